What follows belongs to an exercise in optimizing a design on an open flow for small area; a production flow would make more cautious choices. In this exercise RTL edits were held to simulation tests only and were not proved equivalent to the original. The runs stand in the order in which they began. Some may have run side by side, so a run need not build on the results above it, and the first need not be the original design. The series may have gaps, and a smaller design here may also do less where the tests do not look.

==> flow/design.v <==
module gbx_link (
    input  wire        clk,
    input  wire        rst,           
    input  wire        tick,          
    input  wire        start,         
    input  wire [63:0] desc,          
    input  wire        cancel,        
    input  wire        rx_valid,
    input  wire [7:0]  rx_data,
    output wire        rx_ready,
    output wire        rx_flush,      
    output wire        tx_valid,
    output wire [7:0]  tx_data,
    input  wire        tx_ready,
    input  wire        src_valid,
    input  wire [7:0]  src_data,
    output wire        src_ready,
    output wire        sink_valid,
    output wire [7:0]  sink_data,
    input  wire        sink_ready,
    input  wire [4:0]  buf_raddr,
    output wire [7:0]  buf_rdata,
    output reg         busy,
    output reg  [2:0]  op,            
    output reg         done,
    output reg  [3:0]  status,
    output reg  [2:0]  cause,
    output reg  [2:0]  rxsm,
    output reg  [31:0] result_len,
    output reg  [31:0] offset,
    output reg  [31:0] remaining,
    output reg         progress,
    output reg  [31:0] progress_count
);
    localparam [31:0] T_TIMEOUT   = 32'd3000;
    localparam [31:0] P_POLL_RX   = 32'd10;
    localparam [31:0] P_POLL_BULK = 32'd20;
    localparam [31:0] D_THROTTLE  = 32'd20;
    localparam [31:0] CHUNK_TX    = 32'd32;
    localparam [15:0] BUF_SIZE    = 16'd32;
    localparam [2:0] OP_REQUEST   = 3'd1;
    localparam [2:0] OP_RECV_LEN  = 3'd2;
    localparam [2:0] OP_RECV_BUF  = 3'd3;
    localparam [2:0] OP_RECV_SINK = 3'd4;
    localparam [2:0] OP_SEND      = 3'd5;
    localparam [2:0] S_IDLE       = 3'd0;
    localparam [2:0] S_REQ_SEND   = 3'd1;
    localparam [2:0] S_RX_RUN     = 3'd2;
    localparam [2:0] S_BUF_RUN    = 3'd3;
    localparam [2:0] S_SINK_RUN   = 3'd4;
    localparam [2:0] S_SEND_FETCH = 3'd5;
    localparam [2:0] S_SEND_WRITE = 3'd6;
    localparam [2:0] RX_SEEK_DLE    = 3'd0;
    localparam [2:0] RX_SEEK_STX    = 3'd1;
    localparam [2:0] RX_READ_LENGTH = 3'd2;
    localparam [2:0] RX_DONE        = 3'd3;
    localparam [2:0] RX_TIMEOUT     = 3'd4;
    localparam [2:0] RX_CANCELLED   = 3'd5;
    localparam [3:0] ST_NONE              = 4'd0;
    localparam [3:0] ST_OK                = 4'd1;
    localparam [3:0] ST_NO_FRAME_MARKER   = 4'd2;
    localparam [3:0] ST_INCOMPLETE_LENGTH = 4'd3;
    localparam [3:0] ST_CANCELLED         = 4'd4;
    localparam [3:0] ST_CAPACITY          = 4'd5;
    localparam [3:0] ST_SHORT_TRANSFER    = 4'd6;
    localparam [3:0] ST_SINK_WRITE        = 4'd7;
    localparam [3:0] ST_SHORT_SOURCE      = 4'd8;
    localparam [3:0] ST_TRANSPORT_WRITE   = 4'd9;
    localparam [3:0] ST_ILLEGAL_OP        = 4'd10;
    localparam [2:0] CA_NONE         = 3'd0;
    localparam [2:0] CA_DEADLINE     = 3'd1;
    localparam [2:0] CA_CANCEL       = 3'd2;
    localparam [2:0] CA_BAD_STX      = 3'd3;
    localparam [2:0] CA_SHORT_ACCEPT = 3'd4;
    localparam [7:0] DLE = 8'h10;
    localparam [7:0] STX = 8'h02;
    reg  [2:0]  state;
    reg  [31:0] len_acc;
    reg  [2:0]  len_count;
    reg  [31:0] now;
    reg  [31:0] deadline;
    reg         waiting;
    reg  [31:0] wake;
    reg  [15:0] capacity_r;
    reg  [7:0]  cmd_r;
    reg  [31:0] txc_len;
    reg  [31:0] txc_pos;
    reg  [7:0]  rxc;
    reg  [2:0]  req_idx;      
    reg         fetching;     
    reg  [5:0]  fetch_cnt;    
    reg         sink_pend;    
    reg  [7:0]  bufm [0:31];
    reg  [7:0]  txc  [0:31];
    wire [2:0]  d_op  = desc[2:0];
    wire [7:0]  d_cmd = desc[15:8];
    wire [15:0] d_cap = desc[31:16];
    wire [31:0] d_len = desc[63:32];
    reg desc_valid;
    always @* begin
        case (d_op)
            OP_REQUEST:   desc_valid = (desc[7:3] == 5'd0) && (desc[63:16] == 48'd0);
            OP_RECV_LEN:  desc_valid = (desc[63:3] == 61'd0);
            OP_RECV_BUF:  desc_valid = (desc[15:3] == 13'd0) && (d_cap <= BUF_SIZE);
            OP_RECV_SINK: desc_valid = (desc[31:3] == 29'd0);
            OP_SEND:      desc_valid = (desc[31:3] == 29'd0);
            default:      desc_valid = 1'b0;
        endcase
    end
    wire [31:0] dl_diff     = now - deadline;
    wire        dl_expired  = ~dl_diff[31];           
    wire [31:0] wake_diff   = now - wake;
    wire        wake_reached = ~wake_diff[31];        
    wire [31:0] new_deadline = now + T_TIMEOUT;
    reg [7:0] frame_byte;
    always @* begin
        case (req_idx)
            3'd0:    frame_byte = DLE;
            3'd1:    frame_byte = STX;
            3'd2:    frame_byte = 8'h00;
            3'd3:    frame_byte = 8'h00;
            3'd4:    frame_byte = 8'h00;
            3'd5:    frame_byte = 8'h01;
            default: frame_byte = cmd_r;
        endcase
    end
    wire [31:0] chunk_k = (remaining < CHUNK_TX) ? remaining : CHUNK_TX;
    assign rx_ready   = !waiting && !cancel &&
                        ((state == S_RX_RUN) || (state == S_BUF_RUN) ||
                         ((state == S_SINK_RUN) && !sink_pend));
    assign rx_flush   = (state == S_REQ_SEND) && (req_idx == 3'd0);
    assign tx_valid   = (state == S_REQ_SEND) ||
                        ((state == S_SEND_WRITE) && !waiting && !cancel);
    assign tx_data    = (state == S_REQ_SEND) ? frame_byte : txc[txc_pos[4:0]];
    assign src_ready  = (state == S_SEND_FETCH) && !waiting &&
                        (fetching || ((remaining != 32'd0) && !cancel));
    assign sink_valid = (state == S_SINK_RUN) && sink_pend;
    assign sink_data  = rxc;
    assign buf_rdata  = bufm[buf_raddr];
    always @(posedge clk) begin
        if (rst) begin
            busy           <= 1'b0;
            done           <= 1'b0;
            status         <= ST_NONE;
            cause          <= CA_NONE;
            rxsm           <= RX_SEEK_DLE;
            result_len     <= 32'd0;
            offset         <= 32'd0;
            remaining      <= 32'd0;
            progress       <= 1'b0;
            progress_count <= 32'd0;
            state          <= S_IDLE;
            op             <= 3'd0;
            len_acc        <= 32'd0;
            len_count      <= 3'd0;
            now            <= 32'd0;
            deadline       <= 32'd0;
            waiting        <= 1'b0;
            wake           <= 32'd0;
            capacity_r     <= 16'd0;
            cmd_r          <= 8'd0;
            txc_len        <= 32'd0;
            txc_pos        <= 32'd0;
            rxc            <= 8'd0;
            req_idx        <= 3'd0;
            fetching       <= 1'b0;
            fetch_cnt      <= 6'd0;
            sink_pend      <= 1'b0;
        end else begin
            done     <= 1'b0;
            progress <= 1'b0;
            if (tick)
                now <= now + 32'd1;
            if (waiting) begin
                if (wake_reached)
                    waiting <= 1'b0;
            end else begin
                case (state)
                S_IDLE: begin
                    if (start) begin
                        op     <= d_op;
                        status <= ST_NONE;
                        cause  <= CA_NONE;
                        if (!desc_valid) begin
                            status <= ST_ILLEGAL_OP;
                            cause  <= CA_NONE;
                            done   <= 1'b1;
                        end else begin
                            case (d_op)
                            OP_REQUEST: begin
                                cmd_r   <= d_cmd;
                                req_idx <= 3'd0;
                                state   <= S_REQ_SEND;
                                busy    <= 1'b1;
                            end
                            OP_RECV_LEN: begin
                                rxsm      <= RX_SEEK_DLE;
                                len_acc   <= 32'd0;
                                len_count <= 3'd0;
                                deadline  <= new_deadline;
                                state     <= S_RX_RUN;
                                busy      <= 1'b1;
                            end
                            OP_RECV_BUF: begin
                                remaining  <= d_len;
                                offset     <= 32'd0;
                                capacity_r <= d_cap;
                                deadline   <= new_deadline;
                                if (d_len > {16'd0, d_cap}) begin
                                    status <= ST_CAPACITY;
                                    done   <= 1'b1;
                                end else if (d_len == 32'd0) begin
                                    status <= ST_OK;
                                    done   <= 1'b1;
                                end else begin
                                    state <= S_BUF_RUN;
                                    busy  <= 1'b1;
                                end
                            end
                            OP_RECV_SINK: begin
                                remaining <= d_len;
                                offset    <= 32'd0;
                                deadline  <= new_deadline;
                                sink_pend <= 1'b0;
                                if (d_len == 32'd0) begin
                                    status <= ST_OK;
                                    done   <= 1'b1;
                                end else begin
                                    state <= S_SINK_RUN;
                                    busy  <= 1'b1;
                                end
                            end
                            default: begin  
                                remaining <= d_len;
                                offset    <= 32'd0;
                                txc_len   <= 32'd0;
                                txc_pos   <= 32'd0;
                                deadline  <= new_deadline;
                                fetching  <= 1'b0;
                                if (d_len == 32'd0) begin
                                    status <= ST_OK;
                                    done   <= 1'b1;
                                end else begin
                                    state <= S_SEND_FETCH;
                                    busy  <= 1'b1;
                                end
                            end
                            endcase
                        end
                    end
                end
                S_REQ_SEND: begin
                    if (tx_ready) begin
                        req_idx <= req_idx + 3'd1;
                        if (req_idx == 3'd6) begin
                            status <= ST_OK;
                            cause  <= CA_NONE;
                            busy   <= 1'b0;
                            done   <= 1'b1;
                            state  <= S_IDLE;
                        end
                    end else begin
                        status <= ST_TRANSPORT_WRITE;
                        cause  <= CA_SHORT_ACCEPT;
                        busy   <= 1'b0;
                        done   <= 1'b1;
                        state  <= S_IDLE;
                    end
                end
                S_RX_RUN: begin
                    if (cancel) begin
                        rxsm   <= RX_CANCELLED;
                        status <= ST_CANCELLED;
                        cause  <= CA_CANCEL;
                        busy   <= 1'b0;
                        done   <= 1'b1;
                        state  <= S_IDLE;
                    end else if (rx_valid) begin
                        deadline <= new_deadline;
                        case (rxsm)
                        RX_SEEK_DLE: begin
                            if (rx_data == DLE)
                                rxsm <= RX_SEEK_STX;
                        end
                        RX_SEEK_STX: begin
                            if (rx_data == STX) begin
                                rxsm      <= RX_READ_LENGTH;
                                len_acc   <= 32'd0;
                                len_count <= 3'd0;
                            end else begin
                                rxsm   <= RX_TIMEOUT;
                                status <= ST_NO_FRAME_MARKER;
                                cause  <= CA_BAD_STX;
                                busy   <= 1'b0;
                                done   <= 1'b1;
                                state  <= S_IDLE;
                            end
                        end
                        default: begin  
                            len_acc   <= {len_acc[23:0], rx_data};
                            len_count <= len_count + 3'd1;
                            if (len_count == 3'd3) begin
                                result_len <= {len_acc[23:0], rx_data};
                                rxsm       <= RX_DONE;
                                status     <= ST_OK;
                                cause      <= CA_NONE;
                                busy       <= 1'b0;
                                done       <= 1'b1;
                                state      <= S_IDLE;
                            end
                        end
                        endcase
                    end else if (dl_expired) begin
                        rxsm   <= RX_TIMEOUT;
                        status <= (rxsm == RX_READ_LENGTH) ? ST_INCOMPLETE_LENGTH
                                                           : ST_NO_FRAME_MARKER;
                        cause  <= CA_DEADLINE;
                        busy   <= 1'b0;
                        done   <= 1'b1;
                        state  <= S_IDLE;
                    end else begin
                        wake      <= now + P_POLL_RX;
                        waiting   <= 1'b1;
                    end
                end
                S_BUF_RUN: begin
                    if (cancel) begin
                        status <= ST_SHORT_TRANSFER;
                        cause  <= CA_CANCEL;
                        busy   <= 1'b0;
                        done   <= 1'b1;
                        state  <= S_IDLE;
                    end else if (rx_valid) begin
                        if ({1'b0, offset} + 33'd1 > {17'd0, capacity_r}) begin
                            status <= ST_CAPACITY;
                            cause  <= CA_NONE;
                            busy   <= 1'b0;
                            done   <= 1'b1;
                            state  <= S_IDLE;
                        end else begin
                            bufm[offset[4:0]] <= rx_data;
                            offset         <= offset + 32'd1;
                            remaining      <= remaining - 32'd1;
                            deadline       <= new_deadline;
                            progress       <= 1'b1;
                            progress_count <= progress_count + 32'd1;
                            if (remaining == 32'd1) begin
                                status <= ST_OK;
                                cause  <= CA_NONE;
                                busy   <= 1'b0;
                                done   <= 1'b1;
                                state  <= S_IDLE;
                            end
                        end
                    end else if (dl_expired) begin
                        status <= ST_SHORT_TRANSFER;
                        cause  <= CA_DEADLINE;
                        busy   <= 1'b0;
                        done   <= 1'b1;
                        state  <= S_IDLE;
                    end else begin
                        wake      <= now + P_POLL_BULK;
                        waiting   <= 1'b1;
                    end
                end
                S_SINK_RUN: begin
                    if (sink_pend) begin
                        sink_pend <= 1'b0;
                        if (sink_ready) begin
                            offset         <= offset + 32'd1;
                            progress       <= 1'b1;
                            progress_count <= progress_count + 32'd1;
                            if (remaining == 32'd0) begin
                                status <= ST_OK;
                                cause  <= CA_NONE;
                                busy   <= 1'b0;
                                done   <= 1'b1;
                                state  <= S_IDLE;
                            end
                        end else begin
                            status <= ST_SINK_WRITE;
                            cause  <= CA_SHORT_ACCEPT;
                            busy   <= 1'b0;
                            done   <= 1'b1;
                            state  <= S_IDLE;
                        end
                    end else if (cancel) begin
                        status <= ST_SHORT_TRANSFER;
                        cause  <= CA_CANCEL;
                        busy   <= 1'b0;
                        done   <= 1'b1;
                        state  <= S_IDLE;
                    end else if (rx_valid) begin
                        rxc       <= rx_data;
                        remaining <= remaining - 32'd1;
                        deadline  <= new_deadline;
                        sink_pend <= 1'b1;
                    end else if (dl_expired) begin
                        status <= ST_SHORT_TRANSFER;
                        cause  <= CA_DEADLINE;
                        busy   <= 1'b0;
                        done   <= 1'b1;
                        state  <= S_IDLE;
                    end else begin
                        wake      <= now + P_POLL_BULK;
                        waiting   <= 1'b1;
                    end
                end
                S_SEND_FETCH: begin
                    if (!fetching) begin
                        if (remaining == 32'd0) begin
                            status <= ST_OK;
                            cause  <= CA_NONE;
                            busy   <= 1'b0;
                            done   <= 1'b1;
                            state  <= S_IDLE;
                        end else if (cancel) begin
                            status <= ST_SHORT_TRANSFER;
                            cause  <= CA_CANCEL;
                            busy   <= 1'b0;
                            done   <= 1'b1;
                            state  <= S_IDLE;
                        end else if (!src_valid) begin
                            status <= ST_SHORT_SOURCE;
                            cause  <= CA_NONE;
                            busy   <= 1'b0;
                            done   <= 1'b1;
                            state  <= S_IDLE;
                        end else begin
                            txc[0]    <= src_data;
                            txc_len   <= chunk_k;
                            txc_pos   <= 32'd0;
                            fetch_cnt <= 6'd1;
                            if (chunk_k == 32'd1)
                                state <= S_SEND_WRITE;
                            else
                                fetching <= 1'b1;
                        end
                    end else begin
                        if (!src_valid) begin
                            fetching <= 1'b0;
                            status   <= ST_SHORT_SOURCE;
                            cause    <= CA_NONE;
                            busy     <= 1'b0;
                            done     <= 1'b1;
                            state    <= S_IDLE;
                        end else begin
                            txc[fetch_cnt[4:0]] <= src_data;
                            fetch_cnt <= fetch_cnt + 6'd1;
                            if ({26'd0, fetch_cnt} + 32'd1 == txc_len) begin
                                fetching <= 1'b0;
                                state    <= S_SEND_WRITE;
                            end
                        end
                    end
                end
                S_SEND_WRITE: begin
                    if (cancel) begin
                        status <= ST_SHORT_TRANSFER;
                        cause  <= CA_CANCEL;
                        busy   <= 1'b0;
                        done   <= 1'b1;
                        state  <= S_IDLE;
                    end else if (tx_ready) begin
                        txc_pos   <= txc_pos + 32'd1;
                        offset    <= offset + 32'd1;
                        remaining <= remaining - 32'd1;
                        deadline  <= new_deadline;
                        if (txc_pos + 32'd1 == txc_len) begin
                            progress       <= 1'b1;
                            progress_count <= progress_count + 32'd1;
                            state          <= S_SEND_FETCH;
                            wake           <= now + D_THROTTLE;
                            waiting        <= 1'b1;
                        end
                    end else if (dl_expired) begin
                        status <= ST_SHORT_TRANSFER;
                        cause  <= CA_DEADLINE;
                        busy   <= 1'b0;
                        done   <= 1'b1;
                        state  <= S_IDLE;
                    end else begin
                        wake      <= now + P_POLL_BULK;
                        waiting   <= 1'b1;
                    end
                end
                default: state <= S_IDLE;
                endcase
            end
        end
    end
endmodule
==> flow/run.sh <==
#!/bin/bash
# synth_recipe.tcl (not shown) runs the flow's synth.tcl, then flattens the netlist and writes it again
# the make line also repeats each setting of config.mk as NAME=value (left out here)
make -C /OpenROAD-flow-scripts/flow DESIGN_CONFIG=/design/flow/config.mk WORK_HOME=/design/flow/orfs CLKGATE_MAP_FILE= SYNTH_SCRIPT=/design/flow/synth_recipe.tcl finish
==> flow/config.mk <==
export PLATFORM = sky130hd
export DESIGN_NAME = gbx_link
export DESIGN_NICKNAME = gbx_link
export VERILOG_FILES = /design/flow/design.v
export SDC_FILE = /design/flow/constraint.sdc
export NUM_CORES = 4
export LEC_CHECK = 0
export CAP_MARGIN = 20
export CORE_MARGIN = 2
export CORE_UTILIZATION = 40
export PLACE_DENSITY = 0.6
export SLEW_MARGIN = 20
==> flow/constraint.sdc <==
create_clock -name core_clock -period 10.0 [get_ports {clk}]
set_input_delay 2.0000 -clock core_clock [delete_from_list [all_inputs] [get_ports {clk}]]
set_output_delay 2.0000 -clock core_clock [all_outputs]
set_load 0.01 [all_outputs]
==> flow_summary.ini, run 1 <==
[global_route]
grt_busiest_layer = met2
grt_pass1_wl_um = 196000
overflow = 0
grt_antenna_before_repair = 5
gr-usage-met2 = 0.348
use_met3 = 0.0490
grt_pass1_vias = 30794
gr-usage-met1 = 0.329
track_usage = 0.229
grt_max_degree = 180

[place]
hpwl_um = 88100
routabilityCongestion = 0.934
port_buffers = 266

[clock_network]
cts-hold-fix-buffers = 0
post_cts_buffers = 0
clockBufferDepth = 3
root_buffer = clkbuf_16
cts_made_buffers = 97
cts_resized = 0
insertion_delay_ns = 0.72
path_clk_slew_ns = 0.06
cts-htree-levels = 3
cts.sink_count = 895
cts_tree = built

[hold_path]
hold_path_end = result_len[31]$_SDFFE_PP0P_
hold_depth = 2
min_path_type = reg2reg
holdCritStartpoint = len_acc[23]$_SDFFE_PP0P_

[setup_path]
required_ns = 10.35
cp.arrival_ns = 7.57
cp_slowest_cell = nor2_1
reg2reg_to = bufm[5][3]$_DFFE_PP_
cp-end-kind = flip-flop
rrSetupSlack_ns = 2.78
r2r_start = offset[0]$_SDFFE_PP0P_
path_max_fanout = 8
slowest_delay_ns = 0.77
critical_path_class = reg2reg
crit_chain = ha_1 -> nand4_1 -> nor2_1 -> nand2_1 -> nor2_1 -> and3_1 -> nand3_1 -> xnor2_1 -> ha_1 -> nand4_1 -> or3_1 -> o32a_1 -> a21boi_0 -> or4_4 -> nor3_2 -> nand2_1 -> nor3_1 -> nand2_1 -> nor2_1
start_kind = flip-flop
worstRegToRegCells = 19

[synthesis]
syn_avg_cell_area_um2 = 10.9
syn_area_um2 = 43500
ys_seq_area_frac = 0.530
syn-num-nets = 4198
ys_ff_latch = 895
ys.flop_type = edfxtp_1
async_reset_ff_frac = 0
synth_edf_count = 512
yosys_warnings = 1
synth_cells = 3989
yosysUniqueCellTypes = 91

[sta]
grt_setup_unrepaired = no
fin_setup_tns_ns = 0
setup_viol = 0
slew_headroom = 0.225
worst_pin_slew_ns = 1.15
fin_crit_ns = 7.22
max_freq_mhz = 139
fin_crit_sh = 0.722
finalHoldViolCount = 0
final-max-slew-violation-count = 0
fin_worst_skew_ns = 0.0697

[route]
ant_nets = 0
drt-total-wl_um = 130000
drc = 0
first_pass_iters = 6
wl_per_cell_um = 23.1
num_vias = 32854
drtIter0Drc = 3445
routed_via_density = 5.84

[floorplan]
dieArea_um2 = 111000
initial_core_util = 0.405
die_w_um = 334
io-pin-count = 267
die_h_um = 334
num_rows = 120
core_area_um2 = 107000

[cells_and_area]
area_growth_pct = 16.7
fin_util = 0.472
layout-drive-gt1-share = 0.108
nFillCells = 9718
nets = 4352

[run]
cap_violations = 0

[run_status]
status = complete, no violations
## per-layer routing
layer / routed length, µm / vias to the layer above
li1: - / 15184
met1: 58100 / 16140
met2: 57600 / 1341
met3: 11100 / 187
met4: 3340 / 2
met5: 9 / -
## cell usage after synthesis, types with 28 or more instances
| library cell | count | area (µm²) |
|---|---|---|
| a211oi_1 | 67 | 503 |
| a21oi_1 | 332 | 1660 |
| a311oi_1 | 31 | 272 |
| a31oi_1 | 30 | 188 |
| and2_1 | 41 | 257 |
| and3_1 | 30 | 188 |
| buf_1 | 28 | 105 |
| clkbuf_1 | 214 | 803 |
| dfxtp_1 | 383 | 7670 |
| edfxtp_1 | 512 | 15400 |
| ha_1 | 115 | 1440 |
| inv_1 | 139 | 522 |
| mux2i_1 | 49 | 490 |
| mux4_2 | 160 | 3600 |
| nand2_1 | 365 | 1370 |
| nand3_1 | 119 | 596 |
| nand4_1 | 58 | 363 |
| nor2_1 | 363 | 1360 |
| nor3_1 | 92 | 460 |
| nor4_1 | 50 | 313 |
| o21ai_0 | 207 | 1040 |
| or3_1 | 54 | 338 |
| xnor2_1 | 77 | 674 |
| xor2_1 | 83 | 727 |
## cells in the final DEF, fill, tap and decap left out, types with 58 or more instances in the layout
cell type        Yosys  final
a211oi_1            67     67
a21oi_1            332    330
clkbuf_16            0     97
clkdlybuf4s50_1      0    256
dfxtp_1            383    381
edfxtp_1           512    512
ha_1               115    115
inv_1              139    139
mux4_2             160    160
nand2_1            365    363
nand3_1            119    119
nand4_1             58     58
nor2_1             363    361
nor3_1              92     92
o21ai_0            207    207
xnor2_1             77     77
xor2_1              83     83
## cells by family after synthesis
family / Yosys count / synth area share
simple gates: 1319 / 0.147
flops: 895 / 0.530
compound gates: 875 / 0.125
buf+inv: 405 / 0.0362
mux: 220 / 0.0970
xor+xnor: 160 / 0.0322
fa+ha+maj: 115 / 0.0331
## per-stage QoR
step | worst slack (ns) | cell area [µm²] | hold WS (ns) | instances
after detailed placement | 2.87 | 47300 | 0.445 | 5446
final | 2.78 | 50700 | 0.453 | 5629
after CTS | 2.83 | 50700 | 0.454 | 5626
after floorplan | 3.78 | 43500 | 0.430 | 3989
after global routing | 2.35 | 50700 | 0.475 | 5628
after global placement | 2.94 | 47300 | 0.440 | 5446
## cell type report
cell class	count	area, µm²	share of cell area
clock buffer	115	2530	0.0500
clock inverter	65	886	0.0175
inverter	140	526	0.0104
sequential	895	23000	0.454
multi-input combinational	2689	18900	0.373
timing repair buffer	320	3040	0.0600
tap	1403	1760	0.0346
antenna	2	5.00	0.0000987
## worst max path at each step
stage,startpoint,endpoint,cells past startpoint
floorplan,buf_raddr[0],buf_rdata[0],5
global placement,buf_raddr[0],buf_rdata[4],6
detailed placement,offset[0]$_SDFFE_PP0P_,bufm[7][2]$_DFFE_PP_,19
CTS,offset[0]$_SDFFE_PP0P_,bufm[7][5]$_DFFE_PP_,19
global route,offset[0]$_SDFFE_PP0P_,bufm[19][2]$_DFFE_PP_,19
finish,offset[0]$_SDFFE_PP0P_,bufm[5][3]$_DFFE_PP_,19
## registers in the layout, indices dropped and copies added (netlist names), 4 cells and up, named ones only
name            flops
now                32
txc               256
remaining          32
fetch_cnt           6
progress_count     32
rxc                 8
bufm              256
offset             32
result_len         32
capacity_r         16
cmd_r               8
txc_pos            32
txc_len            32
wake               32
status              4
deadline           32
len_acc            24
## critical path, delay by kind of cell (launching register included)
family | cells | cell delay (ns)
simple gates | 14 | 5.10
fa+ha+maj | 2 | 0.66
flops | 1 | 0.45
compound gates | 2 | 0.44
xor+xnor | 1 | 0.17
Power of run 1 is not shown: the default activity estimate is doubtful for this run.
==> run 2: changes to the inputs <==
==> flow/design.v (replaced) <==
module gbx_link (
    input  wire        clk,
    input  wire        rst,           
    input  wire        tick,          
    input  wire        start,         
    input  wire [63:0] desc,          
    input  wire        cancel,        
    input  wire        rx_valid,
    input  wire [7:0]  rx_data,
    output wire        rx_ready,
    output wire        rx_flush,      
    output wire        tx_valid,
    output wire [7:0]  tx_data,
    input  wire        tx_ready,
    input  wire        src_valid,
    input  wire [7:0]  src_data,
    output wire        src_ready,
    output wire        sink_valid,
    output wire [7:0]  sink_data,
    input  wire        sink_ready,
    input  wire [4:0]  buf_raddr,
    output wire [7:0]  buf_rdata,
    output reg         busy,
    output reg  [2:0]  op,            
    output reg         done,
    output reg  [3:0]  status,
    output reg  [2:0]  cause,
    output reg  [2:0]  rxsm,
    output reg  [31:0] result_len,
    output reg  [31:0] offset,
    output reg  [31:0] remaining,
    output reg         progress,
    output reg  [31:0] progress_count
);
    localparam [11:0] T_TIMEOUT = 12'd3000;
    localparam [3:0] ST_NONE              = 4'd0;
    localparam [3:0] ST_OK                = 4'd1;
    localparam [3:0] ST_NO_FRAME_MARKER   = 4'd2;
    localparam [3:0] ST_INCOMPLETE_LENGTH = 4'd3;
    localparam [3:0] ST_CANCELLED         = 4'd4;
    localparam [3:0] ST_CAPACITY          = 4'd5;
    localparam [3:0] ST_SHORT_TRANSFER    = 4'd6;
    localparam [3:0] ST_SINK_WRITE        = 4'd7;
    localparam [3:0] ST_SHORT_SOURCE      = 4'd8;
    localparam [3:0] ST_TRANSPORT_WRITE   = 4'd9;
    localparam [3:0] ST_ILLEGAL_OP        = 4'd10;
    localparam [2:0] CA_NONE         = 3'd0;
    localparam [2:0] CA_DEADLINE     = 3'd1;
    localparam [2:0] CA_CANCEL       = 3'd2;
    localparam [2:0] CA_BAD_STX      = 3'd3;
    localparam [2:0] CA_SHORT_ACCEPT = 3'd4;
    localparam [2:0] RX_SEEK_DLE    = 3'd0;
    localparam [2:0] RX_SEEK_STX    = 3'd1;
    localparam [2:0] RX_READ_LENGTH = 3'd2;
    localparam [2:0] RX_DONE        = 3'd3;
    localparam [2:0] RX_TIMEOUT     = 3'd4;
    localparam [2:0] RX_CANCELLED   = 3'd5;
    reg         ph;         
    reg         waiting;
    reg  [4:0]  wk;         
    reg  [11:0] dl;         
    reg  [4:0]  cnt;        
    reg  [23:0] sc;         
    reg  [4:0]  ptr;        
    reg  [255:0] ring;      
    reg  [7:0]  bufm [0:31];
    wire run_req   = busy & ~op[2] & ~op[1];
    wire run_rx    = busy &  op[1] & ~op[0];
    wire run_buf   = busy &  op[1] &  op[0];
    wire run_sink  = busy &  op[2] & ~op[0];
    wire run_send  = busy &  op[2] &  op[0];
    wire run_fetch = run_send & ~ph;
    wire run_write = run_send &  ph;
    wire expired   = (dl == 12'd0);
    wire rem_hi0   = (remaining[31:1] == 31'd0);
    wire rem_zero  = rem_hi0 & ~remaining[0];
    wire rem_one   = rem_hi0 &  remaining[0];
    wire [2:0]  d_op  = desc[2:0];
    wire [7:0]  d_cmd = desc[15:8];
    wire [15:0] d_cap = desc[31:16];
    wire [31:0] d_len = desc[63:32];
    wire cap_ok   = (d_cap[15:6] == 10'd0) && (d_cap[5:0] <= 6'd32);
    wire len_over = (d_len[31:6] != 26'd0) || (d_len[5:0] > d_cap[5:0]);
    wire len_zero = (d_len == 32'd0);
    reg desc_valid;
    always @* begin
        case (d_op)
            3'd1:    desc_valid = (desc[7:3] == 5'd0) && (desc[63:16] == 48'd0);
            3'd2:    desc_valid = (desc[63:3] == 61'd0);
            3'd3:    desc_valid = (desc[15:3] == 13'd0) && cap_ok;
            3'd4:    desc_valid = (desc[31:3] == 29'd0);
            3'd5:    desc_valid = (desc[31:3] == 29'd0);
            default: desc_valid = 1'b0;
        endcase
    end
    reg [7:0] frame_byte;
    always @* begin
        case (cnt[2:0])
            3'd0:    frame_byte = 8'h10;
            3'd1:    frame_byte = 8'h02;
            3'd5:    frame_byte = 8'h01;
            3'd6:    frame_byte = sc[7:0];
            default: frame_byte = 8'h00;
        endcase
    end
    wire step      = ~waiting;
    wire rx_take   = rx_valid & rx_ready;
    wire tx_acc    = run_write & step & ~cancel & tx_ready;
    wire fetch_any = run_fetch & step & (cnt != 5'd0);
    wire src_take  = src_ready & src_valid;
    wire [4:0] cnt_p1 = cnt + 5'd1;
    wire fetch_last = (remaining[31:5] != 27'd0) ? (cnt_p1 == 5'd0)
                                                 : (cnt_p1 == remaining[4:0]);
    wire chunk_end = (offset[4:0] == 5'd31) | rem_one;
    assign rx_ready   = step & ~cancel & (run_rx | run_buf | (run_sink & ~ph));
    assign rx_flush   = run_req & (cnt[2:0] == 3'd0);
    assign tx_valid   = run_req | (run_write & step & ~cancel);
    assign tx_data    = run_req ? frame_byte : ring[{ptr, 3'b000} +: 8];
    assign src_ready  = run_fetch & step & ((cnt != 5'd0) | (~rem_zero & ~cancel));
    assign sink_valid = run_sink & ph;
    assign sink_data  = sc[7:0];
    assign buf_rdata  = bufm[buf_raddr];
    always @(posedge clk) begin
        ring <= {ring[247:0], src_take ? src_data : ring[255:248]};
        ptr  <= (src_take & (cnt == 5'd0)) ? 5'd0 : ptr + {4'd0, ~tx_acc};
        if (run_buf & rx_take)
            bufm[offset[4:0]] <= rx_data;
    end
    wire set_dl = ~busy | rx_take | tx_acc;
    reg  set_wait;
    always @(posedge clk) begin
        if (set_dl)
            dl <= T_TIMEOUT - {11'd0, tick};
        else
            dl <= dl - {11'd0, tick & ~expired};
        if (set_wait)
            wk <= (run_rx ? 5'd10 : 5'd20) - {4'd0, tick};
        else
            wk <= wk - {4'd0, tick};
    end
    wire load     = ~busy & start & desc_valid & (d_op[2] | (d_op[1] & d_op[0]));
    wire buf_take = run_buf & rx_take;
    wire snk_take = run_sink & rx_take;
    wire snk_acc  = run_sink & ph & sink_ready;
    wire off_inc  = buf_take | snk_acc | tx_acc;
    wire rem_dec  = buf_take | snk_take | tx_acc;
    wire pc_inc   = buf_take | snk_acc | (tx_acc & chunk_end);
    always @(posedge clk) begin
        if (rst) begin
            offset         <= 32'd0;
            remaining      <= 32'd0;
            progress_count <= 32'd0;
            progress       <= 1'b0;
        end else begin
            offset         <= load ? 32'd0 : offset + {31'd0, off_inc};
            remaining      <= load ? d_len : remaining - {31'd0, rem_dec};
            progress_count <= progress_count + {31'd0, pc_inc};
            progress       <= pc_inc;
        end
    end
    reg       fin;         
    reg [3:0] fin_st;
    reg [2:0] fin_ca;
    always @* begin
        fin      = 1'b0;
        fin_st   = ST_NONE;
        fin_ca   = CA_NONE;
        set_wait = 1'b0;
        if (step && busy) begin
            if (run_req) begin
                if (!tx_ready) begin
                    fin = 1'b1; fin_st = ST_TRANSPORT_WRITE; fin_ca = CA_SHORT_ACCEPT;
                end else if (cnt[2:0] == 3'd6) begin
                    fin = 1'b1; fin_st = ST_OK;
                end
            end else if (run_rx) begin
                if (cancel) begin
                    fin = 1'b1; fin_st = ST_CANCELLED; fin_ca = CA_CANCEL;
                end else if (rx_valid) begin
                    if (rxsm == RX_SEEK_STX && rx_data != 8'h02) begin
                        fin = 1'b1; fin_st = ST_NO_FRAME_MARKER; fin_ca = CA_BAD_STX;
                    end else if (rxsm == RX_READ_LENGTH && cnt[1:0] == 2'd3) begin
                        fin = 1'b1; fin_st = ST_OK;
                    end
                end else if (expired) begin
                    fin = 1'b1;
                    fin_st = (rxsm == RX_READ_LENGTH) ? ST_INCOMPLETE_LENGTH : ST_NO_FRAME_MARKER;
                    fin_ca = CA_DEADLINE;
                end else
                    set_wait = 1'b1;
            end else if (run_buf || (run_sink && !ph)) begin
                if (cancel) begin
                    fin = 1'b1; fin_st = ST_SHORT_TRANSFER; fin_ca = CA_CANCEL;
                end else if (rx_valid) begin
                    if (run_buf && rem_one) begin
                        fin = 1'b1; fin_st = ST_OK;
                    end
                end else if (expired) begin
                    fin = 1'b1; fin_st = ST_SHORT_TRANSFER; fin_ca = CA_DEADLINE;
                end else
                    set_wait = 1'b1;
            end else if (run_sink) begin
                if (!sink_ready) begin
                    fin = 1'b1; fin_st = ST_SINK_WRITE; fin_ca = CA_SHORT_ACCEPT;
                end else if (rem_zero) begin
                    fin = 1'b1; fin_st = ST_OK;
                end
            end else if (run_fetch) begin
                if (cnt == 5'd0 && rem_zero) begin
                    fin = 1'b1; fin_st = ST_OK;
                end else if (cnt == 5'd0 && cancel) begin
                    fin = 1'b1; fin_st = ST_SHORT_TRANSFER; fin_ca = CA_CANCEL;
                end else if (!src_valid) begin
                    fin = 1'b1; fin_st = ST_SHORT_SOURCE;
                end
            end else begin  
                if (cancel) begin
                    fin = 1'b1; fin_st = ST_SHORT_TRANSFER; fin_ca = CA_CANCEL;
                end else if (tx_ready) begin
                    if (chunk_end)
                        set_wait = 1'b1;
                end else if (expired) begin
                    fin = 1'b1; fin_st = ST_SHORT_TRANSFER; fin_ca = CA_DEADLINE;
                end else
                    set_wait = 1'b1;
            end
        end
    end
    always @(posedge clk) begin
        if (rst) begin
            busy    <= 1'b0;
            done    <= 1'b0;
            status  <= ST_NONE;
            cause   <= CA_NONE;
            rxsm    <= RX_SEEK_DLE;
            result_len <= 32'd0;
            op      <= 3'd0;
            waiting <= 1'b0;
        end else begin
            done <= 1'b0;
            if (waiting) begin
                if (wk == 5'd0)
                    waiting <= 1'b0;
            end else if (!busy) begin
                if (start) begin
                    op     <= d_op;
                    status <= ST_NONE;
                    cause  <= CA_NONE;
                    if (!desc_valid) begin
                        status <= ST_ILLEGAL_OP;
                        done   <= 1'b1;
                    end else if (d_op == 3'd3 && len_over) begin
                        status <= ST_CAPACITY;
                        done   <= 1'b1;
                    end else if (d_op[2] | (d_op[1] & d_op[0])) begin
                        if (len_zero) begin
                            status <= ST_OK;
                            done   <= 1'b1;
                        end else
                            busy <= 1'b1;
                    end else begin
                        busy <= 1'b1;
                        if (d_op == 3'd2)
                            rxsm <= RX_SEEK_DLE;
                    end
                end
            end else begin
                if (fin) begin
                    busy   <= 1'b0;
                    done   <= 1'b1;
                    status <= fin_st;
                    cause  <= fin_ca;
                end
                if (set_wait)
                    waiting <= 1'b1;
                if (run_rx) begin
                    if (cancel)
                        rxsm <= RX_CANCELLED;
                    else if (rx_valid) begin
                        case (rxsm)
                        RX_SEEK_DLE:
                            if (rx_data == 8'h10) rxsm <= RX_SEEK_STX;
                        RX_SEEK_STX:
                            rxsm <= (rx_data == 8'h02) ? RX_READ_LENGTH : RX_TIMEOUT;
                        default:
                            if (cnt[1:0] == 2'd3) begin
                                result_len <= {sc, rx_data};
                                rxsm       <= RX_DONE;
                            end
                        endcase
                    end else if (expired)
                        rxsm <= RX_TIMEOUT;
                end
            end
        end
    end
    always @(posedge clk) begin
        if (!busy) begin
            ph  <= 1'b0;
            cnt <= 5'd0;
            sc[7:0] <= d_cmd;
        end else if (step) begin
            if (run_req && tx_ready)
                cnt <= cnt + 5'd1;
            if (run_rx && !cancel && rx_valid && rxsm == RX_READ_LENGTH) begin
                cnt <= cnt + 5'd1;
                sc  <= {sc[15:0], rx_data};
            end
            if (snk_take) begin
                sc[7:0] <= rx_data;
                ph      <= 1'b1;
            end
            if (run_sink && ph)
                ph <= 1'b0;
            if (src_take) begin
                cnt <= fetch_last ? 5'd0 : cnt_p1;
                if (fetch_last)
                    ph <= 1'b1;
            end
            if (tx_acc && chunk_end)
                ph <= 1'b0;
        end
    end
endmodule
==> flow_summary.ini, run 2 <==
[setup_path]
reg2reg_to = remaining[30]$_SDFF_PP0_
start_kind = input pin
cp.arrival_ns = 5.07
slowest_delay_ns = 0.61
cp-end-kind = primary output
worstRegToRegCells = 14
critPathBufInv = 3
required_ns = 8.00
crit_start = buf_raddr[0]
path_delay_family = buffers and inverters
path_max_fanout = 35
rrSetupSlack_ns = 5.54
crit_chain = buf_4 -> buf_4 -> mux4_2 -> mux4_2 -> mux2_2 -> clkdlybuf4s50_1
critical_path_class = in2out
cp_slowest_cell = mux4_2
r2r_start = op[2]$_SDFFE_PP0P_

[hold_path]
min_path_type = reg2reg
hold_path_end = ring[53]$_DFF_P_
holdCritStartpoint = ring[45]$_DFF_P_
hold_depth = 0

[cells_and_area]
nets = 2297
final_common_cell = dfxtp_1
area_growth_pct = 23.0
layout_common_cells = dfxtp_1, edfxtp_1, clkdlybuf4s50_1
layout-drive-gt1-share = 0.161

[clock_network]
cts.sink_count = 709
cts_tree = built
post_cts_buffers = 0
insertion_delay_ns = 0.62
cts-htree-levels = 3
path_clk_slew_ns = 0.06
cts_resized = 0
root_buffer = clkbuf_16
cts-hold-fix-buffers = 0
clockBufferDepth = 3
cts_made_buffers = 76

[synthesis]
synth_commonest_cells = dfxtp_1, edfxtp_1, nor2_1, mux4_2, nand2_1
syn-num-nets = 2029
synth_edf_count = 280
yosysTopAreaCellShare = 0.322
ys_ff_latch = 709
ys_seq_area_frac = 0.637
async_reset_ff_frac = 0
ys.flop_type = dfxtp_1
yosysMostFrequentCell = dfxtp_1
yosysUniqueCellTypes = 80
yosys_warnings = 1
synth_area_leaders = dfxtp_1, edfxtp_1, mux4_2
syn_area_um2 = 26700
syn_avg_cell_area_um2 = 14.0
synth_cells = 1912
synth_top_area_cell = dfxtp_1

[sta]
slew_headroom = 0.236
max_freq_mhz = 141
grt_setup_unrepaired = no
fin_crit_sh = 0.707
worst_pin_slew_ns = 1.14
final-max-slew-violation-count = 0
fin_setup_tns_ns = 0
fin_worst_skew_ns = 0.0320
finalHoldViolCount = 0
setup_viol = 0
fin_crit_ns = 7.07
hold_ws_ns = 0.335

[global_route]
grt_antenna_before_repair = 2
grt_max_degree = 71
overflow = 0
track_usage = 0.193
grt_pass1_wl_um = 104000
grt_pass1_vias = 17054

[route]
routed_via_density = 5.36
wl_per_cell_um = 21.5
ant_nets = 0
drt-total-wl_um = 66900
drc = 0
first_pass_iters = 5
num_vias = 16680
drtIter0Drc = 1283

[place]
routabilityCongestion = 0.897
hpwl_um = 45800
port_buffers = 266

[floorplan]
die_h_um = 262
core_area_um2 = 65900
num_rows = 94
io-pin-count = 267
dieArea_um2 = 68800
die_w_um = 262
initial_core_util = 0.405

[run]
cap_violations = 0

[run_status]
status = complete, no violations
[run 2: cell count changes in the layout (fill, tap and decap cells not counted), moves of 92 or more]
cell | before | now
a21oi_1 | 330 | 57
nor2_1 | 361 | 191
inv_1 | 139 | 26
nand2_1 | 363 | 156
o21ai_0 | 207 | 18
edfxtp_1 | 512 | 280
ha_1 | 115 | 23
[run 2: kinds of logic (layout without fill, tap and decap cells)]
kind of cell / Yosys count / in the layout / share of synthesized area
other: 0 / 2 / 0
AND/OR/NAND/NOR: 578 / 578 / 0.105
XOR/XNOR: 110 / 110 / 0.0361
adder cells (fa/ha/maj): 23 / 23 / 0.0108
multiplexers: 196 / 196 / 0.150
AO/OA/AOI/OAI: 170 / 170 / 0.0425
buffers and inverters: 126 / 458 / 0.0195
flip-flops: 709 / 709 / 0.637
[run 2: worst register-to-register path: stages, from the launching register on]
cell and delay (ns):
dfxtp_1 0.53, nor3b_1 0.30, o21ai_0 0.28, nor4b_1 0.42, nand2_1 0.29, nand3_1 0.20
ha_1 0.28, ha_1 0.21, nor3b_1 0.47, and3b_1 0.30, nand4_1 0.17, or2_1 0.32
nor3b_1 0.25, xnor2_1 0.09, a211oi_1 0.24
[run 2: worst max-delay path by stage]
stage | to | cells past startpoint
floorplan | buf_rdata[0] | 5
global placement | buf_rdata[7] | 6
detailed placement | buf_rdata[7] | 6
CTS | buf_rdata[7] | 6
global route | buf_rdata[7] | 6
finish | buf_rdata[6] | 6
[run 2: final cells by class]
| class | count | area (µm²) |
|---|---|---|
| repair buffers | 289 | 2820 |
| flip-flops and latches | 709 | 17000 |
| diodes | 2 | 5.00 |
| fillers | 5597 | 33000 |
| inverters | 27 | 101 |
| well taps | 864 | 1080 |
| clock inverters | 44 | 519 |
| multi-input cells | 1077 | 9190 |
| clock buffers | 98 | 2120 |
[run 2: per-stage QoR]
stage          worst slack (ns)  cells  cell area [µm²]   util
3_3_place_gp               2.93   2966            30200  0.459
6_report                   2.93   3110            32800  0.499
2_1_floorplan              3.94   1912            26700      -
4_1_cts                    2.87   3108            32800  0.498
3_5_place_dp               2.86   2966            30200  0.458
5_1_grt                    2.70   3110            32800  0.499
[run 2: metal layers]
layer / GRT usage / share of wire
met5: 0 / 0
met4: 0.0613 / 0.029
met3: 0.0478 / 0.068
met2: 0.313 / 0.48
met1: 0.255 / 0.42
Power of run 2 is not shown: the default activity estimate is doubtful for this run.
==> run 3: changes to the inputs <==
--- a/flow/design.v
+++ b/flow/design.v
@@ -63,3 +63,2 @@
     reg  [23:0] sc;         
-    reg  [4:0]  ptr;        
     reg  [255:0] ring;      
@@ -117,3 +116,3 @@
     assign tx_valid   = run_req | (run_write & step & ~cancel);
-    assign tx_data    = run_req ? frame_byte : ring[{ptr, 3'b000} +: 8];
+    assign tx_data    = run_req ? frame_byte : ring_rd;
     assign src_ready  = run_fetch & step & ((cnt != 5'd0) | (~rem_zero & ~cancel));
@@ -121,6 +120,15 @@
     assign sink_data  = sc[7:0];
-    assign buf_rdata  = bufm[buf_raddr];
+    assign buf_rdata  = buf_rd;
+    reg [7:0] ring_rd, buf_rd;
+    integer k;
+    always @* begin
+        ring_rd = 8'd0;
+        buf_rd  = 8'd0;
+        for (k = 0; k < 32; k = k + 1) begin
+            ring_rd = ring_rd | (ring[8*k +: 8] & {8{cnt == k}});
+            buf_rd  = buf_rd  | (bufm[k] & {8{buf_raddr == k}});
+        end
+    end
     always @(posedge clk) begin
         ring <= {ring[247:0], src_take ? src_data : ring[255:248]};
-        ptr  <= (src_take & (cnt == 5'd0)) ? 5'd0 : ptr + {4'd0, ~tx_acc};
         if (run_buf & rx_take)
@@ -296,28 +304,20 @@
     end
+    wire len_byte = run_rx & step & ~cancel & rx_valid & (rxsm == RX_READ_LENGTH);
+    wire cnt_inc  = (run_req & step & tx_ready) | len_byte |
+                    (src_take & ~fetch_last) | (run_write & ~tx_acc);
+    wire cnt_clr  = ~busy | (tx_acc & chunk_end);
     always @(posedge clk) begin
-        if (!busy) begin
-            ph  <= 1'b0;
-            cnt <= 5'd0;
+        cnt <= cnt_clr ? 5'd0 : cnt + {4'd0, cnt_inc};
+        if (!busy)
+            ph <= 1'b0;
+        else if (snk_take | (src_take & fetch_last))
+            ph <= 1'b1;
+        else if ((run_sink & ph) | (tx_acc & chunk_end))
+            ph <= 1'b0;
+        if (!busy)
             sc[7:0] <= d_cmd;
-        end else if (step) begin
-            if (run_req && tx_ready)
-                cnt <= cnt + 5'd1;
-            if (run_rx && !cancel && rx_valid && rxsm == RX_READ_LENGTH) begin
-                cnt <= cnt + 5'd1;
-                sc  <= {sc[15:0], rx_data};
-            end
-            if (snk_take) begin
-                sc[7:0] <= rx_data;
-                ph      <= 1'b1;
-            end
-            if (run_sink && ph)
-                ph <= 1'b0;
-            if (src_take) begin
-                cnt <= fetch_last ? 5'd0 : cnt_p1;
-                if (fetch_last)
-                    ph <= 1'b1;
-            end
-            if (tx_acc && chunk_end)
-                ph <= 1'b0;
-        end
+        else if (snk_take)
+            sc[7:0] <= rx_data;
+        if (len_byte)
+            sc <= {sc[15:0], rx_data};
     end
--- a/flow/config.mk
+++ b/flow/config.mk
@@ -7,6 +7,7 @@
 export LEC_CHECK = 0
-export CAP_MARGIN = 20
+export CAP_MARGIN = 10
 export CORE_MARGIN = 2
-export CORE_UTILIZATION = 40
-export PLACE_DENSITY = 0.6
-export SLEW_MARGIN = 20
+export CORE_UTILIZATION = 60
+export CTS_BUF_LIST = sky130_fd_sc_hd__clkbuf_4 sky130_fd_sc_hd__clkbuf_8
+export PLACE_DENSITY = 0.75
+export SLEW_MARGIN = 10
==> flow_summary.ini, run 3 <==
[cells_and_area]
area_growth_pct = 20.9
layout_common_cells = dfxtp_1, edfxtp_1, clkdlybuf4s50_1
nets = 2599
final_common_cell = dfxtp_1
layout-drive-gt1-share = 0.0992

[synthesis]
synth-simple-area-share = 0.141
ys.flop_type = dfxtp_1
synth_cells = 2170
ys_seq_area_frac = 0.653
yosysMostFrequentCell = dfxtp_1
ys_ff_latch = 704
syn_area_um2 = 25900
synth_edf_count = 280
synth_area_leaders = dfxtp_1, edfxtp_1, nor2_1
yosysTopAreaCellShare = 0.328
synth_xor_area_frac = 0.0345
async_reset_ff_frac = 0
yosysUniqueCellTypes = 75
syn-num-nets = 2288
synth_mux_area_frac = 0.0124
syn_avg_cell_area_um2 = 11.9
synth_comb_area_leader = simple AND/OR/NAND/NOR gates
synth_top_area_cell = dfxtp_1
synth-compound-area-share = 0.129
synth_commonest_cells = dfxtp_1, edfxtp_1, nor2_1, nand2_1, a22oi_1
synth_fa_ha_area_frac = 0.0116
yosys_warnings = 1

[clock_network]
cts_made_buffers = 104
clockBufferDepth = 3
cts_resized = 0
path_clk_slew_ns = 0.07
root_buffer = clkbuf_8
insertion_delay_ns = 0.74
cts-hold-fix-buffers = 0
post_cts_buffers = 0
cts-htree-levels = 3
cts_tree = built
cts.sink_count = 704

[sta]
fin_setup_tns_ns = 0
worst_pin_slew_ns = 1.38
setup_viol = 0
slew_headroom = 0.0770
finalHoldViolCount = 0
fin_crit_ns = 7.12
grt_setup_unrepaired = no
timing.final.ws_setup_ns = 2.88
max_freq_mhz = 141
fin_worst_skew_ns = 0.0480
fin_crit_sh = 0.712
final-max-slew-violation-count = 0

[setup_path]
critPathBufInv = 2
crit_chain = clkdlybuf4s50_1 -> or3b_2 -> nor2_1 -> a22o_1 -> a221oi_1 -> nand4_1 -> or3_1 -> clkdlybuf4s50_1
crit_start = buf_raddr[2]
cp_common_cell = clkdlybuf4s50_1
cp_num_cells = 8
path_max_fanout = 8
required_ns = 8.00
reg2reg_to = remaining[28]$_SDFF_PP0_
start_kind = input pin
slowest_delay_ns = 0.74
cp-end-kind = primary output
cp.arrival_ns = 5.12
path_delay_family = simple AND/OR/NAND/NOR gates
critical_path_class = in2out
worstSetupEndpoint = buf_rdata[3]
cp_slowest_cell = nor2_1
worstRegToRegCells = 14
r2r_start = busy$_SDFFE_PP0N_
rrSetupSlack_ns = 4.38

[global_route]
track_usage = 0.386
grt_antenna_before_repair = 2
grt_pass1_vias = 19742
overflow = 0
grt_pass1_wl_um = 126000
grt_max_degree = 83

[route]
drt-total-wl_um = 86800
num_vias = 20434
drtIter0Drc = 2669
first_pass_iters = 6
ant_nets = 0
wl_per_cell_um = 27.8
drc = 0
routed_via_density = 6.55

[hold_path]
min_path_type = reg2reg

[place]
routabilityCongestion = 0.999
place_ws_ns = 3.00
port_buffers = 266
hpwl_um = 61100

[floorplan]
die_w_um = 212
die_h_um = 212
initial_core_util = 0.605
io-pin-count = 267
core_area_um2 = 42800
dieArea_um2 = 44800
num_rows = 76

[run]
cap_violations = 0

[run_status]
status = complete, no violations
-- run 3: logic make-up after synthesis --
| logic type | Yosys count |
|---|---|
| mux | 30 |
| fa+ha+maj | 24 |
| buf+inv | 117 |
| simple gates | 743 |
| compound gates | 450 |
| xor+xnor | 102 |
| flops | 704 |
-- run 3: layout make-up --
cell class              instances  area (µm²)
flip-flops and latches        704       16900
fillers                      2903       11500
multi-input cells            1349        8550
repair buffers                290        2840
clock buffers                 162        1950
well taps                     546         683
clock inverters                33         246
inverters                      32         120
diodes                          2        5.00
-- run 3: metrics by stage --
| step | util | hold slack, ns | area (µm²) | cells |
|---|---|---|---|---|
| CTS | 0.731 | 0.336 | 31300 | 3116 |
| detailed placement | 0.680 | 0.335 | 29100 | 2921 |
| finish | 0.731 | 0.335 | 31300 | 3118 |
| floorplan | - | 0.323 | 25900 | 2170 |
| global placement | 0.680 | 0.333 | 29100 | 2921 |
| global route | 0.731 | 0.338 | 31300 | 3117 |
-- run 3: worst min-delay path by stage --
stage	startpoint	to	slack [ns]	cells past startpoint
2_1_floorplan	ring[202]$_DFF_P_	ring[210]$_DFF_P_	0.32	0
3_3_place_gp	ring[42]$_DFF_P_	ring[50]$_DFF_P_	0.33	0
3_5_place_dp	ring[202]$_DFF_P_	ring[210]$_DFF_P_	0.33	0
4_1_cts	ring[23]$_DFF_P_	ring[31]$_DFF_P_	0.34	0
5_1_grt	ring[140]$_DFF_P_	ring[148]$_DFF_P_	0.34	0
6_report	ring[140]$_DFF_P_	ring[148]$_DFF_P_	0.34	0
-- run 3: layer usage --
layer | part of all wire | global-route usage
met5 | 0 | 0
met4 | 0.039 | 0.139
met3 | 0.13 | 0.131
met2 | 0.43 | 0.564
met1 | 0.40 | 0.537
Power of run 3 is not shown: the default activity estimate is doubtful for this run.
==> run 4: changes to the inputs <==
==> flow/flow/run.sh (new file) <==
#!/bin/bash
# Standard layout, with small port buffers and no CTS dummy loads.
set -uo pipefail
export BUFFER_PORTS_ARGS="-buffer_cell sky130_fd_sc_hd__buf_1"
bash standard.sh "CTS_ARGS=-sink_clustering_enable -repair_clock_nets -dont_use_dummy_load -buf_list {sky130_fd_sc_hd__clkbuf_4 sky130_fd_sc_hd__clkbuf_8}" finish > standard.log 2>&1
==> flow/standard.sh (new file) <==
#!/bin/bash
# synth_recipe.tcl (not shown) runs the flow's synth.tcl, then flattens the netlist and writes it again
# the make line also repeats each setting of config.mk as NAME=value (left out here)
make -C /OpenROAD-flow-scripts/flow DESIGN_CONFIG=/design/flow/config.mk WORK_HOME=/design/flow/orfs CLKGATE_MAP_FILE= SYNTH_SCRIPT=/design/flow/synth_recipe.tcl "${@:-finish}"
removed: flow/run.sh
==> flow_summary.ini, run 4 <==
[run_status]
status = complete, no violations

[floorplan]
num_rows = 76
die_w_um = 212
io-pin-count = 267
dieArea_um2 = 44800
core_area_um2 = 42800
initial_core_util = 0.605
die_h_um = 212

[cells_and_area]
layout-drive-gt1-share = 0.0733
fin_util = 0.676
fin_area_um2 = 28900
nets = 2604
area_growth_pct = 11.8
layout_common_cells = dfxtp_1, edfxtp_1, buf_1
final_common_cell = dfxtp_1

[global_route]
overflow = 0
grt_pass1_vias = 19234
grt_pass1_wl_um = 124000
grt_antenna_before_repair = 2
grt_max_degree = 78
track_usage = 0.379

[sta]
fin_worst_skew_ns = 0.0783
slew_headroom = 0.115
finalHoldViolCount = 0
fin_crit_ns = 6.40
grt_setup_unrepaired = no
final-max-slew-violation-count = 0
fin_crit_sh = 0.640
max_freq_mhz = 156
fin_setup_tns_ns = 0
worst_pin_slew_ns = 1.32
setup_viol = 0

[place]
port_buffers = 266
routabilityCongestion = 1.01
hpwl_um = 59900
placed_cell_area_um2 = 27400

[setup_path]
required_ns = 8.00
cp.arrival_ns = 4.40
critical_path_class = in2out
rrSetupSlack_ns = 5.30
worstSetupEndpoint = buf_rdata[6]
path_max_fanout = 8
crit_start = buf_raddr[0]
worstRegToRegCells = 13
reg2reg_to = remaining[28]$_SDFF_PP0_
cp-end-kind = primary output
r2r_start = op[2]$_SDFFE_PP0P_
start_kind = input pin

[synthesis]
ys.flop_type = dfxtp_1
async_reset_ff_frac = 0
yosysUniqueCellTypes = 75
syn_area_um2 = 25900
syn-num-nets = 2288
synth_area_leaders = dfxtp_1, edfxtp_1, nor2_1
ys_ff_latch = 704
synth_commonest_cells = dfxtp_1, edfxtp_1, nor2_1, nand2_1, a22oi_1
yosysTopAreaCellShare = 0.328
synth_cells = 2170
yosysMostFrequentCell = dfxtp_1
synth_edf_count = 280
yosys_warnings = 1
synth_top_area_cell = dfxtp_1
syn_avg_cell_area_um2 = 11.9
ys_seq_area_frac = 0.653

[clock_network]
cts.sink_count = 704
path_clk_slew_ns = 0.07
post_cts_buffers = 0
cts-htree-levels = 3
root_buffer = clkbuf_8
cts_resized = 0
cts-hold-fix-buffers = 0
clockBufferDepth = 3
insertion_delay_ns = 0.73
cts_tree = built
cts_made_buffers = 107

[route]
drt-total-wl_um = 85100
drtIter0Drc = 2403
num_vias = 19997
ant_nets = 0
drc = 0
routed_via_density = 6.60
wl_per_cell_um = 28.1
first_pass_iters = 6

[hold_path]
holdCritStartpoint = ring[196]$_DFF_P_
min_path_type = reg2reg

[run]
cap_violations = 0
[run 4: changes by cell type in the layout (fill, tap and decap cells not counted), moves of 2 or more]
cell,previous run,this run
clkdlybuf4s50_1,265,0
inv_12,3,0
inv_16,2,0
clkbuf_8,117,107
buf_1,0,264
clkinv_2,12,0
clkinv_1,13,1
clkbuf_4,45,1
[run 4: cell type report]
type	instances	area (µm²)
Multi-Input combinational cell	1349	8550
Sequential cell	704	16900
Inverter	32	120
Antenna cell	1	2.50
Clock buffer	107	1470
Fill cell	3236	13900
Timing Repair Buffer	292	1200
Tap cell	546	683
[run 4: worst min path at each step]
stage	end	slack, ns	cells past startpoint
after floorplan	ring[210]$_DFF_P_	0.32	0
after global placement	ring[110]$_DFF_P_	0.33	0
after detailed placement	ring[51]$_DFF_P_	0.34	0
after CTS	ring[234]$_DFF_P_	0.31	0
after global routing	ring[194]$_DFF_P_	0.34	0
final	ring[204]$_DFF_P_	0.33	0
[run 4: metrics by stage]
step,hold slack (ns),instances,worst slack (ns)
floorplan,0.323,2170,4.59
global placement,0.332,2923,3.77
detailed placement,0.336,2923,3.66
CTS,0.314,3030,3.66
global route,0.341,3031,3.50
finish,0.327,3031,3.60
[run 4: layer usage]
layer  track usage  up-vias  wire (µm)
met4         0.145        0       3120
met5             0        -          0
met3         0.124      199      10800
met1         0.534     9708      34900
met2         0.545     1343      36300
li1              -     8747          -
[run 4: kinds of logic after synthesis]
group                      after synthesis  synth area share
and+or+nand+nor                        743             0.141
AOI/OAI and AO/OA                      450             0.129
muxes                                   30            0.0124
buffers and inverters                  117            0.0181
DFF                                    704             0.653
adders and majority gates               24            0.0116
xor gates and xnor gates               102            0.0345
[run 4: worst max-delay path: stages]
cell and delay, ns:
buf_1 0.14, nand2b_1 0.33, nor2_1 0.27, a22o_1 0.29, a221oi_1 0.59, nand4_1 0.15
or3_1 0.46, buf_1 0.16
Power of run 4 is not shown: the default activity estimate is doubtful for this run.
==> run 5: changes to the inputs <==
--- a/flow/design.v
+++ b/flow/design.v
@@ -121,4 +121,6 @@
     assign buf_rdata  = buf_rd;
-    reg [7:0] ring_rd, buf_rd;
-    integer k;
+    wire [4:0]  slot = busy ? cnt : buf_raddr;
+    reg  [31:0] slot_hot;
+    reg  [7:0]  ring_rd, buf_rd;
+    integer k, j;
     always @* begin
@@ -127,4 +129,5 @@
         for (k = 0; k < 32; k = k + 1) begin
-            ring_rd = ring_rd | (ring[8*k +: 8] & {8{cnt == k}});
-            buf_rd  = buf_rd  | (bufm[k] & {8{buf_raddr == k}});
+            slot_hot[k] = (slot == k);
+            ring_rd = ring_rd | (ring[8*k +: 8] & {8{slot_hot[k]}});
+            buf_rd  = buf_rd  | (bufm[k] & {8{slot_hot[k]}});
         end
@@ -133,4 +136,5 @@
         ring <= {ring[247:0], src_take ? src_data : ring[255:248]};
-        if (run_buf & rx_take)
-            bufm[offset[4:0]] <= rx_data;
+        for (j = 0; j < 32; j = j + 1)
+            if (run_buf & rx_take & slot_hot[j])
+                bufm[j] <= rx_data;
     end
@@ -305,3 +309,3 @@
     wire len_byte = run_rx & step & ~cancel & rx_valid & (rxsm == RX_READ_LENGTH);
-    wire cnt_inc  = (run_req & step & tx_ready) | len_byte |
+    wire cnt_inc  = (run_req & step & tx_ready) | len_byte | buf_take |
                     (src_take & ~fetch_last) | (run_write & ~tx_acc);
==> flow/flow/run.sh (replaced) <==
#!/bin/bash
# The standard layout (standard.sh) with these changes:
#  - synthesis: ORFS synthesis unchanged except that abc maps the logic with
#    an area-oriented script (flow/area.abc) instead of abc_speed.script;
#  - port buffers are sky130_fd_sc_hd__buf_1;
#  - CTS: clkbuf_8 only, sink clusters of at most 16 sinks within 70 um,
#    no dummy loads.
# Each tool's output goes to a log of its own in this folder.
set -uo pipefail
W=$PWD
# synthesis script: synth_recipe.tcl, sourcing a copy of ORFS synth.tcl whose
# abc call uses flow/area.abc
sed "s|^  log_cmd abc {\*}\$abc_args|  set abc_args [lreplace \$abc_args 1 1 $W/flow/area.abc]\n  log_cmd abc {*}\$abc_args|" \
    "$FLOW_HOME/scripts/synth.tcl" > "$W/synth_area.tcl"
grep -q "flow/area.abc" "$W/synth_area.tcl" || { echo "synth.tcl patch failed"; exit 1; }
sed "s|source \$::env(SCRIPTS_DIR)/synth.tcl|source $W/synth_area.tcl|" synth_recipe.tcl > "$W/synth_recipe_area.tcl"
grep -q "synth_area.tcl" "$W/synth_recipe_area.tcl" || { echo "synth_recipe.tcl patch failed"; exit 1; }
export BUFFER_PORTS_ARGS="-buffer_cell sky130_fd_sc_hd__buf_1"
bash standard.sh "SYNTH_SCRIPT=$W/synth_recipe_area.tcl" \
    "CTS_ARGS=-sink_clustering_enable -repair_clock_nets -dont_use_dummy_load -sink_clustering_size 16 -sink_clustering_max_diameter 70 -buf_list sky130_fd_sc_hd__clkbuf_8" \
    finish > standard.log 2>&1
==> flow/flow/area.abc (new file) <==
&get -n
&st
&deepsyn -T 40
&dch
&nf -R 1000 -p
&put
topo
--- a/flow/config.mk
+++ b/flow/config.mk
@@ -9,5 +9,4 @@
 export CORE_MARGIN = 2
-export CORE_UTILIZATION = 60
-export CTS_BUF_LIST = sky130_fd_sc_hd__clkbuf_4 sky130_fd_sc_hd__clkbuf_8
-export PLACE_DENSITY = 0.75
+export CORE_UTILIZATION = 70
+export PLACE_DENSITY = 0.8
 export SLEW_MARGIN = 10
==> flow_summary.ini, run 5 <==
[run_status]
status = complete, no violations

[synthesis]
synth_area_leaders = dfxtp_1, edfxtp_1, a222oi_1
synth_top_area_cell = dfxtp_1
yosysUniqueCellTypes = 49
syn_area_um2 = 24000
yosysTopAreaCellShare = 0.353
async_reset_ff_frac = 0
yosysMostFrequentCell = dfxtp_1
synth-compound-area-share = 0.131
ys.flop_type = dfxtp_1
syn-num-nets = 1956
synth_fa_ha_area_frac = 0.0120
synth_xor_area_frac = 0.0138
synth_comb_area_leader = compound AO/OA/AOI/OAI gates
syn_avg_cell_area_um2 = 13.1
synth_cells = 1839
ys_ff_latch = 704
synth-simple-area-share = 0.124
synth_mux_area_frac = 0.0106
synth_edf_count = 280
synth_commonest_cells = dfxtp_1, edfxtp_1, nand2_1, nor3_1, nor2_1
ys_seq_area_frac = 0.703
yosys_warnings = 2

[sta]
finalHoldViolCount = 0
final-max-slew-violation-count = 0
slew_headroom = 0.125
fin_crit_sh = 0.710
fin_crit_ns = 7.10
setup_viol = 0
grt_setup_unrepaired = no
max_freq_mhz = 141
fin_worst_skew_ns = 0.0696
fin_setup_tns_ns = 0
worst_pin_slew_ns = 1.31

[setup_path]
crit_chain = buf_1 -> mux2_1 -> nand2_1 -> nor2_1 -> buf_4 -> a222oi_1 -> nand3_1 -> nor3_1 -> o21ai_0 -> buf_1
cp.arrival_ns = 5.10
start_kind = input pin
slowest_delay_ns = 0.57
cp-end-kind = primary output
critical_path_class = in2out
path_max_fanout = 16
cp_slowest_cell = nor3_1
required_ns = 8.00
cp_common_cell = buf_1

[cells_and_area]
nFillCells = 2102
layout-drive-gt1-share = 0.0631
final_common_cell = dfxtp_1
layout_common_cells = dfxtp_1, edfxtp_1, buf_1
nets = 2323
area_growth_pct = 11.5

[route]
drt-total-wl_um = 70200
drc = 0
drtIter0Drc = 2838
ant_nets = 0
wl_per_cell_um = 26.5
num_vias = 18283
first_pass_iters = 9
routed_via_density = 6.89

[hold_path]
min_path_type = reg2reg

[clock_network]
path_clk_slew_ns = 0.09
cts_made_buffers = 49
post_cts_buffers = 0
cts.sink_count = 704
root_buffer = clkbuf_8
cts_tree = built
cts-htree-levels = 2
cts_resized = 0
insertion_delay_ns = 0.66
cts-hold-fix-buffers = 0
clockBufferDepth = 3

[global_route]
grt_pass1_vias = 17584
grt_antenna_before_repair = 1
track_usage = 0.390
grt_max_degree = 65
grt_pass1_wl_um = 105000
overflow = 0

[floorplan]
core_area_um2 = 33700
die_h_um = 189
die_w_um = 189
num_rows = 67
dieArea_um2 = 35800
io-pin-count = 267
initial_core_util = 0.713

[run]
cap_violations = 0

[place]
hpwl_um = 46600
port_buffers = 266
routabilityCongestion = 0.925
==> run 5: cell count changes in the layout (fill, tap and decap cells not counted), moves of 36 or more <==
cell | previous run | this run
a22oi_1 | 102 | 53
clkbuf_8 | 107 | 49
nor2_1 | 256 | 109
and3_1 | 23 | 59
a222oi_1 | 9 | 96
a221oi_1 | 59 | 22
nor3_1 | 37 | 92
xor2_1 | 55 | 15
==> run 5: logic make-up after synthesis <==
group,Yosys count
DFF,704
and+or+nand+nor,603
AOI/OAI and AO/OA,421
xor gates and xnor gates,38
buffers and inverters,27
muxes,23
adders and majority gates,23
==> run 5: through the flow <==
step / area [µm²] / hold slack, ns / util / setup slack [ns] / std cells
finish: 26800 / 0.293 / 0.796 / 2.90 / 2653
global route: 26800 / 0.288 / 0.795 / 2.85 / 2652
detailed placement: 26100 / 0.336 / 0.775 / 2.93 / 2602
global placement: 26100 / 0.332 / 0.775 / 3.06 / 2601
CTS: 26800 / 0.294 / 0.795 / 3.03 / 2651
floorplan: 24000 / 0.330 / - / 3.03 / 1839
==> run 5: critical path: cells and delay by family <==
| family | cells | cell delay (ns) |
|---|---|---|
| and+or+nand+nor | 4 | 1.66 |
| muxes | 1 | 0.29 |
| AOI/OAI and AO/OA | 2 | 0.52 |
| buffers and inverters | 3 | 0.61 |
==> run 5: final timing paths <==
check | startpoint | to | slack (ns) | cells after the start
max | buf_raddr[3] | tx_data[0] | 2.90 | 10
min | ring[157]$_DFF_P_ | ring[165]$_DFF_P_ | 0.29 | 0
max reg2reg | remaining[9]$_SDFF_PP0_ | progress_count[30]$_SDFF_PP0_ | 3.69 | 25
min reg2reg | ring[157]$_DFF_P_ | ring[165]$_DFF_P_ | 0.29 | 0
==> run 5: area by class of cell <==
type | instances | area (µm²) | share of cell area
Antenna cell | 1 | 2.50 | 0.0000933
Clock buffer | 49 | 674 | 0.0252
Inverter | 19 | 71.3 | 0.00266
Multi-Input combinational cell | 1108 | 7160 | 0.267
Sequential cell | 704 | 16900 | 0.630
Tap cell | 448 | 561 | 0.0209
Timing Repair Buffer | 324 | 1440 | 0.0538
==> run 5: layer usage <==
layer	routed length (µm)	part of all wire	global-route usage	vias up
met5	0	0	0.00412	-
met4	3050	0.043	0.163	0
met3	10200	0.14	0.103	226
met2	32100	0.46	0.614	1399
met1	24900	0.35	0.520	8735
li1	-	-	-	7923
Power of run 5 is not shown: the default activity estimate is doubtful for this run.
==> run 6: changes to the inputs <==
--- a/flow/design.v
+++ b/flow/design.v
@@ -121,6 +121,4 @@
     assign buf_rdata  = buf_rd;
-    wire [4:0]  slot = busy ? cnt : buf_raddr;
-    reg  [31:0] slot_hot;
-    reg  [7:0]  ring_rd, buf_rd;
-    integer k, j;
+    reg [7:0] ring_rd, buf_rd;
+    integer k;
     always @* begin
@@ -129,5 +127,4 @@
         for (k = 0; k < 32; k = k + 1) begin
-            slot_hot[k] = (slot == k);
-            ring_rd = ring_rd | (ring[8*k +: 8] & {8{slot_hot[k]}});
-            buf_rd  = buf_rd  | (bufm[k] & {8{slot_hot[k]}});
+            ring_rd = ring_rd | (ring[8*k +: 8] & {8{cnt == k}});
+            buf_rd  = buf_rd  | (bufm[k] & {8{buf_raddr == k}});
         end
@@ -136,5 +133,4 @@
         ring <= {ring[247:0], src_take ? src_data : ring[255:248]};
-        for (j = 0; j < 32; j = j + 1)
-            if (run_buf & rx_take & slot_hot[j])
-                bufm[j] <= rx_data;
+        if (run_buf & rx_take)
+            bufm[offset[4:0]] <= rx_data;
     end
@@ -309,3 +305,3 @@
     wire len_byte = run_rx & step & ~cancel & rx_valid & (rxsm == RX_READ_LENGTH);
-    wire cnt_inc  = (run_req & step & tx_ready) | len_byte | buf_take |
+    wire cnt_inc  = (run_req & step & tx_ready) | len_byte |
                     (src_take & ~fetch_last) | (run_write & ~tx_acc);
==> flow_summary.ini, run 6 <==
[run_status]
status = complete, no violations

[sta]
max_freq_mhz = 153
fin_setup_tns_ns = 0
fin_crit_sh = 0.653
finalHoldViolCount = 0
fin_crit_ns = 6.53
grt_setup_unrepaired = no
hold_ws_ns = 0.327
setup_viol = 0
worst_pin_slew_ns = 1.31
final-max-slew-violation-count = 0
fin_worst_skew_ns = 0.0659
slew_headroom = 0.122

[clock_network]
post_cts_buffers = 0
path_clk_slew_ns = 0.10
root_buffer = clkbuf_8
cts_made_buffers = 50
cts.sink_count = 704
insertion_delay_ns = 0.65
clockBufferDepth = 3
cts-htree-levels = 2
cts-hold-fix-buffers = 0
cts_resized = 0
cts_tree = built

[synthesis]
synth_commonest_cells = dfxtp_1, edfxtp_1, nor2_1, nand2_1, a21oi_1
ys.flop_type = dfxtp_1
synth_edf_count = 280
syn-num-nets = 2011
ys_ff_latch = 704
synth_top_area_cell = dfxtp_1
yosysUniqueCellTypes = 47
syn_area_um2 = 24200
async_reset_ff_frac = 0
synth_area_leaders = dfxtp_1, edfxtp_1, nor2_1
yosysTopAreaCellShare = 0.350
syn_avg_cell_area_um2 = 12.8
synth_cells = 1893
yosysMostFrequentCell = dfxtp_1
yosys_warnings = 1
ys_seq_area_frac = 0.697

[floorplan]
num_rows = 68
io-pin-count = 267
die_w_um = 190
core_area_um2 = 34300
die_h_um = 190
dieArea_um2 = 36100
initial_core_util = 0.707

[cells_and_area]
fin_area_um2 = 26600
layout-drive-gt1-share = 0.0352
area_growth_pct = 9.67
nFillCells = 2166
nets = 2337
layout_common_cells = dfxtp_1, edfxtp_1, buf_1
final_common_cell = dfxtp_1
fin_util = 0.775

[place]
hpwl_um = 47700
port_buffers = 266
routabilityCongestion = 0.988
placed_cell_area_um2 = 25900

[hold_path]
min_path_type = reg2reg
hold_depth = 0

[setup_path]
worstRegToRegCells = 24
path_max_fanout = 10
start_kind = input pin
critical_path_class = in2reg
cp-end-kind = flip-flop
required_ns = 10.52
cp.arrival_ns = 7.04

[route]
wl_per_cell_um = 26.3
first_pass_iters = 8
ant_nets = 0
num_vias = 18433
drtIter0Drc = 2660
routed_via_density = 6.89
drt-total-wl_um = 70300
drc = 0

[global_route]
grt_pass1_vias = 17512
grt_max_degree = 65
track_usage = 0.385
grt_pass1_wl_um = 104000
overflow = 0
grt_antenna_before_repair = 3

[run]
cap_violations = 0
## run 6: cell types whose count changed after synthesis, moves of 7 or more
cell	previous run	this run
a21oi_1	88	97
a221o_1	0	8
a221oi_1	22	36
a222oi_1	96	63
a22o_1	62	72
a22oi_1	53	69
nand2_1	135	114
nand2b_1	12	23
nor2_1	111	171
nor3_1	119	88
o21ai_0	53	60
## run 6: area by class of cell
class / count / area (µm²) / area share
antenna: 2 / 5.00 / 0.000188
clock buffer: 50 / 688 / 0.0259
inverter: 21 / 78.8 / 0.00296
multi-input combinational: 1160 / 7220 / 0.272
sequential: 704 / 16900 / 0.636
tap: 455 / 569 / 0.0214
timing repair buffer: 282 / 1130 / 0.0424
## run 6: layer usage
metal,track usage,vias up,share of wire,wire length (µm)
met3,0.0909,239,0.13,9160
met5,0,-,0.00021,15
met2,0.619,1370,0.46,32600
li1,-,8005,-,-
met1,0.505,8817,0.36,25500
met4,0.164,2,0.043,3030
## run 6: worst max-delay path, cell delays in order
cell and delay [ns]:
buf_1 0.33, or2_0 0.20, nor2_1 0.09, and2_0 0.24, nand2_1 0.22, nand3_1 0.29, ha_1 0.32, ha_1 0.23
and4_1 0.24, and3_1 0.21, and3_1 0.21, and3_1 0.21, and3_1 0.20, and3_1 0.21, and3_1 0.21, and3_1 0.21
and3_1 0.21, and3_1 0.21, and3_1 0.21, and3_1 0.21, and3_1 0.21, and3_1 0.18, nor3_1 0.20
## run 6: logic make-up after synthesis
| logic type | after synthesis | synth area share |
|---|---|---|
| DFF | 704 | 0.697 |
| AOI/OAI and AO/OA | 448 | 0.135 |
| adders and majority gates | 24 | 0.0124 |
| xor gates and xnor gates | 29 | 0.0105 |
| and+or+nand+nor | 642 | 0.131 |
| muxes | 17 | 0.00784 |
| buffers and inverters | 29 | 0.00573 |
## run 6: metrics by stage
step,cells,worst slack (ns)
global route,2673,3.07
finish,2674,3.47
detailed placement,2622,2.96
floorplan,1893,3.86
global placement,2622,3.18
CTS,2672,3.59
## run 6: worst paths after layout
path | startpoint | endpoint | slack, ns
min reg2reg | ring[63]$_DFF_P_ | ring[71]$_DFF_P_ | 0.33
max reg2reg | remaining[23]$_SDFF_PP0_ | progress_count[30]$_SDFF_PP0_ | 3.55
min | ring[63]$_DFF_P_ | ring[71]$_DFF_P_ | 0.33
max | cancel | progress_count[30]$_SDFF_PP0_ | 3.47
Power of run 6 is not shown: the default activity estimate is doubtful for this run.
==> run 7: changes to the inputs <==
==> flow/flow/area.abc (replaced) <==
&get -n
&st
&deepsyn -T 120
&dch
&nf -R 1000 -p -F 8 -A 4 -C 32
&put
topo
==> flow_summary.ini, run 7 <==
[clock_network]
cts.sink_count = 704
cts_resized = 0
cts-hold-fix-buffers = 0
cts_made_buffers = 50
root_buffer = clkbuf_8
insertion_delay_ns = 0.64
cts-htree-levels = 2
clockBufferDepth = 3
path_clk_slew_ns = 0.10
cts_tree = built
post_cts_buffers = 0

[hold_path]
min_path_type = reg2reg
hold_depth = 0
holdCritStartpoint = ring[173]$_DFF_P_
hold_path_end = ring[181]$_DFF_P_

[synthesis]
syn_area_um2 = 24200
yosysUniqueCellTypes = 50
syn_avg_cell_area_um2 = 12.9
synth_commonest_cells = dfxtp_1, edfxtp_1, nor2_1, nand2_1, a22oi_1
ys_seq_area_frac = 0.700
async_reset_ff_frac = 0
synth_cells = 1878
yosysMostFrequentCell = dfxtp_1
ys_ff_latch = 704
synth_area_leaders = dfxtp_1, edfxtp_1, a22oi_1
yosys_warnings = 1
synth_top_area_cell = dfxtp_1
yosysTopAreaCellShare = 0.351
synth_edf_count = 280
syn-num-nets = 1996
ys.flop_type = dfxtp_1

[route]
first_pass_iters = 15
drtIter0Drc = 3171
drt-total-wl_um = 71100
wl_per_cell_um = 26.7
num_vias = 18551
drc = 0
ant_nets = 0
routed_via_density = 6.96

[sta]
setup_viol = 0
slew_headroom = 0.0878
max_freq_mhz = 152
worst_pin_slew_ns = 1.36
finalHoldViolCount = 0
hold_ws_ns = 0.338
fin_crit_sh = 0.656
fin_crit_ns = 6.56
grt_setup_unrepaired = no
final-max-slew-violation-count = 0
timing.final.ws_setup_ns = 3.44
fin_worst_skew_ns = 0.107
fin_setup_tns_ns = 0

[cells_and_area]
multi_input_area_um2 = 7150
final_common_cell = dfxtp_1
register_area_um2 = 16900
area_growth_pct = 9.95
nFillCells = 2196
nets = 2328
layout_common_cells = dfxtp_1, edfxtp_1, buf_1
layout-drive-gt1-share = 0.0371
fin_util = 0.775

[place]
routabilityCongestion = 1.04
hpwl_um = 49000
place_ws_ns = 3.12
port_buffers = 266

[setup_path]
r2r_start = remaining[24]$_SDFF_PP0_
cp-end-kind = primary output
reg2reg_to = progress_count[30]$_SDFF_PP0_
path_max_fanout = 8
rrSetupSlack_ns = 3.56
worstRegToRegCells = 25
crit_start = buf_raddr[2]
start_kind = input pin
critical_path_class = in2out
cp.arrival_ns = 4.56
required_ns = 8.00

[floorplan]
io-pin-count = 267
dieArea_um2 = 36000
num_rows = 68
die_h_um = 190
core_area_um2 = 34300
die_w_um = 190
initial_core_util = 0.704

[global_route]
grt_pass1_wl_um = 103000
track_usage = 0.387
grt_pass1_vias = 17116
grt_max_degree = 65
overflow = 0
grt_antenna_before_repair = 2

[run_status]
status = complete, no violations

[run]
cap_violations = 0
[run 7: cell count changes after synthesis, sizes merged, moves of 8 or more]
cell,before,now
a22o,72,42
a22oi,69,100
a222oi,63,74
nand3,57,39
nor4,21,29
a221oi,36,11
o21ai,60,49
nor3,88,77
nand4,38,50
[run 7: cells by family (layout without fill, tap and decap cells)]
family          Yosys count  count (layout)  share of synthesized area
xor+xnor                 38              38                     0.0138
other cells               0               1                          0
fa+ha+maj                24              24                     0.0124
simple gates            635             635                      0.130
buf+inv                  29             359                    0.00575
compound gates          432             432                      0.131
flops                   704             704                      0.700
mux                      16              16                    0.00741
[run 7: cell type report]
class | instances | share of cell area
Sequential cell | 704 | 0.636
Inverter | 21 | 0.00297
Antenna cell | 1 | 0.0000942
Multi-Input combinational cell | 1145 | 0.269
Tap cell | 455 | 0.0214
Clock buffer | 50 | 0.0259
Timing Repair Buffer | 288 | 0.0440
[run 7: worst max-delay path by stage]
stage / end / cells past startpoint
after floorplan: result_len[0]$_SDFFE_PP0P_ / 4
after global placement: progress_count[30]$_SDFF_PP0_ / 22
after detailed placement: remaining[30]$_SDFF_PP0_ / 20
after CTS: buf_rdata[6] / 9
after global routing: progress_count[30]$_SDFF_PP0_ / 25
final: buf_rdata[4] / 7
[run 7: critical path, stage by stage]
cell      delay [ns]
buf_1           0.17
or2_0           0.45
nor2_1          0.33
a222oi_1        0.54
nand3_1         0.30
or4_1           0.59
buf_1           0.16
[run 7: metrics by stage]
| step | cells | cell area (µm²) |
|---|---|---|
| 2_1_floorplan | 1878 | 24200 |
| 3_3_place_gp | 2613 | 25900 |
| 3_5_place_dp | 2613 | 25900 |
| 4_1_cts | 2663 | 26500 |
| 5_1_grt | 2664 | 26600 |
| 6_report | 2664 | 26600 |
[run 7: per-layer routing]
layer  wire length [µm]  track usage  up-vias
li1                   -            -     7955
met1              25900        0.525     8732
met2              31200        0.589     1585
met3              10100        0.102      277
met4               3840        0.183        2
met5                 12            0        -
Power of run 7 is not shown: the default activity estimate is doubtful for this run.

## afterwards: timing with drivers on the ports
In the flow no input, the clock included, has a driving cell. The finished layouts below were timed again as built, in two steps. Step 1 assumes that a clkbuf_16 drives the clock port and a buf_2 every other input. Step 2 times the ports against the registers' clock, not the clock port: input delays grow and output delays shrink by t, the midpoint of the rising clock arrivals with the driver on. Three values: ideal ports, drivers, drivers and shift; two values: the first two.
run	shift t [ns]	slack for setup (ns)	worst setup path at the end	clock arrival spread, ns	worst register clock-pin slew, ns
run 1	0.756	2.780 / 2.780 / 2.780	register to register	0.069 / 0.070	0.07 / 0.07
run 2	0.655	2.931 / 2.903 / 2.903	input to output	0.032 / 0.033	0.07 / 0.07
run 3	0.777	2.883 / 2.861 / 2.861	input to output	0.051 / 0.050	0.07 / 0.07
run 4	0.750	3.598 / 3.555 / 3.555	input to output	0.105 / 0.105	0.07 / 0.07
run 5	0.672	2.902 / 2.853 / 2.744	input to register	0.070 / 0.070	0.10 / 0.10
run 6	0.666	3.474 / 3.443 / 2.777	input to register	0.070 / 0.069	0.11 / 0.11
run 7	0.634	3.442 / 3.418 / 2.945	input to register	0.111 / 0.111	0.11 / 0.11
After both steps setup and hold are still met in every run listed. For run 6, which loses most, drivers alone change the setup slack by -0.031 ns; drivers and shift together by -0.697 ns.
